What follows belongs to an exercise in optimizing a design on an open flow for a short achievable clock period and few clock cycles; a production flow would make more cautious choices. Only simulation tests tie the RTL to the original design; equivalence was not proved. Runs are listed by start time; runs that overlapped did not see each other's results, and the first one shown may already differ from the original design. The series may have gaps, and a smaller design here may also do less where the tests do not look.

## flow/constraint.sdc

```tcl
create_clock -name core_clock -period 10.0 [get_ports {clk}]
set_input_delay 2.0000 -clock core_clock [delete_from_list [all_inputs] [get_ports {clk}]]
set_output_delay 2.0000 -clock core_clock [all_outputs]
set_load 0.01 [all_outputs]
```

## flow/config.mk

```make
export PLATFORM = sky130hd
export DESIGN_NAME = oac_core
export DESIGN_NICKNAME = oac_core
export VERILOG_FILES = /design/flow/design.v
export SDC_FILE = /design/flow/constraint.sdc
export NUM_CORES = 4
export LEC_CHECK = 0
export ABC_CLOCK_PERIOD_IN_PS = 4000
export CAP_MARGIN = 20
export CORE_MARGIN = 2
export CORE_UTILIZATION = 40
export SETUP_SLACK_MARGIN = 5
export SLEW_MARGIN = 20
export TNS_END_PERCENT = 30
```

## flow/design.v

```verilog
module oac_core_rd #(parameter W = 36) (
    input  wire [128*W-1:0] d,
    input  wire [127:0]     s,
    output wire [W-1:0]     q
);
    wire [W-1:0] l1 [0:31];
    wire [W-1:0] l2 [0:7];
    genvar i;
    generate
        for (i = 0; i < 32; i = i + 1) begin : g1
            assign l1[i] = (d[W*(4*i)   +: W] & {W{s[4*i]}})   |
                           (d[W*(4*i+1) +: W] & {W{s[4*i+1]}}) |
                           (d[W*(4*i+2) +: W] & {W{s[4*i+2]}}) |
                           (d[W*(4*i+3) +: W] & {W{s[4*i+3]}});
        end
        for (i = 0; i < 8; i = i + 1) begin : g2
            assign l2[i] = l1[4*i] | l1[4*i+1] | l1[4*i+2] | l1[4*i+3];
        end
    endgenerate
    assign q = l2[0] | l2[1] | l2[2] | l2[3] | l2[4] | l2[5] | l2[6] | l2[7];
endmodule
module oac_core_rd32 #(parameter W = 36) (
    input  wire [32*W-1:0] d,
    input  wire [31:0]     s,
    output wire [W-1:0]    q
);
    wire [W-1:0] l1 [0:7];
    genvar i;
    generate
        for (i = 0; i < 8; i = i + 1) begin : g1
            assign l1[i] = (d[W*(4*i)   +: W] & {W{s[4*i]}})   |
                           (d[W*(4*i+1) +: W] & {W{s[4*i+1]}}) |
                           (d[W*(4*i+2) +: W] & {W{s[4*i+2]}}) |
                           (d[W*(4*i+3) +: W] & {W{s[4*i+3]}});
        end
    endgenerate
    assign q = l1[0] | l1[1] | l1[2] | l1[3] | l1[4] | l1[5] | l1[6] | l1[7];
endmodule
module oac_core (
    input  wire        clk,
    input  wire        rst,           
    output wire        mem_req,
    output wire        mem_we,
    output wire [6:0]  mem_addr,
    output wire [31:0] mem_wdata,
    input  wire        mem_ack,
    input  wire [31:0] mem_rdata,
    output wire        halted,
    output wire        faulted,
    output reg  [1:0]  fault_kind,
    output reg  [31:0] fault_value,
    output wire [31:0] pc_out,
    output wire [31:0] x0_out,
    output wire [31:0] x1_out,
    output wire [31:0] x2_out,
    output wire [31:0] x3_out,
    output wire [1:0]  flags_out,
    output wire [31:0] stk_top_out
);
    localparam [6:0] STACK_TOP_INIT = 7'd112;
    localparam [6:0] STACK_BOTTOM   = 7'd96;
    localparam [1:0] F_OOB = 2'd0, F_BADREG = 2'd1, F_OVERFLOW = 2'd2, F_UNDERFLOW = 2'd3;
    integer i;
    genvar  g;
    reg [4095:0] mm;                  
    reg [127:0]  mv;                  
    reg [127:0]  m_op;                
    reg [127:0]  m_rg;                
    reg [127:0]  m_ad;                
    wire [128*36-1:0] ent;
    generate
        for (g = 0; g < 128; g = g + 1) begin : g_ent
            assign ent[36*g +: 36] = {mv[g], m_op[g], m_rg[g], m_ad[g], mm[32*g +: 32]};
        end
    endgenerate
    wire [32*36-1:0] bank [0:3];
    wire [31:0]      bank_v [0:3];
    generate
        for (g = 0; g < 128; g = g + 1) begin : g_bank
            assign bank[g % 4][36*(g / 4) +: 36] = ent[36*g +: 36];
            assign bank_v[g % 4][g / 4] = mv[g];
        end
    endgenerate
    reg        req_v, req_we;
    reg [6:0]  req_addr;
    reg [31:0] req_wdata;
    reg        outst, inf_we;
    reg [6:0]  inf_addr;
    reg [127:0] inf_oh;
    assign mem_req   = req_v;
    assign mem_we    = req_we;
    assign mem_addr  = req_addr;
    assign mem_wdata = req_wdata;
    wire accept   = req_v & (~outst | mem_ack);    
    wire bus_load = ~req_v | accept;               
    wire fill_ack = outst & mem_ack & ~inf_we;
    wire [2:0] pd_rd = {(mem_rdata[31:5] == 27'd0) && (mem_rdata[4:0] <= 5'd20),
                        (mem_rdata[31:2] == 30'd0), (mem_rdata[31:7] == 25'd0)};
    reg        mw_v, mw_push;
    reg [6:0]  mw_addr;
    reg [127:0] mw_oh;
    reg [31:0] mw_data;
    localparam QD = 8;
    reg [7*QD-1:0]  wq_addr;
    reg [32*QD-1:0] wq_data;
    reg [2:0]       wq_head;
    reg [3:0]       wq_n;
    wire            wq_any  = (wq_n != 4'd0);
    wire            wq_full = (wq_n == QD);
    wire [2:0]      wq_tail = wq_head + wq_n[2:0];
    reg [31:0] pc;
    reg [31:0] qoh;                    
    reg [6:0]  sp;                     
    reg        lp_v;                   
    reg [6:0]  lp_addr;
    reg [7:0]  lp_data;
    reg [31:0] x0, x1, x2, x3;
    reg        flag_z, flag_n;
    reg        f_end;                  
    reg        end_fault;
    reg        done_h, done_f;
    assign halted      = done_h;
    assign faulted     = done_f;
    assign pc_out      = pc;
    assign x0_out      = x0;
    assign x1_out      = x1;
    assign x2_out      = x2;
    assign x3_out      = x3;
    assign flags_out   = {flag_n, flag_z};
    assign stk_top_out = {25'd0, sp};
    reg        r_v;
    reg        r_needd;
    reg [6:0]  r_daddr;
    reg [127:0] r_doh;
    reg [31:0] r_imm;
    reg        r_wr, r_push;
    reg [6:0]  r_waddr;
    reg [1:0]  r_a, r_b, r_dst;
    reg        r_azero, r_bxb, r_inv, r_cin, r_wreg, r_wflags;
    reg        r_br, r_pred;             
    reg [1:0]  r_bt;                     
    reg [31:0] r_alt;                    
    reg [6:0]  r_sp;                     
    reg        x_v;
    reg [31:0] x_opa, x_opb;             
    reg        x_wr, x_push;
    reg [6:0]  x_waddr;
    reg [3:0]  x_wx;                     
    reg        x_cin, x_wflags;
    reg        x_br, x_pred;
    reg [1:0]  x_bt;
    reg [31:0] x_alt;
    reg [6:0]  x_sp;
    wire [6:0]  p7    = pc[6:0];
    wire        pc_ok = (pc[31:7] == 25'd0);
    wire [1:0]  pm = pc[1:0];
    wire [31:0] qoh1 = {qoh[30:0], 1'b0};
    wire [31:0] qoh2 = {qoh[29:0], 2'b0};
    wire [35:0] bq [0:3];
    wire [3:0]  bv2;                   
    generate
        for (g = 0; g < 4; g = g + 1) begin : g_bq
            wire nxt = (g < pm);
            oac_core_rd32 #(36) u_rdb (.d(bank[g]), .s(nxt ? qoh1 : qoh), .q(bq[g]));
            oac_core_rd32 #(1)  u_rdv (.d(bank_v[g]), .s(nxt ? qoh2 : qoh1), .q(bv2[g]));
        end
    endgenerate
    wire [35:0] m0 = bq[pm];
    wire [35:0] m1 = bq[pm + 2'd1];
    wire [35:0] m2 = bq[pm + 2'd2];
    wire [35:0] m3 = bq[pm + 2'd3];
    wire [35:0] e0 = m0;
    wire [35:0] e1 = m1;
    wire [35:0] e2 = m2;
    wire [31:0] w0 = e0[31:0];
    wire [31:0] w1 = e1[31:0];
    wire [31:0] w2 = e2[31:0];
    wire        v0 = e0[35], v1 = e1[35], v2 = e2[35];
    wire        isop    = e0[34];
    wire        w1_reg  = e1[33];
    wire        w1_addr = e1[32];
    wire        w2_reg  = e2[33];
    wire        w2_addr = e2[32];
    wire [7:0]  p8 = {1'b0, p7};
    wire [7:0]  p1 = p8 + 8'd1;
    wire [7:0]  p2 = p8 + 8'd2;
    wire [7:0]  p3 = p8 + 8'd3;
    wire        p1ok = ~p1[7];
    wire        p2ok = ~p2[7];
    wire [15:0] soh = 16'd1 << sp[3:0];
    reg  [35:0] es;
    always @(*) begin
        es = 36'd0;
        for (i = 0; i < 16; i = i + 1)
            es = es | (ent[36*(96+i) +: 36] & {36{soh[i]}});
    end
    wire        lp_hit  = lp_v & (lp_addr == {3'b110, sp[3:0]});
    wire [31:0] ws = lp_hit ? {24'd0, lp_data} : es[31:0];
    wire        ws_addr = lp_hit ? ~lp_data[7] : es[32];
    wire        sp_top = (sp == STACK_TOP_INIT);
    wire        sp_bot = (sp == STACK_BOTTOM);
    wire [4:0]  op   = w0[4:0];
    wire is_add  = isop && op == 5'd0;
    wire is_sub  = isop && op == 5'd1;
    wire is_jmp  = isop && op == 5'd2;
    wire is_jz   = isop && (op == 5'd3 || op == 5'd19);
    wire is_jn   = isop && op == 5'd4;
    wire is_read = isop && op == 5'd5;
    wire is_st   = isop && op == 5'd6;
    wire is_ldi  = isop && op == 5'd7;
    wire is_inc  = isop && op == 5'd8;
    wire is_mov  = isop && op == 5'd9;
    wire is_call = isop && op == 5'd10;
    wire is_ret  = isop && op == 5'd11;
    wire is_addr = isop && op == 5'd12;
    wire is_subr = isop && op == 5'd13;
    wire is_jnz  = isop && (op == 5'd14 || op == 5'd20);
    wire is_incm = isop && op == 5'd15;
    wire is_addm = isop && op == 5'd16;
    wire is_subm = isop && op == 5'd17;
    wire is_cmp  = isop && op == 5'd18;
    wire is_rr   = is_mov | is_addr | is_subr | is_cmp;
    wire is_rm   = is_addm | is_subm;
    wire is3     = is_rr | is_rm;
    wire is_mema = is_add | is_sub | is_read | is_st | is_incm;
    wire is_cond = is_jz | is_jn | is_jnz;
    wire need1 = isop & ~is_inc & ~is_ret & p1ok;
    wire need2 = is3 & p2ok;
    wire needS = is_ret & ~sp_top;
    wire wa_r = r_v & r_wr;
    wire wa_x = x_v & x_wr;
    wire [6:0] dr = r_waddr - p7;
    wire [6:0] dx = x_waddr - p7;
    wire [6:0] dw = mw_addr - p7;
    wire [6:0] s7 = {3'b110, sp[3:0]};
    wire haz_code = (wa_r & (dr <= 7'd2)) | (wa_x & (dx <= 7'd2)) | (mw_v & (dw <= 7'd2));
    wire haz_stk  = (wa_r & (r_waddr == s7)) | (wa_x & (x_waddr == s7)) | (mw_v & (mw_addr == s7));
    wire haz_stkw = (wa_r & ~r_push & (r_waddr == s7)) | (wa_x & ~x_push & (x_waddr == s7)) |
                    (mw_v & ~mw_push & (mw_addr == s7));
    wire flags_busy = (r_v & r_wflags) | (x_v & x_wflags);
    wire f_ready = ~pc_ok |
                   (v0 & ~haz_code & (~need1 | v1) & (~need2 | v2) &
                    (~needS | (lp_hit ? ~haz_stkw : (es[35] & ~haz_stk))));
    reg        f_fault;
    reg [1:0]  f_fk;
    reg [31:0] f_fv;
    always @(*) begin
        f_fault = 1'b0;
        f_fk    = F_OOB;
        f_fv    = pc;
        if (!pc_ok) begin
            f_fault = 1'b1; f_fk = F_OOB; f_fv = pc;
        end else if (!isop || is_inc) begin
            f_fault = 1'b0;
        end else if (is_ret) begin
            if (sp_top) begin f_fault = 1'b1; f_fk = F_UNDERFLOW; f_fv = {25'd0, sp}; end
        end else if (!p1ok) begin
            f_fault = 1'b1; f_fk = F_OOB; f_fv = {24'd0, p1};
        end else if (is3) begin
            if (!w1_reg) begin
                f_fault = 1'b1; f_fk = F_BADREG; f_fv = w1;
            end else if (!p2ok) begin
                f_fault = 1'b1; f_fk = F_OOB; f_fv = {24'd0, p2};
            end else if (is_rr && !w2_reg) begin
                f_fault = 1'b1; f_fk = F_BADREG; f_fv = w2;
            end else if (is_rm && !w2_addr) begin
                f_fault = 1'b1; f_fk = F_OOB; f_fv = w2;
            end
        end else if (is_mema && !w1_addr) begin
            f_fault = 1'b1; f_fk = F_OOB; f_fv = w1;
        end else if (is_call && sp_bot) begin
            f_fault = 1'b1; f_fk = F_OVERFLOW; f_fv = {25'd0, sp};
        end
    end
    wire f_halt = pc_ok & ~isop;
    wire f_cond  = (is_jz & flag_z) | (is_jnz & ~flag_z) | (is_jn & flag_n);
    wire f_back  = is_jnz;
    wire f_guess = is_cond & flags_busy;
    wire f_take  = f_guess ? f_back : f_cond;
    wire f_tojmp = is_jmp | is_call | (is_cond & f_take);
    reg [31:0] f_npc;
    always @(*) begin
        if (is_inc)                       f_npc = {24'd0, p1};
        else if (is3)                     f_npc = {24'd0, p3};
        else if (is_ret)                  f_npc = ws;
        else if (f_tojmp)                 f_npc = w1;
        else                              f_npc = {24'd0, p2};
    end
    wire [31:0] oh_w1 = w1_addr ? (32'd1 << w1[6:2]) : 32'd0;
    wire [31:0] oh_ws = ws_addr ? (32'd1 << ws[6:2]) : 32'd0;
    wire c1 = (pm == 2'd3);
    wire c2 = pm[1];
    wire c3 = (pm != 2'd0);
    reg  [31:0] f_nqoh;
    always @(*) begin
        if (is_inc)                       f_nqoh = c1 ? qoh1 : qoh;
        else if (is3)                     f_nqoh = c3 ? qoh1 : qoh;
        else if (is_ret)                  f_nqoh = oh_ws;
        else if (f_tojmp)                 f_nqoh = oh_w1;
        else                              f_nqoh = c2 ? qoh1 : qoh;
    end
    wire f_needx = ~(is_jmp | is_ret | (is_cond & ~f_guess));
    wire [6:0] f_daddr = is_rm ? w2[6:0] : w1[6:0];
    wire [35:0] ed;
    oac_core_rd #(36) u_rdd (.d(ent), .s(r_doh), .q(ed));
    wire [31:0] rd_m  = ed[31:0];
    wire        rd_v  = ed[35];
    wire        r_wbhit = mw_v & (mw_addr == r_daddr);
    wire        r_xhit  = wa_x & (x_waddr == r_daddr);
    wire        r_ready = ~r_needd | ((rd_v | r_wbhit) & ~r_xhit);
    wire [31:0] r_d = ~r_needd ? r_imm : (r_wbhit ? mw_data : rd_m);
    wire r_cond = (r_bt == 2'd0) ? flag_z : ((r_bt == 2'd1) ? ~flag_z : flag_n);
    wire r_chk  = r_v & r_br & ~(x_v & x_wflags);
    wire [31:0] alu_r = x_opa + x_opb + {31'd0, x_cin};
    wire [31:0] z_t   = x_opa ^ x_opb;
    wire [31:0] z_c   = {x_opa[30:0] | x_opb[30:0], x_cin};
    wire        alu_z = (z_t == z_c);
    reg  [31:0] ra, rb;
    always @(*) begin
        case (r_a)
            2'd0: ra = x0; 2'd1: ra = x1; 2'd2: ra = x2; default: ra = x3;
        endcase
        case (r_b)
            2'd0: rb = x0; 2'd1: rb = x1; 2'd2: rb = x2; default: rb = x3;
        endcase
    end
    wire        fwd_a  = x_commit & x_wx[r_a] & ~r_azero;
    wire        fwd_b  = x_commit & x_wx[r_b];
    wire [31:0] r_opa  = fwd_a ? alu_r : (r_azero ? 32'd0 : ra);
    wire [31:0] r_opb0 = r_bxb ? (fwd_b ? alu_r : rb) : r_d;
    wire [31:0] r_opb  = r_opb0 ^ {32{r_inv}};
    wire x_cond = (x_bt == 2'd0) ? flag_z : ((x_bt == 2'd1) ? ~flag_z : flag_n);
    wire x_stall  = x_v & x_wr & wq_full;
    wire x_commit = x_v & ~x_stall;
    wire x_free   = ~x_v | ~x_stall;
    wire x_mis    = x_v & x_br & (x_cond != x_pred);
    wire r_move   = r_v & r_ready & x_free;
    wire r_mis    = r_move & r_chk & (r_cond != r_pred) & ~x_mis;
    wire r_free   = ~r_v | r_move;
    wire flush    = x_mis | r_mis;
    wire f_run    = ~f_end;
    wire f_go     = f_run & f_ready & r_free & ~flush;
    wire f_stop   = f_go & (f_fault | f_halt);
    wire f_issue  = f_go & ~f_fault & ~f_halt;
    wire [31:0]  fl_pc  = x_mis ? x_alt : r_alt;
    wire [6:0]   fl_sp  = x_mis ? x_sp  : r_sp;
    wire [31:0]  fl_qoh = (fl_pc[31:7] == 25'd0) ? (32'd1 << fl_pc[6:2]) : 32'd0;
    wire enq      = x_commit & x_wr;
    wire done     = done_h | done_f;
    wire wr_go    = wq_any & (wq_full | f_end | ~fc_v | done);
    wire deq      = bus_load & wr_go;
    wire direct   = enq & bus_load & ~wq_any & ~(fc_v & ~done);
    wire drained  = ~r_v & ~x_v & ~wq_any & ~(req_v & req_we) &
                    ~(outst & inf_we & ~mem_ack);
    wire [7:0] vk;
    assign vk[0] = m0[35];
    assign vk[1] = m1[35];
    assign vk[2] = m2[35];
    assign vk[3] = m3[35];
    assign vk[4] = bv2[pm];
    assign vk[5] = bv2[pm + 2'd1];
    assign vk[6] = bv2[pm + 2'd2];
    assign vk[7] = bv2[pm + 2'd3];
    wire ex_req = req_v & ~req_we;
    wire ex_inf = outst & ~inf_we;
    reg        fc_v;
    reg [6:0]  fc_a;
    reg [6:0]  ca;
    always @(*) begin
        fc_v = 1'b0;
        fc_a = r_daddr;
        ca   = p7;
        if (r_v & r_needd & ~rd_v & ~r_wbhit & ~r_xhit &
            ~(ex_req & (req_addr == r_daddr)) & ~(ex_inf & (inf_addr == r_daddr))) begin
            fc_v = 1'b1;
            fc_a = r_daddr;
        end else begin
            for (i = 7; i >= 0; i = i - 1) begin
                ca = p7 + i[6:0];
                if (f_run & pc_ok & ({1'b0, p7} + i[7:0] < 8'd128) & ~vk[i] &
                    ~(ex_req & (req_addr == ca)) & ~(ex_inf & (inf_addr == ca)) &
                    ~(mw_v & (mw_addr == ca))) begin
                    fc_v = 1'b1;
                    fc_a = ca;
                end
            end
        end
    end
    wire [2:0] pd_mw = {(mw_data[31:5] == 27'd0) && (mw_data[4:0] <= 5'd20),
                        (mw_data[31:2] == 30'd0), (mw_data[31:7] == 25'd0)};
    always @(posedge clk) begin
        if (rst) begin
            mv        <= 128'd0;
            req_v     <= 1'b1;
            req_we    <= 1'b0;
            req_addr  <= 7'd0;
            req_wdata <= 32'd0;
            outst     <= 1'b0;
            inf_we    <= 1'b0;
            inf_addr  <= 7'd0;
            inf_oh    <= 128'd0;
            mw_v      <= 1'b0;
            wq_head   <= 3'd0;
            wq_n      <= 4'd0;
            pc        <= 32'd0;
            qoh       <= 32'd1;
            lp_v      <= 1'b0;
            sp        <= STACK_TOP_INIT;
            x0 <= 32'd0; x1 <= 32'd0; x2 <= 32'd0; x3 <= 32'd0;
            flag_z    <= 1'b0;
            flag_n    <= 1'b0;
            f_end     <= 1'b0;
            end_fault <= 1'b0;
            done_h    <= 1'b0;
            done_f    <= 1'b0;
            fault_kind  <= 2'd0;
            fault_value <= 32'd0;
            r_v       <= 1'b0;
            x_v       <= 1'b0;
        end else begin
            for (i = 0; i < 128; i = i + 1) begin
                if (mw_v && mw_oh[i]) begin
                    mm[32*i +: 32] <= mw_data;
                    {m_op[i], m_rg[i], m_ad[i]} <= pd_mw;
                    mv[i]          <= 1'b1;
                end else if (fill_ack && inf_oh[i] && !mv[i]) begin
                    mm[32*i +: 32] <= mem_rdata;
                    {m_op[i], m_rg[i], m_ad[i]} <= pd_rd;
                    mv[i]          <= 1'b1;
                end
            end
            if (accept) begin
                outst    <= 1'b1;
                inf_we   <= req_we;
                inf_addr <= req_addr;
                inf_oh   <= 128'd1 << req_addr;
            end else if (mem_ack) begin
                outst    <= 1'b0;
            end
            if (bus_load) begin
                if (wr_go) begin
                    req_v     <= 1'b1;
                    req_we    <= 1'b1;
                    req_addr  <= wq_addr[7*wq_head +: 7];
                    req_wdata <= wq_data[32*wq_head +: 32];
                end else if (fc_v && !done) begin
                    req_v     <= 1'b1;
                    req_we    <= 1'b0;
                    req_addr  <= fc_a;
                end else if (enq) begin
                    req_v     <= 1'b1;
                    req_we    <= 1'b1;
                    req_addr  <= x_waddr;
                    req_wdata <= alu_r;
                end else begin
                    req_v     <= 1'b0;
                    req_we    <= 1'b0;
                end
            end
            mw_v    <= enq;
            mw_push <= x_push;
            mw_addr <= x_waddr;
            mw_oh   <= 128'd1 << x_waddr;
            mw_data <= alu_r;
            if (enq && !direct) begin
                wq_addr[7*wq_tail +: 7]   <= x_waddr;
                wq_data[32*wq_tail +: 32] <= alu_r;
            end
            if (deq) wq_head <= wq_head + 3'd1;
            wq_n <= wq_n + {3'd0, enq & ~direct} - {3'd0, deq};
            if (x_commit) begin
                if (x_wx[0]) x0 <= alu_r;
                if (x_wx[1]) x1 <= alu_r;
                if (x_wx[2]) x2 <= alu_r;
                if (x_wx[3]) x3 <= alu_r;
                if (x_wflags) begin
                    flag_z <= alu_z;
                    flag_n <= alu_r[31];
                end
            end
            if (x_free) begin
                x_v      <= r_move & ~x_mis;
                x_br     <= r_br & ~r_chk;
                x_pred   <= r_pred;
                x_bt     <= r_bt;
                x_alt    <= r_alt;
                x_sp     <= r_sp;
                x_opa    <= r_opa;
                x_opb    <= r_opb;
                x_wr     <= r_wr;
                x_push   <= r_push;
                x_waddr  <= r_waddr;
                x_wx     <= r_wreg ? (4'd1 << r_dst) : 4'd0;
                x_cin    <= r_cin;
                x_wflags <= r_wflags;
            end
            if (x_mis) begin
                r_v      <= 1'b0;
            end else if (r_free) begin
                r_v      <= f_issue & f_needx;
                r_br     <= f_guess;
                r_pred   <= f_back;
                r_bt     <= is_jz ? 2'd0 : (is_jnz ? 2'd1 : 2'd2);
                r_alt    <= f_back ? {24'd0, p2} : w1;
                r_sp     <= sp;
                r_needd  <= is_add | is_sub | is_read | is_incm | is_rm;
                r_daddr  <= f_daddr;
                r_doh    <= 128'd1 << f_daddr;
                r_imm    <= is_ldi ? w1 : (is_call ? {24'd0, p2} : 32'd0);
                r_wr     <= is_st | is_incm | is_call;
                r_push   <= is_call;
                r_waddr  <= is_call ? (sp - 7'd1) : w1[6:0];
                r_a      <= is3 ? w1[1:0] : 2'd0;
                r_b      <= w2[1:0];
                r_dst    <= is_rr ? w2[1:0] : (is_rm ? w1[1:0] : 2'd0);
                r_azero  <= is_read | is_ldi | is_incm | is_call;
                r_bxb    <= is_addr | is_subr | is_cmp;
                r_inv    <= is_sub | is_subr | is_cmp | is_subm;
                r_cin    <= is_sub | is_subr | is_cmp | is_subm | is_inc | is_incm;
                r_wreg   <= is_add | is_sub | is_read | is_ldi | is_inc | is_mov |
                            is_addr | is_subr | is_addm | is_subm;
                r_wflags <= is_add | is_sub | is_inc | is_addr | is_subr | is_cmp;
            end
            if (flush) begin
                lp_v  <= 1'b0;
            end else if (f_issue) begin
                if (is_call) begin
                    lp_v    <= 1'b1;
                    lp_addr <= sp - 7'd1;
                    lp_data <= p2;
                end else if ((is_st | is_incm) && w1[6:0] == lp_addr) begin
                    lp_v    <= 1'b0;
                end
            end
            if (flush) begin
                pc    <= fl_pc;
                qoh   <= fl_qoh;
                sp    <= fl_sp;
                f_end <= 1'b0;
            end else if (f_issue) begin
                pc  <= f_npc;
                qoh <= f_nqoh;
                if (is_call) sp <= sp - 7'd1;
                if (is_ret)  sp <= sp + 7'd1;
            end
            if (f_stop) begin
                f_end       <= 1'b1;
                end_fault   <= f_fault;
                fault_kind  <= f_fk;
                fault_value <= f_fv;
            end
            if (f_end && drained) begin
                done_h <= ~end_fault;
                done_f <= end_fault;
            end
        end
    end
endmodule
```

## flow/run.sh

```bash
#!/bin/bash
# synth_recipe.tcl (not shown) runs the flow's synth.tcl, then flattens the netlist and writes it again
# the make line also repeats each setting of config.mk as NAME=value (left out here)
make -C /OpenROAD-flow-scripts/flow DESIGN_CONFIG=/design/flow/config.mk WORK_HOME=/design/flow/orfs CLKGATE_MAP_FILE= SYNTH_SCRIPT=/design/flow/synth_recipe.tcl finish
```

==> results of run 1 <==
==> worst min-delay path by stage <==
stage                       start  endpoint  slack, ns  depth (start not counted)
after floorplan             r_cin     x_cin       0.40                          0
after global placement      r_cin     x_cin       0.42                          0
after detailed placement    r_cin     x_cin       0.43                          0
after CTS                 r_sp[4]   x_sp[4]       0.43                          0
==> layer usage <==
metal	GRT overflow	GRT usage, %
met1	1085	94.3
met5	180	81.9
met2	2176	97.8
met4	1785	90.0
met3	1409	90.1
==> per-stage QoR <==
step	std cells	instance area [um^2]	hold slack (ns)	utilization, %	worst slack [ns]
detailed placement	35348	340000	0.431	43.2	1.41
floorplan	25682	316000	0.400	-	3.71
global placement	35330	340000	0.423	43.2	1.14
CTS	37096	373000	0.432	47.4	4.18
==> repair_timing <==
action,in CTS
pin swaps,169
resized for setup,966
setup buffers,427
setup endpoints to repair,1537
gates cloned,54
==> cells by family after synthesis <==
kind of cell    count (synthesis)  share of synthesized area [%]
flops                        5885                           54.2
other cells                     1                        0.00119
fa+ha+maj                     117                          0.480
buf+inv                      3221                           3.93
simple gates                 4446                           6.73
mux                          4542                           16.7
xor+xnor                      299                          0.856
compound gates               7147                           17.1
==> summary.txt, run 1 <==
asr flop ratio synth=0%; area of the mapped netlist=316000 um^2; die height=892 um; post-DP HPWL=2330 mm; number of hold buffers added after CTS=0; Top FF cell, synth=edfxtp_1; CTS root buf=clkbuf_16; clock buffer depth=4; Ports=306; top cell type by total area after synthesis=edfxtp_1; Post-synth top cells=edfxtp_1 (5329), mux2_2 (4337), clkbuf_1 (2620); largest net degree at the start of global routing=169; Mapped Cells=25658; Die Wd=892 um; Row Count=326; IO Port Bufs=280; register bit total from synthesis=5885; Fail Step=global routing (5_1_grt); most instantiated library cell after synthesis=edfxtp_1; status=stopped before the end; Yosys top cell area share=50.7%; Total GRT Usage=93.5%; EDFF count, synth=5329; Synth cell types=109; initial core utilization=40.1%; CTS buffer count=692; H-tree depth=6; Final GP Congestion=1.26; GR Overflow Total=6635; Warnings, synthesis=4; Avg Synthesized Cell Area=12.3 um^2; vias in the first global route=382908; synth top area cells=edfxtp_1 (51%), mux2_2 (15%), a22oi_1 (5.7%), a221oi_1 (3.6%), a22o_1 (3.5%); register area share after synthesis=54.2%; clk sinks=5885; tool error=[ERROR GRT-0116] Global routing finished with congestion. Check the congestion regions in the DRC Viewer.; global-route wire length before repair=4950 mm
Testbench counts, summed over its fixed seeds: cycles 12,684.
==> inputs of run 2 (changes only) <==
--- a/flow/design.v
+++ b/flow/design.v
@@ -19,6 +19,17 @@
     endgenerate
     assign q = l2[0] | l2[1] | l2[2] | l2[3] | l2[4] | l2[5] | l2[6] | l2[7];
 endmodule
+module oac_core_bsel (
+    input  wire [31:0]  row,
+    input  wire [1:0]   lo,
+    output wire [127:0] bs
+);
+    wire [31:0] nrow = {row[30:0], 1'b0};
+    assign bs[31:0]   = (lo != 2'd0) ? nrow : row;
+    assign bs[63:32]  = lo[1]        ? nrow : row;
+    assign bs[95:64]  = (lo == 2'd3) ? nrow : row;
+    assign bs[127:96] = row;
+endmodule
 module oac_core_rd32 #(parameter W = 36) (
     input  wire [32*W-1:0] d,
     input  wire [31:0]     s,
@@ -110,6 +121,8 @@
     wire [2:0]      wq_tail = wq_head + wq_n[2:0];
     reg [31:0] pc;
     reg [31:0] qoh;                    
+    reg [127:0] bsel;                  
+    reg [3:0]  pmoh;                   
     reg [6:0]  sp;                     
     reg        lp_v;                   
     reg [6:0]  lp_addr;
@@ -117,6 +130,9 @@
     reg [31:0] x0, x1, x2, x3;
     reg        flag_z, flag_n;
     reg        f_end;                  
+    reg [31:0] end_pc;                 
+    reg [6:0]  end_sp;
+    reg        fcv_q;                  
     reg        end_fault;
     reg        done_h, done_f;
     assign halted      = done_h;
@@ -160,15 +176,19 @@
     wire [3:0]  bv2;                   
     generate
         for (g = 0; g < 4; g = g + 1) begin : g_bq
-            wire nxt = (g < pm);
-            oac_core_rd32 #(36) u_rdb (.d(bank[g]), .s(nxt ? qoh1 : qoh), .q(bq[g]));
-            oac_core_rd32 #(1)  u_rdv (.d(bank_v[g]), .s(nxt ? qoh2 : qoh1), .q(bv2[g]));
+            wire [31:0] sb = bsel[32*g +: 32];
+            oac_core_rd32 #(36) u_rdb (.d(bank[g]), .s(sb), .q(bq[g]));
+            oac_core_rd32 #(1)  u_rdv (.d(bank_v[g]), .s({sb[30:0], 1'b0}), .q(bv2[g]));
         end
     endgenerate
-    wire [35:0] m0 = bq[pm];
-    wire [35:0] m1 = bq[pm + 2'd1];
-    wire [35:0] m2 = bq[pm + 2'd2];
-    wire [35:0] m3 = bq[pm + 2'd3];
+    wire [35:0] m0 = ({36{pmoh[0]}} & bq[0]) | ({36{pmoh[1]}} & bq[1]) |
+                     ({36{pmoh[2]}} & bq[2]) | ({36{pmoh[3]}} & bq[3]);
+    wire [35:0] m1 = ({36{pmoh[3]}} & bq[0]) | ({36{pmoh[0]}} & bq[1]) |
+                     ({36{pmoh[1]}} & bq[2]) | ({36{pmoh[2]}} & bq[3]);
+    wire [35:0] m2 = ({36{pmoh[2]}} & bq[0]) | ({36{pmoh[3]}} & bq[1]) |
+                     ({36{pmoh[0]}} & bq[2]) | ({36{pmoh[1]}} & bq[3]);
+    wire [35:0] m3 = ({36{pmoh[1]}} & bq[0]) | ({36{pmoh[2]}} & bq[1]) |
+                     ({36{pmoh[3]}} & bq[2]) | ({36{pmoh[0]}} & bq[3]);
     wire [35:0] e0 = m0;
     wire [35:0] e1 = m1;
     wire [35:0] e2 = m2;
@@ -299,10 +319,37 @@
         else if (f_tojmp)                 f_nqoh = oh_w1;
         else                              f_nqoh = c2 ? qoh1 : qoh;
     end
+    wire [31:0]  fl_pc  = x_mis ? x_alt : r_alt;
+    wire [6:0]   fl_sp  = x_mis ? x_sp  : r_sp;
+    wire [31:0]  fl_qoh = (fl_pc[31:7] == 25'd0) ? (32'd1 << fl_pc[6:2]) : 32'd0;
+    wire [127:0] bs_p1, bs_p2, bs_p3, bs_w1, bs_ws, bs_fl;
+    oac_core_bsel u_bs1 (.row(c1 ? qoh1 : qoh), .lo(p1[1:0]),   .bs(bs_p1));
+    oac_core_bsel u_bs2 (.row(c2 ? qoh1 : qoh), .lo(p2[1:0]),   .bs(bs_p2));
+    oac_core_bsel u_bs3 (.row(c3 ? qoh1 : qoh), .lo(p3[1:0]),   .bs(bs_p3));
+    oac_core_bsel u_bsj (.row(oh_w1),           .lo(w1[1:0]),   .bs(bs_w1));
+    oac_core_bsel u_bsr (.row(oh_ws),           .lo(ws[1:0]),   .bs(bs_ws));
+    oac_core_bsel u_bsf (.row(fl_qoh),          .lo(fl_pc[1:0]), .bs(bs_fl));
+    reg  [127:0] f_nbsel;
+    reg  [3:0]   f_npmoh;
+    always @(*) begin
+        if (is_inc)       begin f_nbsel = bs_p1; f_npmoh = 4'd1 << p1[1:0]; end
+        else if (is3)     begin f_nbsel = bs_p3; f_npmoh = 4'd1 << p3[1:0]; end
+        else if (is_ret)  begin f_nbsel = bs_ws; f_npmoh = 4'd1 << ws[1:0]; end
+        else if (f_tojmp) begin f_nbsel = bs_w1; f_npmoh = 4'd1 << w1[1:0]; end
+        else              begin f_nbsel = bs_p2; f_npmoh = 4'd1 << p2[1:0]; end
+    end
     wire f_needx = ~(is_jmp | is_ret | (is_cond & ~f_guess));
     wire [6:0] f_daddr = is_rm ? w2[6:0] : w1[6:0];
     wire [35:0] ed;
-    oac_core_rd #(36) u_rdd (.d(ent), .s(r_doh), .q(ed));
+    wire [128*33-1:0] entd;
+    generate
+        for (g = 0; g < 128; g = g + 1) begin : g_entd
+            assign entd[33*g +: 33] = {mv[g], mm[32*g +: 32]};
+        end
+    endgenerate
+    wire [32:0] ed33;
+    oac_core_rd #(33) u_rdd (.d(entd), .s(r_doh), .q(ed33));
+    assign ed = {ed33[32], 3'b000, ed33[31:0]};
     wire [31:0] rd_m  = ed[31:0];
     wire        rd_v  = ed[35];
     wire        r_wbhit = mw_v & (mw_addr == r_daddr);
@@ -342,12 +389,9 @@
     wire f_go     = f_run & f_ready & r_free & ~flush;
     wire f_stop   = f_go & (f_fault | f_halt);
     wire f_issue  = f_go & ~f_fault & ~f_halt;
-    wire [31:0]  fl_pc  = x_mis ? x_alt : r_alt;
-    wire [6:0]   fl_sp  = x_mis ? x_sp  : r_sp;
-    wire [31:0]  fl_qoh = (fl_pc[31:7] == 25'd0) ? (32'd1 << fl_pc[6:2]) : 32'd0;
     wire enq      = x_commit & x_wr;
     wire done     = done_h | done_f;
-    wire wr_go    = wq_any & (wq_full | f_end | ~fc_v | done);
+    wire wr_go    = wq_any & (wq_full | f_end | ~fcv_q | done);
     wire deq      = bus_load & wr_go;
     wire direct   = enq & bus_load & ~wq_any & ~(fc_v & ~done);
     wire drained  = ~r_v & ~x_v & ~wq_any & ~(req_v & req_we) &
@@ -357,10 +401,10 @@
     assign vk[1] = m1[35];
     assign vk[2] = m2[35];
     assign vk[3] = m3[35];
-    assign vk[4] = bv2[pm];
-    assign vk[5] = bv2[pm + 2'd1];
-    assign vk[6] = bv2[pm + 2'd2];
-    assign vk[7] = bv2[pm + 2'd3];
+    assign vk[4] = |(pmoh & bv2);
+    assign vk[5] = |({pmoh[2:0], pmoh[3]}   & bv2);
+    assign vk[6] = |({pmoh[1:0], pmoh[3:2]} & bv2);
+    assign vk[7] = |({pmoh[0],   pmoh[3:1]} & bv2);
     wire ex_req = req_v & ~req_we;
     wire ex_inf = outst & ~inf_we;
     reg        fc_v;
@@ -404,6 +448,8 @@
             wq_n      <= 4'd0;
             pc        <= 32'd0;
             qoh       <= 32'd1;
+            bsel      <= {4{32'd1}};
+            pmoh      <= 4'd1;
             lp_v      <= 1'b0;
             sp        <= STACK_TOP_INIT;
             x0 <= 32'd0; x1 <= 32'd0; x2 <= 32'd0; x3 <= 32'd0;
@@ -418,7 +464,7 @@
             r_v       <= 1'b0;
             x_v       <= 1'b0;
         end else begin
-            for (i = 0; i < 128; i = i + 1) begin
+                        for (i = 0; i < 128; i = i + 1) begin
                 if (mw_v && mw_oh[i]) begin
                     mm[32*i +: 32] <= mw_data;
                     {m_op[i], m_rg[i], m_ad[i]} <= pd_mw;
@@ -447,7 +493,7 @@
                     req_v     <= 1'b1;
                     req_we    <= 1'b0;
                     req_addr  <= fc_a;
-                end else if (enq) begin
+                end else if (enq && !wq_any) begin
                     req_v     <= 1'b1;
                     req_we    <= 1'b1;
                     req_addr  <= x_waddr;
@@ -457,6 +503,7 @@
                     req_we    <= 1'b0;
                 end
             end
+            fcv_q   <= fc_v;
             mw_v    <= enq;
             mw_push <= x_push;
             mw_addr <= x_waddr;
@@ -535,15 +582,24 @@
             if (flush) begin
                 pc    <= fl_pc;
                 qoh   <= fl_qoh;
+                bsel  <= bs_fl;
+                pmoh  <= 4'd1 << fl_pc[1:0];
                 sp    <= fl_sp;
                 f_end <= 1'b0;
-            end else if (f_issue) begin
+            end else if (f_end) begin
+                pc  <= end_pc;
+                sp  <= end_sp;
+            end else if (f_go) begin
                 pc  <= f_npc;
                 qoh <= f_nqoh;
+                bsel <= f_nbsel;
+                pmoh <= f_npmoh;
                 if (is_call) sp <= sp - 7'd1;
                 if (is_ret)  sp <= sp + 7'd1;
             end
             if (f_stop) begin
+                end_pc      <= pc;
+                end_sp      <= sp;
                 f_end       <= 1'b1;
                 end_fault   <= f_fault;
                 fault_kind  <= f_fk;
--- a/flow/config.mk
+++ b/flow/config.mk
@@ -8,7 +8,7 @@
 export ABC_CLOCK_PERIOD_IN_PS = 4000
 export CAP_MARGIN = 20
 export CORE_MARGIN = 2
-export CORE_UTILIZATION = 40
+export CORE_UTILIZATION = 25
 export SETUP_SLACK_MARGIN = 5
 export SLEW_MARGIN = 20
 export TNS_END_PERCENT = 30
==> summary.txt, run 2 <==
largest net degree at the start of global routing=129; clk sinks=6025 (+2.4%); Post-synth top cells=edfxtp_1 (5369), mux2_2 (4201), a22oi_1 (2953); Ports=306 (unchanged); Yosys top cell area share=49.2% (-1.5 points); CTS buffer count=788 (+14%); initial core utilization=25.1% (-15 points); area of the mapped netlist=328000 um^2 (+3.8%); Row Count=420 (+29%); Total GRT Usage=65.8%; most instantiated library cell after synthesis=edfxtp_1; Fail Step=global routing (5_1_grt); CTS root buf=clkbuf_16; Die Wd=1.15 mm (+29%); register area share after synthesis=53.2% (-1.0 points); IO Port Bufs=280 (unchanged); tool error=[ERROR GRT-0232] Routing congestion too high. Check the congestion heatmap in the GUI.; EDFF count, synth=5369 (+0.75%); synth top area cells=edfxtp_1 (49%), mux2_2 (14%), a22oi_1 (6.8%), dfxtp_1 (4.0%), clkbuf_1 (3.3%); Synth cell types=116 (+6.4%); GR Overflow Total=2; register bit total from synthesis=6025 (+2.4%); status=stopped before the end; H-tree depth=6 (unchanged); Place WS=1.72 ns (+0.307 ns); Final GP Congestion=1.13 (-9.9%); Top FF cell, synth=edfxtp_1; post-DP HPWL=2960 mm (+27%); asr flop ratio synth=0% (unchanged); Warnings, synthesis=4 (unchanged); die height=1.15 mm (+29%); top cell type by total area after synthesis=edfxtp_1; clock buffer depth=5 (+1); Placed Area=365000 um^2 (+7.3%); Avg Synthesized Cell Area=11.9 um^2 (-3.3%); Mapped Cells=27543 (+7.3%)
## run 2: cell types whose count changed after synthesis, moves of 209 or more
| cell | change |
|---|---|
| a221oi_1 | -257 |
| a21oi_1 | +227 |
| nor2_1 | +389 |
| nand4_1 | +209 |
| clkbuf_1 | +267 |
| a22oi_1 | +538 |
| mux2i_1 | +253 |
## run 2: how the worst max path moves through the flow
| stage | cells after the start | from | end |
|---|---|---|---|
| 2_1_floorplan | 15 | pc[2] | wq_addr[0] |
| 3_3_place_gp | 14 | bsel[20] | bsel[9] |
| 3_5_place_dp | 13 | bsel[20] | bsel[9] |
| 4_1_cts | 14 | r_doh[57] | x_opb[12] |
## run 2: cells by family after synthesis
| family | after synthesis | synth area share, % |
|---|---|---|
| AO/OA/AOI/OAI | 8007 | 17.8 |
| adder cells (fa/ha/maj) | 117 | 0.463 |
| AND/OR/NAND/NOR | 4938 | 7.22 |
| buffers and inverters | 3506 | 4.10 |
| flip-flops | 6025 | 53.2 |
| XOR/XNOR | 291 | 0.790 |
| multiplexers | 4658 | 16.4 |
| other | 1 | 0.00114 |
## run 2: layer usage
layer | global-route usage [%] | GRT overflow
met2 | 76.8 | 2
met5 | 29.9 | 0
met1 | 69.7 | 0
met3 | 52.4 | 0
met4 | 62.1 | 0
## run 2: metrics by stage
stage          cells  hold slack [ns]  utilization [%]  TNS (ns)
2_1_floorplan  27567            0.400                -   -209.19
3_3_place_gp   44143            0.423             27.9         0
3_5_place_dp   44185            0.413             27.9         0
4_1_cts        46279            0.435             30.9         0
## run 2: what timing repair did
item,4_1_cts
pin swaps,220
endpoints found under the setup margin,2148
hold buffers,0
cloned,45
gates resized for setup,1357
setup buffers,603
Testbench counts for the RTL of run 2, summed over its fixed seeds: cycles 12,688.
==> inputs of run 3 (changes only) <==
--- a/flow/design.v
+++ b/flow/design.v
@@ -30,6 +30,21 @@
     assign bs[95:64]  = (lo == 2'd3) ? nrow : row;
     assign bs[127:96] = row;
 endmodule
+module oac_core_pk (
+    input  wire [31:0] w,
+    output wire [6:0]  k
+);
+    wire       op = (w[31:5] == 27'd0);
+    wire [4:0] o  = w[4:0];
+    assign k[6] = op && o == 5'd8;
+    assign k[5] = op && o == 5'd11;
+    assign k[4] = op && (o == 5'd9 || o == 5'd12 || o == 5'd13 || o == 5'd16 ||
+                         o == 5'd17 || o == 5'd18);
+    assign k[3] = op && (o == 5'd2 || o == 5'd10);
+    assign k[2] = op && (o == 5'd3 || o == 5'd19);
+    assign k[1] = op && (o == 5'd14 || o == 5'd20);
+    assign k[0] = op && o == 5'd4;
+endmodule
 module oac_core_rd32 #(parameter W = 36) (
     input  wire [32*W-1:0] d,
     input  wire [31:0]     s,
@@ -78,17 +93,18 @@
     reg [127:0]  m_op;                
     reg [127:0]  m_rg;                
     reg [127:0]  m_ad;                
-    wire [128*36-1:0] ent;
+    reg [7*128-1:0] m_k;              
+    wire [128*43-1:0] ent;
     generate
         for (g = 0; g < 128; g = g + 1) begin : g_ent
-            assign ent[36*g +: 36] = {mv[g], m_op[g], m_rg[g], m_ad[g], mm[32*g +: 32]};
+            assign ent[43*g +: 43] = {m_k[7*g +: 7], mv[g], m_op[g], m_rg[g], m_ad[g], mm[32*g +: 32]};
         end
     endgenerate
-    wire [32*36-1:0] bank [0:3];
+    wire [32*43-1:0] bank [0:3];
     wire [31:0]      bank_v [0:3];
     generate
         for (g = 0; g < 128; g = g + 1) begin : g_bank
-            assign bank[g % 4][36*(g / 4) +: 36] = ent[36*g +: 36];
+            assign bank[g % 4][43*(g / 4) +: 43] = ent[43*g +: 43];
             assign bank_v[g % 4][g / 4] = mv[g];
         end
     endgenerate
@@ -107,6 +123,8 @@
     wire fill_ack = outst & mem_ack & ~inf_we;
     wire [2:0] pd_rd = {(mem_rdata[31:5] == 27'd0) && (mem_rdata[4:0] <= 5'd20),
                         (mem_rdata[31:2] == 30'd0), (mem_rdata[31:7] == 25'd0)};
+    wire [6:0] pk_rd;
+    oac_core_pk u_pk_rd (.w(mem_rdata), .k(pk_rd));
     reg        mw_v, mw_push;
     reg [6:0]  mw_addr;
     reg [127:0] mw_oh;
@@ -120,9 +138,9 @@
     wire            wq_full = (wq_n == QD);
     wire [2:0]      wq_tail = wq_head + wq_n[2:0];
     reg [31:0] pc;
-    reg [31:0] qoh;                    
     reg [127:0] bsel;                  
     reg [3:0]  pmoh;                   
+    wire [31:0] qoh = bsel[127:96];    
     reg [6:0]  sp;                     
     reg        lp_v;                   
     reg [6:0]  lp_addr;
@@ -133,17 +151,19 @@
     reg [31:0] end_pc;                 
     reg [6:0]  end_sp;
     reg        fcv_q;                  
+    reg [31:0] pc_q;                   
+    reg [6:0]  sp_q;                   
     reg        end_fault;
     reg        done_h, done_f;
     assign halted      = done_h;
     assign faulted     = done_f;
-    assign pc_out      = pc;
+    assign pc_out      = pc_q;
     assign x0_out      = x0;
     assign x1_out      = x1;
     assign x2_out      = x2;
     assign x3_out      = x3;
     assign flags_out   = {flag_n, flag_z};
-    assign stk_top_out = {25'd0, sp};
+    assign stk_top_out = {25'd0, sp_q};
     reg        r_v;
     reg        r_needd;
     reg [6:0]  r_daddr;
@@ -172,26 +192,26 @@
     wire [1:0]  pm = pc[1:0];
     wire [31:0] qoh1 = {qoh[30:0], 1'b0};
     wire [31:0] qoh2 = {qoh[29:0], 2'b0};
-    wire [35:0] bq [0:3];
+    wire [42:0] bq [0:3];
     wire [3:0]  bv2;                   
     generate
         for (g = 0; g < 4; g = g + 1) begin : g_bq
             wire [31:0] sb = bsel[32*g +: 32];
-            oac_core_rd32 #(36) u_rdb (.d(bank[g]), .s(sb), .q(bq[g]));
+            oac_core_rd32 #(43) u_rdb (.d(bank[g]), .s(sb), .q(bq[g]));
             oac_core_rd32 #(1)  u_rdv (.d(bank_v[g]), .s({sb[30:0], 1'b0}), .q(bv2[g]));
         end
     endgenerate
-    wire [35:0] m0 = ({36{pmoh[0]}} & bq[0]) | ({36{pmoh[1]}} & bq[1]) |
-                     ({36{pmoh[2]}} & bq[2]) | ({36{pmoh[3]}} & bq[3]);
-    wire [35:0] m1 = ({36{pmoh[3]}} & bq[0]) | ({36{pmoh[0]}} & bq[1]) |
-                     ({36{pmoh[1]}} & bq[2]) | ({36{pmoh[2]}} & bq[3]);
-    wire [35:0] m2 = ({36{pmoh[2]}} & bq[0]) | ({36{pmoh[3]}} & bq[1]) |
-                     ({36{pmoh[0]}} & bq[2]) | ({36{pmoh[1]}} & bq[3]);
-    wire [35:0] m3 = ({36{pmoh[1]}} & bq[0]) | ({36{pmoh[2]}} & bq[1]) |
-                     ({36{pmoh[3]}} & bq[2]) | ({36{pmoh[0]}} & bq[3]);
-    wire [35:0] e0 = m0;
-    wire [35:0] e1 = m1;
-    wire [35:0] e2 = m2;
+    wire [42:0] m0 = ({43{pmoh[0]}} & bq[0]) | ({43{pmoh[1]}} & bq[1]) |
+                     ({43{pmoh[2]}} & bq[2]) | ({43{pmoh[3]}} & bq[3]);
+    wire [42:0] m1 = ({43{pmoh[3]}} & bq[0]) | ({43{pmoh[0]}} & bq[1]) |
+                     ({43{pmoh[1]}} & bq[2]) | ({43{pmoh[2]}} & bq[3]);
+    wire [42:0] m2 = ({43{pmoh[2]}} & bq[0]) | ({43{pmoh[3]}} & bq[1]) |
+                     ({43{pmoh[0]}} & bq[2]) | ({43{pmoh[1]}} & bq[3]);
+    wire [42:0] m3 = ({43{pmoh[1]}} & bq[0]) | ({43{pmoh[2]}} & bq[1]) |
+                     ({43{pmoh[3]}} & bq[2]) | ({43{pmoh[0]}} & bq[3]);
+    wire [42:0] e0 = m0;
+    wire [42:0] e1 = m1;
+    wire [42:0] e2 = m2;
     wire [31:0] w0 = e0[31:0];
     wire [31:0] w1 = e1[31:0];
     wire [31:0] w2 = e2[31:0];
@@ -212,7 +232,7 @@
     always @(*) begin
         es = 36'd0;
         for (i = 0; i < 16; i = i + 1)
-            es = es | (ent[36*(96+i) +: 36] & {36{soh[i]}});
+            es = es | (ent[43*(96+i) +: 36] & {36{soh[i]}});
     end
     wire        lp_hit  = lp_v & (lp_addr == {3'b110, sp[3:0]});
     wire [31:0] ws = lp_hit ? {24'd0, lp_data} : es[31:0];
@@ -223,25 +243,26 @@
     wire is_add  = isop && op == 5'd0;
     wire is_sub  = isop && op == 5'd1;
     wire is_jmp  = isop && op == 5'd2;
-    wire is_jz   = isop && (op == 5'd3 || op == 5'd19);
-    wire is_jn   = isop && op == 5'd4;
+    wire is_jz   = e0[38];
+    wire is_jn   = e0[36];
+    wire is_uj   = e0[39];                
     wire is_read = isop && op == 5'd5;
     wire is_st   = isop && op == 5'd6;
     wire is_ldi  = isop && op == 5'd7;
-    wire is_inc  = isop && op == 5'd8;
+    wire is_inc  = e0[42];
     wire is_mov  = isop && op == 5'd9;
     wire is_call = isop && op == 5'd10;
-    wire is_ret  = isop && op == 5'd11;
+    wire is_ret  = e0[41];
     wire is_addr = isop && op == 5'd12;
     wire is_subr = isop && op == 5'd13;
-    wire is_jnz  = isop && (op == 5'd14 || op == 5'd20);
+    wire is_jnz  = e0[37];
     wire is_incm = isop && op == 5'd15;
     wire is_addm = isop && op == 5'd16;
     wire is_subm = isop && op == 5'd17;
     wire is_cmp  = isop && op == 5'd18;
     wire is_rr   = is_mov | is_addr | is_subr | is_cmp;
     wire is_rm   = is_addm | is_subm;
-    wire is3     = is_rr | is_rm;
+    wire is3     = e0[40];
     wire is_mema = is_add | is_sub | is_read | is_st | is_incm;
     wire is_cond = is_jz | is_jn | is_jnz;
     wire need1 = isop & ~is_inc & ~is_ret & p1ok;
@@ -297,7 +318,7 @@
     wire f_back  = is_jnz;
     wire f_guess = is_cond & flags_busy;
     wire f_take  = f_guess ? f_back : f_cond;
-    wire f_tojmp = is_jmp | is_call | (is_cond & f_take);
+    wire f_tojmp = is_uj | (is_cond & f_take);
     reg [31:0] f_npc;
     always @(*) begin
         if (is_inc)                       f_npc = {24'd0, p1};
@@ -415,7 +436,8 @@
         fc_a = r_daddr;
         ca   = p7;
         if (r_v & r_needd & ~rd_v & ~r_wbhit & ~r_xhit &
-            ~(ex_req & (req_addr == r_daddr)) & ~(ex_inf & (inf_addr == r_daddr))) begin
+            ~(ex_req & (req_addr == r_daddr)) & ~(ex_inf & (inf_addr == r_daddr)) &
+            ~(fh_v & (fh_addr == r_daddr))) begin
             fc_v = 1'b1;
             fc_a = r_daddr;
         end else begin
@@ -423,15 +445,28 @@
                 ca = p7 + i[6:0];
                 if (f_run & pc_ok & ({1'b0, p7} + i[7:0] < 8'd128) & ~vk[i] &
                     ~(ex_req & (req_addr == ca)) & ~(ex_inf & (inf_addr == ca)) &
-                    ~(mw_v & (mw_addr == ca))) begin
+                    ~(mw_v & (mw_addr == ca)) & ~(fh_v & (fh_addr == ca))) begin
                     fc_v = 1'b1;
                     fc_a = ca;
                 end
             end
         end
     end
+    wire [6:0] pk_mw;
+    oac_core_pk u_pk_mw (.w(mw_data), .k(pk_mw));
     wire [2:0] pd_mw = {(mw_data[31:5] == 27'd0) && (mw_data[4:0] <= 5'd20),
                         (mw_data[31:2] == 30'd0), (mw_data[31:7] == 25'd0)};
+    reg         fh_v;
+    reg [127:0] fh_oh;
+    reg [6:0]   fh_addr;
+    reg [31:0]  fh_data;
+    reg [2:0]   fh_pd;
+    reg [6:0]   fh_pk;
+    wire        wm_fh   = ~mw_v & fh_v;
+    wire        wm_rd   = ~mw_v & ~fh_v & fill_ack;
+    wire [31:0] wm_data = mw_v ? mw_data : (fh_v ? fh_data : mem_rdata);
+    wire [2:0]  wm_pd   = mw_v ? pd_mw : (fh_v ? fh_pd : pd_rd);
+    wire [6:0]  wm_pk   = mw_v ? pk_mw : (fh_v ? fh_pk : pk_rd);
     always @(posedge clk) begin
         if (rst) begin
             mv        <= 128'd0;
@@ -444,10 +479,12 @@
             inf_addr  <= 7'd0;
             inf_oh    <= 128'd0;
             mw_v      <= 1'b0;
+            fh_v      <= 1'b0;
             wq_head   <= 3'd0;
             wq_n      <= 4'd0;
             pc        <= 32'd0;
-            qoh       <= 32'd1;
+            pc_q      <= 32'd0;
+            sp_q      <= STACK_TOP_INIT;
             bsel      <= {4{32'd1}};
             pmoh      <= 4'd1;
             lp_v      <= 1'b0;
@@ -465,16 +502,23 @@
             x_v       <= 1'b0;
         end else begin
                         for (i = 0; i < 128; i = i + 1) begin
-                if (mw_v && mw_oh[i]) begin
-                    mm[32*i +: 32] <= mw_data;
-                    {m_op[i], m_rg[i], m_ad[i]} <= pd_mw;
-                    mv[i]          <= 1'b1;
-                end else if (fill_ack && inf_oh[i] && !mv[i]) begin
-                    mm[32*i +: 32] <= mem_rdata;
-                    {m_op[i], m_rg[i], m_ad[i]} <= pd_rd;
+                if (mw_v ? mw_oh[i] : ((wm_fh ? fh_oh[i] : (wm_rd & inf_oh[i])) && !mv[i])) begin
+                    mm[32*i +: 32] <= wm_data;
+                    {m_op[i], m_rg[i], m_ad[i]} <= wm_pd;
+                    m_k[7*i +: 7]  <= wm_pk;
                     mv[i]          <= 1'b1;
                 end
             end
+            if (fill_ack && !wm_rd) begin
+                fh_v    <= 1'b1;
+                fh_oh   <= inf_oh;
+                fh_addr <= inf_addr;
+                fh_data <= mem_rdata;
+                fh_pd   <= pd_rd;
+                fh_pk   <= pk_rd;
+            end else if (wm_fh) begin
+                fh_v    <= 1'b0;
+            end
             if (accept) begin
                 outst    <= 1'b1;
                 inf_we   <= req_we;
@@ -504,6 +548,8 @@
                 end
             end
             fcv_q   <= fc_v;
+            pc_q    <= f_end ? end_pc : pc;
+            sp_q    <= f_end ? end_sp : sp;
             mw_v    <= enq;
             mw_push <= x_push;
             mw_addr <= x_waddr;
@@ -581,7 +627,6 @@
             end
             if (flush) begin
                 pc    <= fl_pc;
-                qoh   <= fl_qoh;
                 bsel  <= bs_fl;
                 pmoh  <= 4'd1 << fl_pc[1:0];
                 sp    <= fl_sp;
@@ -591,7 +636,6 @@
                 sp  <= end_sp;
             end else if (f_go) begin
                 pc  <= f_npc;
-                qoh <= f_nqoh;
                 bsel <= f_nbsel;
                 pmoh <= f_npmoh;
                 if (is_call) sp <= sp - 7'd1;
--- a/flow/config.mk
+++ b/flow/config.mk
@@ -8,7 +8,9 @@
 export ABC_CLOCK_PERIOD_IN_PS = 4000
 export CAP_MARGIN = 20
 export CORE_MARGIN = 2
-export CORE_UTILIZATION = 25
-export SETUP_SLACK_MARGIN = 5
+export CORE_UTILIZATION = 30
+export GPL_TIMING_DRIVEN = 0
+export PLACE_DENSITY = 0.38
+export SETUP_SLACK_MARGIN = 4
 export SLEW_MARGIN = 20
-export TNS_END_PERCENT = 30
+export TNS_END_PERCENT = 20
==> summary.txt, run 3 <==
top cell type by total area after synthesis=edfxtp_1; Total GRT Usage=88.2%; Post-synth top cells=edfxtp_1 (6442), a22oi_1 (3591), nand2_1 (1593); Mapped Cells=23668 (-14%); status=stopped before the end; GR Overflow Total=14894; most instantiated library cell after synthesis=edfxtp_1; clock buffer depth=5 (unchanged); number of hold buffers added after CTS=0 (unchanged); H-tree depth=6 (unchanged); Top FF cell, synth=edfxtp_1; Warnings, synthesis=4 (unchanged); register bit total from synthesis=7138 (+18%); Fail Step=global routing (5_1_grt); asr flop ratio synth=0% (unchanged); Synth cell types=110 (-5.2%); Row Count=376 (-10%); global-route wire length before repair=6140 mm; vias in the first global route=410932; die height=1.03 mm (-11%); synth top area cells=edfxtp_1 (62%), a22oi_1 (8.6%), dfxtp_1 (4.4%), a22o_1 (2.9%), a221oi_1 (2.9%); clk sinks=7138 (+18%); CTS root buf=clkbuf_16; Yosys top cell area share=61.5% (+12 points); Ports=306 (unchanged); Avg Synthesized Cell Area=13.3 um^2 (+12%); initial core utilization=30.0% (+5.0 points); Place WS=0.289 ns (-1.43 ns); area of the mapped netlist=314000 um^2 (-4.1%); largest net degree at the start of global routing=129; tool error=[ERROR GRT-0116] Global routing finished with congestion. Check the congestion regions in the DRC Viewer.; register area share after synthesis=66.0% (+13 points); EDFF count, synth=6442 (+20%); IO Port Bufs=279 (-0.36%); CTS buffer count=840 (+6.6%); Final GP Congestion=1.21 (+6.8%); Die Wd=1.03 mm (-11%); post-DP HPWL=3310 mm (+12%)
==> run 3: worst max path at each step <==
stage,start,depth (start not counted),to,slack (ns)
4_1_cts,bsel[111],14,bsel[48],3.83
3_5_place_dp,sp[0],19,bsel[90],0.29
3_3_place_gp,fh_v,6,mm[2425],-14.45
2_1_floorplan,rst,4,r_a[0],1.60
==> run 3: cells by family after synthesis <==
group / synth area share [%]
compound gates: 19.5
flops: 66.0
simple gates: 7.57
buf+inv: 2.79
mux: 2.77
xor+xnor: 0.904
fa+ha+maj: 0.482
other cells: 0.00119
==> run 3: what timing repair did <==
| action | 4_1_cts |
|---|---|
| pin swaps | 96 |
| cloned | 5 |
| setup buffers | 78 |
| setup endpoints to repair | 748 |
| gates resized for setup | 1082 |
==> run 3: stage by stage <==
step	util [%]	area, um^2	cells	hold WS, ns
after global placement	32.0	335000	37957	0.410
after detailed placement	39.3	412000	41031	0.405
after CTS	42.4	444000	42660	0.420
after floorplan	-	315000	23692	0.400
==> run 3: per-layer routing <==
| layer | GRT overflow | GRT usage, % |
|---|---|---|
| met5 | 161 | 67.1 |
| met4 | 4155 | 83.7 |
| met3 | 1477 | 81.6 |
| met2 | 7839 | 97.0 |
| met1 | 1262 | 88.5 |
Testbench counts for the RTL of run 3, summed over its fixed seeds: cycles 13,060.
==> inputs of run 4 (changes only) <==
==> flow/design.v (replaced) <==
module oac_core (
    input  wire        clk,
    input  wire        rst,           
    output wire        mem_req,
    output wire        mem_we,
    output wire [6:0]  mem_addr,
    output wire [31:0] mem_wdata,
    input  wire        mem_ack,
    input  wire [31:0] mem_rdata,
    output wire        halted,
    output wire        faulted,
    output reg  [1:0]  fault_kind,
    output reg  [31:0] fault_value,
    output wire [31:0] pc_out,
    output wire [31:0] x0_out,
    output wire [31:0] x1_out,
    output wire [31:0] x2_out,
    output wire [31:0] x3_out,
    output wire [1:0]  flags_out,
    output wire [31:0] stk_top_out
);
    localparam [31:0] MEM_SIZE       = 32'd128;
    localparam [31:0] STACK_TOP_INIT = 32'd112;
    localparam [31:0] STACK_BOTTOM   = 32'd96;
    localparam [31:0] ENTRY          = 32'd0;
    localparam [4:0] OP_ADD = 5'd0,  OP_SUB = 5'd1,  OP_JMP = 5'd2,  OP_JZ = 5'd3,
                     OP_JN = 5'd4,   OP_READ = 5'd5, OP_STORE = 5'd6, OP_LDI = 5'd7,
                     OP_INC = 5'd8,  OP_MOVRR = 5'd9, OP_CALL = 5'd10, OP_RET = 5'd11,
                     OP_ADDRR = 5'd12, OP_SUBRR = 5'd13, OP_JNZ = 5'd14, OP_INCMEM = 5'd15,
                     OP_ADDRM = 5'd16, OP_SUBRM = 5'd17, OP_CMP = 5'd18, OP_JE = 5'd19,
                     OP_JNE = 5'd20;
    localparam [1:0] F_OOB = 2'd0, F_BADREG = 2'd1, F_OVERFLOW = 2'd2, F_UNDERFLOW = 2'd3;
    localparam [3:0] S_FETCH  = 4'd0,    
                     S_DECODE = 4'd1,    
                     S_OP1    = 4'd2,    
                     S_OP2    = 4'd3,    
                     S_DATA   = 4'd4,    
                     S_EXEC   = 4'd5,    
                     S_MEM    = 4'd6,    
                     S_MEMW   = 4'd7,    
                     S_HALT   = 4'd8,
                     S_FAULT  = 4'd9;
    reg [3:0]  state;
    reg [3:0]  ret_state;       
    reg [31:0] pc;
    reg [31:0] x [0:3];
    reg        flag_z, flag_n;
    reg [31:0] stk_top;
    reg [4:0]  ir;              
    reg [31:0] op1, op2;        
    reg [31:0] mdata;           
    reg [31:0] rdata_q;         
    reg        req_we;
    reg [6:0]  req_addr;
    reg [31:0] req_wdata;
    assign mem_req   = (state == S_MEM);
    assign mem_we    = req_we;
    assign mem_addr  = req_addr;
    assign mem_wdata = req_wdata;
    assign halted      = (state == S_HALT);
    assign faulted     = (state == S_FAULT);
    assign pc_out      = pc;
    assign x0_out      = x[0];
    assign x1_out      = x[1];
    assign x2_out      = x[2];
    assign x3_out      = x[3];
    assign flags_out   = {flag_n, flag_z};
    assign stk_top_out = stk_top;
    wire [31:0] pc_p1 = pc + 32'd1;
    wire [31:0] pc_p2 = pc + 32'd2;
    wire [31:0] pc_p3 = pc + 32'd3;
    wire        pc_ok    = (pc < MEM_SIZE);
    wire        pc_p1_ok = (pc_p1 < MEM_SIZE);
    wire        pc_p2_ok = (pc_p2 < MEM_SIZE);
    wire        rd_addr_ok = (rdata_q < MEM_SIZE);
    wire        rd_reg_ok  = (rdata_q < 32'd4);
    wire is_rr = (ir == OP_MOVRR) || (ir == OP_ADDRR) || (ir == OP_SUBRR) || (ir == OP_CMP);
    wire is_rm = (ir == OP_ADDRM) || (ir == OP_SUBRM);
    wire [31:0] xa = x[op1[1:0]];
    wire [31:0] xb = x[op2[1:0]];
    reg  [31:0] alu_a, alu_b;
    reg         alu_sub;
    always @(*) begin
        alu_a   = x[0];
        alu_b   = mdata;
        alu_sub = 1'b0;
        case (ir)
            OP_ADD:    begin alu_a = x[0]; alu_b = mdata; alu_sub = 1'b0; end
            OP_SUB:    begin alu_a = x[0]; alu_b = mdata; alu_sub = 1'b1; end
            OP_INC:    begin alu_a = x[0]; alu_b = 32'd1; alu_sub = 1'b0; end
            OP_ADDRR:  begin alu_a = xa;   alu_b = xb;    alu_sub = 1'b0; end
            OP_SUBRR,
            OP_CMP:    begin alu_a = xa;   alu_b = xb;    alu_sub = 1'b1; end
            OP_ADDRM:  begin alu_a = xa;   alu_b = mdata; alu_sub = 1'b0; end
            OP_SUBRM:  begin alu_a = xa;   alu_b = mdata; alu_sub = 1'b1; end
            default:   begin alu_a = x[0]; alu_b = mdata; alu_sub = 1'b0; end
        endcase
    end
    wire [31:0] alu_r = alu_sub ? (alu_a - alu_b) : (alu_a + alu_b);
    integer i;
    always @(posedge clk) begin
        if (rst) begin
            state       <= S_FETCH;
            ret_state   <= S_FETCH;
            pc          <= ENTRY;
            for (i = 0; i < 4; i = i + 1)
                x[i] <= 32'd0;
            flag_z      <= 1'b0;
            flag_n      <= 1'b0;
            stk_top     <= STACK_TOP_INIT;
            ir          <= 5'd0;
            op1         <= 32'd0;
            op2         <= 32'd0;
            mdata       <= 32'd0;
            rdata_q     <= 32'd0;
            req_we      <= 1'b0;
            req_addr    <= 7'd0;
            req_wdata   <= 32'd0;
            fault_kind  <= 2'd0;
            fault_value <= 32'd0;
        end else begin
            case (state)
                S_FETCH: begin
                    if (!pc_ok) begin
                        state       <= S_FAULT;
                        fault_kind  <= F_OOB;
                        fault_value <= pc;
                    end else begin
                        req_we    <= 1'b0;
                        req_addr  <= pc[6:0];
                        ret_state <= S_DECODE;
                        state     <= S_MEM;
                    end
                end
                S_DECODE: begin
                    ir <= rdata_q[4:0];
                    if (rdata_q > 32'd20) begin
                        state <= S_HALT;
                    end else if (rdata_q[4:0] == OP_INC) begin
                        state <= S_EXEC;
                    end else if (rdata_q[4:0] == OP_RET) begin
                        if (stk_top == STACK_TOP_INIT) begin
                            state       <= S_FAULT;
                            fault_kind  <= F_UNDERFLOW;
                            fault_value <= stk_top;
                        end else begin
                            req_we    <= 1'b0;
                            req_addr  <= stk_top[6:0];
                            ret_state <= S_EXEC;
                            state     <= S_MEM;
                        end
                    end else if (!pc_p1_ok) begin
                        state       <= S_FAULT;
                        fault_kind  <= F_OOB;
                        fault_value <= pc_p1;
                    end else begin
                        req_we    <= 1'b0;
                        req_addr  <= pc_p1[6:0];
                        ret_state <= S_OP1;
                        state     <= S_MEM;
                    end
                end
                S_OP1: begin
                    op1 <= rdata_q;
                    if (is_rr || is_rm) begin
                        if (!rd_reg_ok) begin
                            state       <= S_FAULT;
                            fault_kind  <= F_BADREG;
                            fault_value <= rdata_q;
                        end else if (!pc_p2_ok) begin
                            state       <= S_FAULT;
                            fault_kind  <= F_OOB;
                            fault_value <= pc_p2;
                        end else begin
                            req_we    <= 1'b0;
                            req_addr  <= pc_p2[6:0];
                            ret_state <= S_OP2;
                            state     <= S_MEM;
                        end
                    end else begin
                        case (ir)
                            OP_ADD, OP_SUB, OP_READ, OP_INCMEM: begin
                                if (!rd_addr_ok) begin
                                    state       <= S_FAULT;
                                    fault_kind  <= F_OOB;
                                    fault_value <= rdata_q;
                                end else begin
                                    req_we    <= 1'b0;
                                    req_addr  <= rdata_q[6:0];
                                    ret_state <= S_DATA;
                                    state     <= S_MEM;
                                end
                            end
                            OP_STORE: begin
                                if (!rd_addr_ok) begin
                                    state       <= S_FAULT;
                                    fault_kind  <= F_OOB;
                                    fault_value <= rdata_q;
                                end else begin
                                    req_we    <= 1'b1;
                                    req_addr  <= rdata_q[6:0];
                                    req_wdata <= x[0];
                                    ret_state <= S_EXEC;
                                    state     <= S_MEM;
                                end
                            end
                            OP_CALL: begin
                                if (stk_top == STACK_BOTTOM) begin
                                    state       <= S_FAULT;
                                    fault_kind  <= F_OVERFLOW;
                                    fault_value <= stk_top;
                                end else begin
                                    req_we    <= 1'b1;
                                    req_addr  <= stk_top[6:0] - 7'd1;
                                    req_wdata <= pc_p2;
                                    ret_state <= S_EXEC;
                                    state     <= S_MEM;
                                end
                            end
                            default: begin
                                state <= S_EXEC;
                            end
                        endcase
                    end
                end
                S_OP2: begin
                    op2 <= rdata_q;
                    if (is_rr) begin
                        if (!rd_reg_ok) begin
                            state       <= S_FAULT;
                            fault_kind  <= F_BADREG;
                            fault_value <= rdata_q;
                        end else begin
                            state <= S_EXEC;
                        end
                    end else begin
                        if (!rd_addr_ok) begin
                            state       <= S_FAULT;
                            fault_kind  <= F_OOB;
                            fault_value <= rdata_q;
                        end else begin
                            req_we    <= 1'b0;
                            req_addr  <= rdata_q[6:0];
                            ret_state <= S_DATA;
                            state     <= S_MEM;
                        end
                    end
                end
                S_DATA: begin
                    mdata <= rdata_q;
                    if (ir == OP_INCMEM) begin
                        req_we    <= 1'b1;
                        req_addr  <= op1[6:0];
                        req_wdata <= rdata_q + 32'd1;
                        ret_state <= S_EXEC;
                        state     <= S_MEM;
                    end else begin
                        state <= S_EXEC;
                    end
                end
                S_EXEC: begin
                    state <= S_FETCH;
                    case (ir)
                        OP_ADD, OP_SUB: begin
                            x[0]   <= alu_r;
                            flag_z <= (alu_r == 32'd0);
                            flag_n <= alu_r[31];
                            pc     <= pc_p2;
                        end
                        OP_INC: begin
                            x[0]   <= alu_r;
                            flag_z <= (alu_r == 32'd0);
                            flag_n <= alu_r[31];
                            pc     <= pc_p1;
                        end
                        OP_JMP:            pc <= op1;
                        OP_JZ, OP_JE:      pc <= flag_z ? op1 : pc_p2;
                        OP_JNZ, OP_JNE:    pc <= flag_z ? pc_p2 : op1;
                        OP_JN:             pc <= flag_n ? op1 : pc_p2;
                        OP_READ: begin
                            x[0] <= mdata;
                            pc   <= pc_p2;
                        end
                        OP_STORE, OP_INCMEM: pc <= pc_p2;
                        OP_LDI: begin
                            x[0] <= op1;
                            pc   <= pc_p2;
                        end
                        OP_MOVRR: begin
                            x[op2[1:0]] <= xa;
                            pc          <= pc_p3;
                        end
                        OP_ADDRR, OP_SUBRR: begin
                            x[op2[1:0]] <= alu_r;
                            flag_z      <= (alu_r == 32'd0);
                            flag_n      <= alu_r[31];
                            pc          <= pc_p3;
                        end
                        OP_CMP: begin
                            flag_z <= (alu_r == 32'd0);
                            flag_n <= alu_r[31];
                            pc     <= pc_p3;
                        end
                        OP_ADDRM, OP_SUBRM: begin
                            x[op1[1:0]] <= alu_r;
                            pc          <= pc_p3;
                        end
                        OP_CALL: begin
                            stk_top <= stk_top - 32'd1;
                            pc      <= op1;
                        end
                        OP_RET: begin
                            stk_top <= stk_top + 32'd1;
                            pc      <= rdata_q;
                        end
                        default: ;
                    endcase
                end
                S_MEM: begin
                    state <= S_MEMW;
                end
                S_MEMW: begin
                    if (mem_ack) begin
                        rdata_q <= mem_rdata;
                        state   <= ret_state;
                    end
                end
                S_HALT:  state <= S_HALT;
                S_FAULT: state <= S_FAULT;
                default: state <= S_FAULT;
            endcase
        end
    end
endmodule
==> flow/config.mk (replaced) <==
export PLATFORM = sky130hd
export DESIGN_NAME = oac_core
export DESIGN_NICKNAME = oac_core
export VERILOG_FILES = /design/flow/design.v
export SDC_FILE = /design/flow/constraint.sdc
export NUM_CORES = 4
export LEC_CHECK = 0
export ABC_CLOCK_PERIOD_IN_PS = 3000
export CAP_MARGIN = 20
export CORE_MARGIN = 2
export CORE_UTILIZATION = 40
export SETUP_SLACK_MARGIN = 5
export SLEW_MARGIN = 20
==> summary.txt, run 4 <==
Final WS setup=4.53 ns; CTS tree=built; Mapped Cells=3673 (-84%); # setup viols final=0; Fin Clk Skew=0.0228 ns; number of hold buffers added after CTS=0 (unchanged); Row Count=98 (-74%); worst path cell trace=buf_12 -> mux4_2 -> nor2_1 -> o21a_1 -> ha_2 -> inv_2 -> a221oi_4 -> nand2_1 -> nand4b_1 -> nand3b_1 -> or2_4 -> o21ai_4 -> xnor2_2 -> ha_2 -> a21o_1 -> a21o_1 -> a211oi_2 -> buf_4 -> a31oi_4 -> xor2_4 -> mux2i_1 -> a211oi_2 -> a221oi_2 -> nor2_1; top cell type by total area after synthesis=dfxtp_1; area of the mapped netlist=28900 um^2 (-91%); EDFF count, synth=128 (-98%); initial antenna violation count=1; largest family of logic cells by synthesized area=compound AO/OA/AOI/OAI gates; core area=71500 um^2; die height=273 um (-73%); Warnings, synthesis=1 (-3); required time of the critical path=10.34 ns; most instantiated library cell after synthesis=nand2_1; TNS Setup=0 ns; area of the multi-input gates=19600 um^2; worst-path maximum fanout=4; Final GP Congestion=1.05 (-13%); FF/Latch Area=8980 um^2; post-DP HPWL=97.1 mm (-97%); DRC errors left=0; CTS buffer count=45 (-95%); vias in the first global route=28737; Tcrit/Tclk final=54.7%; Nets=4012; Final ANT Viol Nets=0; IO Port Bufs=305 (+9.3%); Clk Latency, worst-skew pair=0.62 ns; Place WS=3.48 ns (+3.19 ns); Hold Fails Final Rpt=0; Worst setup SP type=register; HP Class=register to register; worst slew pin tran=1.18 ns; number of flip-flops in the largest register=128; Top FF cell, synth=dfxtp_1; mean number of vias per cell=6.47; GR Overflow Total=0; clock-pin slew on the worst setup and hold paths=0.07 ns; post-route insts no fill=4894; routed length per instance=28.0 um; filler cell count in the final layout=6853; drt pass-1 iters=7; Worst slew margin=21.4%; asr flop ratio synth=0% (unchanged); largest net degree at the start of global routing=82; post-synthesis compound-gate area fraction=24.4% (+4.9 points); global-route wire length before repair=198 mm; Synth cell types=99 (-10%); Ports=306 (unchanged); fin. max-slew vios=0; # Max-Cap Violations=0; Biggest register=x; multiplexer share of the synthesized area=7.06% (+4.3 points); synth top area cells=dfxtp_1 (18%), edfxtp_1 (13%), nand2_1 (7.0%), a21oi_1 (6.3%), nor2_1 (5.6%); Avg Synthesized Cell Area=7.87 um^2 (-41%); register area share after synthesis=31.0% (-35 points); most common cell after layout, fill and taps aside=nand2_1; DR vias=31666; crit end category=register; xor-xnor portion of the synthesized cell area=5.88% (+5.0 points); initial core utilization=40.4% (+10 points); most frequent cells in the layout=nand2_1 (533), nor2_1 (419), a21oi_1 (344); status=timing/DRC/antenna clean; CTS root buf=clkbuf_16; Total Die Area=74400 um^2; Arr. time, crit path=5.81 ns; H-tree depth=2 (-4); initial detailed-routing violation count=4053; Post-synth top cells=nand2_1 (537), nor2_1 (432), a21oi_1 (362); fraction of layout cells with a size suffix above 1=15.2%; final WL=137 mm; placed cells=4703 (-89%); clk sinks=383 (-95%); post-synthesis adder-cell area fraction=3.17% (+2.7 points); critical path class=register to register; worst hold slack=0.453 ns; unrepaired setup endpoints after global routing=yes; Fmax=183 MHz; CP max stage cell=mux4_2; register bit total from synthesis=383 (-95%); P&R area growth vs syn=25.3%; CP max stage delay=0.54 ns; clock buffer depth=3 (-2); Die Wd=273 um (-73%); fin crit period=5.47 ns; Total GRT Usage=35.2%; Simple-Gate Fraction of Synth Area=23.3% (+16 points); Yosys top cell area share=17.7% (-44 points)
==> run 4: cell count changes after synthesis, sizes merged, moves of 361 or more <==
cell	previous run	this run
a22oi	3594	40
buf	549	64
nand2	1593	539
o21ai	717	171
nand4	869	51
edfxtp	6442	128
a22o	1057	11
nand3	447	72
clkbuf	1542	251
a21oi	724	363
nor2	994	432
a221oi	1031	67
dfxtp	696	255
==> run 4: critical path, delay by kind of cell, from the launching register on <==
family	cells	cell delay, ns
AOI/OAI and AO/OA	9	1.77
buffers and inverters	3	0.34
adders and majority gates	2	0.40
DFF	1	0.39
muxes	2	0.74
and+or+nand+nor	6	1.24
xor gates and xnor gates	2	0.31
==> run 4: cell families (layout without fill, tap and decap cells) <==
group,Yosys count,count (layout)
xor gates and xnor gates,194,194
muxes,120,120
buffers and inverters,381,649
adders and majority gates,72,72
AOI/OAI and AO/OA,1073,1073
and+or+nand+nor,1450,1451
DFF,383,383
other,0,2
==> run 4: area by class of cell <==
| type | count | area share (%) |
|---|---|---|
| inverter | 66 | 0.694 |
| clock buffer | 60 | 3.47 |
| antenna | 2 | 0.0138 |
| clock inverter | 24 | 0.736 |
| timing repair buffer | 499 | 12.9 |
| tap | 950 | 3.28 |
| sequential | 383 | 24.8 |
| multi-input combinational | 2910 | 54.1 |
==> run 4: metrics by stage <==
step                      utilization (%)  cell area [um^2]
final                                50.7             36200
after global placement               45.8             32800
after CTS                            49.4             35300
after detailed placement             45.8             32800
after global routing                 50.7             36200
after floorplan                         -             29000
==> run 4: what timing repair did <==
item	4_1_cts	5_1_grt
endpoints found under the hold margin	0	0
setup buffers	54	47
cloned	3	1
resized for setup	113	113
setup endpoints to repair	266	246
pin swaps	35	76
==> run 4: final timing paths <==
kind / from / to / slack, ns / cells after the start
setup reg to reg: register / x[2][26] / 4.53 / 24
hold / removal: req_wdata[20] / req_wdata[20] / 0.45 / 2
setup / recovery: register / x[2][26] / 4.53 / 24
hold reg to reg: req_wdata[20] / req_wdata[20] / 0.45 / 2
==> run 4: layer usage <==
metal / part of all wire [%] / track usage, %
met1: 41 / 48.5
met2: 43 / 52.7
met3: 11 / 7.53
met4: 5.3 / 15.7
met5: 0 / 0
Testbench counts for the RTL of run 4, summed over its fixed seeds: cycles 95,194.
Power of run 4 is not shown: the default activity estimate is doubtful for this run.
==> inputs of run 5 (changes only) <==
--- a/flow/design.v
+++ b/flow/design.v
@@ -72,8 +72,10 @@
     wire        pc_ok    = (pc < MEM_SIZE);
     wire        pc_p1_ok = (pc_p1 < MEM_SIZE);
     wire        pc_p2_ok = (pc_p2 < MEM_SIZE);
-    wire        rd_addr_ok = (rdata_q < MEM_SIZE);
-    wire        rd_reg_ok  = (rdata_q < 32'd4);
+    wire [31:0] rd  = (state == S_MEMW) ? mem_rdata : rdata_q;
+    wire [3:0]  cur = (state == S_MEMW && mem_ack) ? ret_state : state;
+    wire        rd_addr_ok = (rd < MEM_SIZE);
+    wire        rd_reg_ok  = (rd < 32'd4);
     wire is_rr = (ir == OP_MOVRR) || (ir == OP_ADDRR) || (ir == OP_SUBRR) || (ir == OP_CMP);
     wire is_rm = (ir == OP_ADDRM) || (ir == OP_SUBRM);
     wire [31:0] xa = x[op1[1:0]];
@@ -98,6 +100,20 @@
     end
     wire [31:0] alu_r = alu_sub ? (alu_a - alu_b) : (alu_a + alu_b);
     integer i;
+    reg [31:0] ex_npc;
+    always @(*) begin
+        case (ir)
+            OP_INC:                     ex_npc = pc_p1;
+            OP_JMP, OP_CALL:            ex_npc = op1;
+            OP_JZ, OP_JE:               ex_npc = flag_z ? op1 : pc_p2;
+            OP_JNZ, OP_JNE:             ex_npc = flag_z ? pc_p2 : op1;
+            OP_JN:                      ex_npc = flag_n ? op1 : pc_p2;
+            OP_MOVRR, OP_ADDRR, OP_SUBRR, OP_CMP, OP_ADDRM, OP_SUBRM:
+                                        ex_npc = pc_p3;
+            OP_RET:                     ex_npc = rd;
+            default:                    ex_npc = pc_p2;
+        endcase
+    end
     always @(posedge clk) begin
         if (rst) begin
             state       <= S_FETCH;
@@ -119,7 +135,8 @@
             fault_kind  <= 2'd0;
             fault_value <= 32'd0;
         end else begin
-            case (state)
+            if (state == S_MEMW && mem_ack) rdata_q <= mem_rdata;
+            case (cur)
                 S_FETCH: begin
                     if (!pc_ok) begin
                         state       <= S_FAULT;
@@ -133,12 +150,12 @@
                     end
                 end
                 S_DECODE: begin
-                    ir <= rdata_q[4:0];
-                    if (rdata_q > 32'd20) begin
+                    ir <= rd[4:0];
+                    if (rd > 32'd20) begin
                         state <= S_HALT;
-                    end else if (rdata_q[4:0] == OP_INC) begin
+                    end else if (rd[4:0] == OP_INC) begin
                         state <= S_EXEC;
-                    end else if (rdata_q[4:0] == OP_RET) begin
+                    end else if (rd[4:0] == OP_RET) begin
                         if (stk_top == STACK_TOP_INIT) begin
                             state       <= S_FAULT;
                             fault_kind  <= F_UNDERFLOW;
@@ -161,12 +178,12 @@
                     end
                 end
                 S_OP1: begin
-                    op1 <= rdata_q;
+                    op1 <= rd;
                     if (is_rr || is_rm) begin
                         if (!rd_reg_ok) begin
                             state       <= S_FAULT;
                             fault_kind  <= F_BADREG;
-                            fault_value <= rdata_q;
+                            fault_value <= rd;
                         end else if (!pc_p2_ok) begin
                             state       <= S_FAULT;
                             fault_kind  <= F_OOB;
@@ -183,10 +200,10 @@
                                 if (!rd_addr_ok) begin
                                     state       <= S_FAULT;
                                     fault_kind  <= F_OOB;
-                                    fault_value <= rdata_q;
+                                    fault_value <= rd;
                                 end else begin
                                     req_we    <= 1'b0;
-                                    req_addr  <= rdata_q[6:0];
+                                    req_addr  <= rd[6:0];
                                     ret_state <= S_DATA;
                                     state     <= S_MEM;
                                 end
@@ -195,10 +212,10 @@
                                 if (!rd_addr_ok) begin
                                     state       <= S_FAULT;
                                     fault_kind  <= F_OOB;
-                                    fault_value <= rdata_q;
+                                    fault_value <= rd;
                                 end else begin
                                     req_we    <= 1'b1;
-                                    req_addr  <= rdata_q[6:0];
+                                    req_addr  <= rd[6:0];
                                     req_wdata <= x[0];
                                     ret_state <= S_EXEC;
                                     state     <= S_MEM;
@@ -224,12 +241,12 @@
                     end
                 end
                 S_OP2: begin
-                    op2 <= rdata_q;
+                    op2 <= rd;
                     if (is_rr) begin
                         if (!rd_reg_ok) begin
                             state       <= S_FAULT;
                             fault_kind  <= F_BADREG;
-                            fault_value <= rdata_q;
+                            fault_value <= rd;
                         end else begin
                             state <= S_EXEC;
                         end
@@ -237,21 +254,21 @@
                         if (!rd_addr_ok) begin
                             state       <= S_FAULT;
                             fault_kind  <= F_OOB;
-                            fault_value <= rdata_q;
+                            fault_value <= rd;
                         end else begin
                             req_we    <= 1'b0;
-                            req_addr  <= rdata_q[6:0];
+                            req_addr  <= rd[6:0];
                             ret_state <= S_DATA;
                             state     <= S_MEM;
                         end
                     end
                 end
                 S_DATA: begin
-                    mdata <= rdata_q;
+                    mdata <= rd;
                     if (ir == OP_INCMEM) begin
                         req_we    <= 1'b1;
                         req_addr  <= op1[6:0];
-                        req_wdata <= rdata_q + 32'd1;
+                        req_wdata <= rd + 32'd1;
                         ret_state <= S_EXEC;
                         state     <= S_MEM;
                     end else begin
@@ -259,7 +276,15 @@
                     end
                 end
                 S_EXEC: begin
-                    state <= S_FETCH;
+                    pc <= ex_npc;
+                    if (ex_npc < MEM_SIZE) begin
+                        req_we    <= 1'b0;
+                        req_addr  <= ex_npc[6:0];
+                        ret_state <= S_DECODE;
+                        state     <= S_MEM;
+                    end else begin
+                        state     <= S_FETCH;
+                    end
                     case (ir)
                         OP_ADD, OP_SUB: begin
                             x[0]   <= alu_r;
@@ -311,7 +336,7 @@
                         end
                         OP_RET: begin
                             stk_top <= stk_top + 32'd1;
-                            pc      <= rdata_q;
+                            pc      <= rd;
                         end
                         default: ;
                     endcase
@@ -320,10 +345,6 @@
                     state <= S_MEMW;
                 end
                 S_MEMW: begin
-                    if (mem_ack) begin
-                        rdata_q <= mem_rdata;
-                        state   <= ret_state;
-                    end
                 end
                 S_HALT:  state <= S_HALT;
                 S_FAULT: state <= S_FAULT;
==> summary.txt, run 5 <==
worst hold slack=0.453 ns (-0.000611 ns); CTS root buf=clkbuf_16; asr flop ratio synth=0% (unchanged); Final GP Congestion=1.05 (-0.20%); P&R area growth vs syn=30.7%; # Max-Cap Violations=0 (unchanged); Final ANT Viol Nets=0 (unchanged); initial detailed-routing violation count=4482 (+11%); number of flip-flops in the largest register=128 (unchanged); Final WS setup=4.53 ns (+0.00600 ns); GR Overflow Total=0 (unchanged); Synth cell types=109 (+10%); Total Die Area=75000 um^2 (+0.70%); top cell type by total area after synthesis=dfxtp_1; Tcrit/Tclk final=54.7% (-0.060 points); # setup viols final=0 (unchanged); FF/Latch Area=8980 um^2 (about the same); clock buffer depth=3 (unchanged); TNS Setup=0 ns (unchanged); vias in the first global route=29441 (+2.4%); initial antenna violation count=5 (+4); register bit total from synthesis=383 (unchanged); status=timing/DRC/antenna clean; crit end category=register; Ports=306 (unchanged); Hold Fails Final Rpt=0 (unchanged); Clk Latency, worst-skew pair=0.62 ns (about the same); most frequent cells in the layout=nor2_1 (463), nand2_1 (351), clkdlybuf4s50_1 (304); EDFF count, synth=128 (unchanged); final WL=147 mm (+7.4%); drt pass-1 iters=8 (+1); worst-path maximum fanout=5 (+1); Avg Synthesized Cell Area=8.13 um^2 (+3.2%); largest net degree at the start of global routing=98 (+20%); fin. max-slew vios=0 (unchanged); clock-pin slew on the worst setup and hold paths=0.06 ns (about the same); Critical path destination=x[2][30]; worst slew pin tran=1.12 ns (-0.0629 ns); mean number of vias per cell=6.58 (+1.7%); Row Count=98 (unchanged); CTS tree=built; synth top area cells=dfxtp_1 (18%), edfxtp_1 (13%), nor2_1 (6.3%), a21oi_1 (5.6%), mux4_2 (5.0%); fin crit period=5.47 ns (-0.00600 ns); required time of the critical path=10.35 ns (about the same); Arr. time, crit path=5.82 ns (about the same); DR vias=32341 (+2.1%); Worst slew margin=24.9% (+3.5 points); H-tree depth=2 (unchanged); FF-to-FF End=x[2][30]; register area share after synthesis=30.7% (-0.22 points); routed length per instance=29.9 um (+6.9%); Nets=4031 (+0.47%); DRC errors left=0 (unchanged); area of the multi-input gates=20400 um^2 (+4.1%); fraction of layout cells with a size suffix above 1=20.0% (+4.9 points); Yosys top cell area share=17.5% (-0.13 points); IO Port Bufs=305 (unchanged); critical path class=register to register; area of the mapped netlist=29100 um^2 (+0.71%); fin util=53.0% (+2.4 points); Post-synth top cells=nor2_1 (487), nand2_1 (371), a21oi_1 (326); Fin Clk Skew=0.0232 ns (+0.000479 ns); post-DP HPWL=103 mm (+5.8%); CTS buffer count=47 (+4.4%); global-route wire length before repair=208 mm (+5.4%); initial core utilization=40.6% (+0.15 points); number of hold buffers added after CTS=0 (unchanged); core area=71700 um^2 (+0.34%); filler cell count in the final layout=6784 (-1.0%); Die Wd=274 um (+0.35%); Place WS=3.08 ns (-0.394 ns); HP Class=register to register; most common cell after layout, fill and taps aside=nor2_1; clk sinks=383 (unchanged); Fmax=183 MHz (+0.11%); Total GRT Usage=37.3% (+2.1 points); hold path start=rdata_q[4]; Mapped Cells=3583 (-2.5%); most instantiated library cell after synthesis=nor2_1; Top FF cell, synth=dfxtp_1; die height=274 um (+0.35%); Warnings, synthesis=1 (unchanged); Biggest register=x; unrepaired setup endpoints after global routing=yes; Worst setup SP type=register; flop-to-flop setup slack=4.53 ns (about the same); worst-case reg-to-reg path depth=24 (unchanged)
## run 5: changes by cell type in the layout (fill, tap and decap cells not counted), sizes merged, moves of 27 or more
cell and delta:
a211oi +87, a21oi -37, a22oi -27, nor3 +29, and3 +27, buf +68, mux2i +30, nor2 +57
nand2 -161
## run 5: worst min path at each step
stage | to | slack (ns) | cells past startpoint
4_1_cts | rdata_q[9] | 0.46 | 2
2_1_floorplan | rdata_q[0] | 0.44 | 2
5_1_grt | rdata_q[24] | 0.48 | 2
3_5_place_dp | rdata_q[9] | 0.45 | 2
3_3_place_gp | rdata_q[19] | 0.44 | 2
6_report | rdata_q[4] | 0.45 | 2
## run 5: cells by family (layout without fill, tap and decap cells)
family | count (synthesis) | in the layout | share of synthesized area, %
compound gates | 1082 | 1082 | 24.8
xor+xnor | 187 | 187 | 5.65
fa+ha+maj | 73 | 73 | 3.18
buf+inv | 359 | 732 | 5.25
flops | 383 | 383 | 30.7
mux | 154 | 154 | 8.38
other cells | 0 | 1 | 0
simple gates | 1345 | 1351 | 22.0
## run 5: layer usage
layer  vias up  GRT usage [%]  part of all wire [%]
met1     15743           50.7                    40
met5         -              0                0.0095
met3       425           9.49                    12
li1      14093              -                     -
met2      2078           55.8                    43
met4         2           16.4                   5.2
## run 5: layout make-up
cell class | count | area share, %
clock buffer | 64 | 3.45
timing repair buffer | 570 | 14.4
multi-input combinational | 2847 | 53.7
tap | 950 | 3.12
sequential | 383 | 23.6
clock inverter | 23 | 1.04
inverter | 75 | 0.750
antenna | 1 | 0.00658
## run 5: critical path, cell delays in order, from the launching register on
cell	delay [ns]
dfxtp_4	0.40
buf_12	0.14
mux4_2	0.53
a211oi_4	0.28
ha_2	0.23
nor4b_4	0.29
nand2_2	0.15
buf_12	0.17
nor3_4	0.26
nand2_2	0.12
o21ai_2	0.17
xnor2_1	0.14
ha_2	0.33
nand2_2	0.08
o21bai_4	0.07
a2111o_1	0.40
nor3_4	0.14
o31a_1	0.24
o21ai_2	0.10
a21o_1	0.18
a21oi_2	0.19
xnor2_2	0.11
a221oi_2	0.25
buf_4	0.19
nor2_2	0.04
## run 5: through the flow
step           area [um^2]  instances
5_1_grt              38000       4912
6_report             38000       4913
3_3_place_gp         33200       4671
4_1_cts              36900       4860
3_5_place_dp         33200       4671
2_1_floorplan        29200       3583
## run 5: repair_timing
item,CTS,global route
pin swaps,100,88
endpoints found under the setup margin,348,331
resized for setup,248,162
setup buffers,93,47
gates cloned,9,5
Testbench counts for the RTL of run 5, summed over its fixed seeds: cycles 59,433.
Power of run 5 is not shown: the default activity estimate is doubtful for this run.
==> inputs of run 6 (changes only) <==
--- a/flow/design.v
+++ b/flow/design.v
@@ -51,11 +51,13 @@
     reg [31:0] mdata;           
     reg [31:0] rdata_q;         
     reg        req_we;
+    wire       mem_req_w, mem_we_w;
+    wire [6:0] mem_addr_w;
     reg [6:0]  req_addr;
     reg [31:0] req_wdata;
-    assign mem_req   = (state == S_MEM);
-    assign mem_we    = req_we;
-    assign mem_addr  = req_addr;
+    assign mem_req   = mem_req_w;
+    assign mem_we    = mem_we_w;
+    assign mem_addr  = mem_addr_w;
     assign mem_wdata = req_wdata;
     assign halted      = (state == S_HALT);
     assign faulted     = (state == S_FAULT);
@@ -73,11 +75,37 @@
     wire        pc_p1_ok = (pc_p1 < MEM_SIZE);
     wire        pc_p2_ok = (pc_p2 < MEM_SIZE);
     wire [31:0] rd  = (state == S_MEMW) ? mem_rdata : rdata_q;
-    wire [3:0]  cur = (state == S_MEMW && mem_ack) ? ret_state : state;
+    wire [3:0]  cur = (state == S_MEMW && mem_ack && !spec_dead) ? ret_state : state;
     wire        rd_addr_ok = (rd < MEM_SIZE);
     wire        rd_reg_ok  = (rd < 32'd4);
     wire is_rr = (ir == OP_MOVRR) || (ir == OP_ADDRR) || (ir == OP_SUBRR) || (ir == OP_CMP);
     wire is_rm = (ir == OP_ADDRM) || (ir == OP_SUBRM);
+    reg         outst, spec_dead;
+    wire        spec1 = (state == S_MEMW) && (ret_state == S_DECODE) && pc_p1_ok;
+    wire        spec2 = (state == S_MEMW) && (ret_state == S_OP1) && (is_rr || is_rm) && pc_p2_ok;
+    reg [31:0] ex_npc;
+    always @(*) begin
+        case (ir)
+            OP_INC:                     ex_npc = pc_p1;
+            OP_JMP, OP_CALL:            ex_npc = op1;
+            OP_JZ, OP_JE:               ex_npc = flag_z ? op1 : pc_p2;
+            OP_JNZ, OP_JNE:             ex_npc = flag_z ? pc_p2 : op1;
+            OP_JN:                      ex_npc = flag_n ? op1 : pc_p2;
+            OP_MOVRR, OP_ADDRR, OP_SUBRR, OP_CMP, OP_ADDRM, OP_SUBRM:
+                                        ex_npc = pc_p3;
+            OP_RET:                     ex_npc = rd;
+            default:                    ex_npc = pc_p2;
+        endcase
+    end
+    wire        exf   = (state == S_EXEC) && (ex_npc < MEM_SIZE);
+    wire        is_ld1 = (ir == OP_ADD) || (ir == OP_SUB) || (ir == OP_READ) || (ir == OP_INCMEM);
+    wire        spec3 = (state == S_MEMW) && (((ret_state == S_OP1) && is_ld1) ||
+                                              ((ret_state == S_OP2) && is_rm));
+    assign mem_req_w = (state == S_MEM) || spec1 || spec2 || spec3 || exf;
+    assign mem_we_w  = (spec1 || spec2 || spec3 || exf) ? 1'b0 : req_we;
+    assign mem_addr_w = spec1 ? pc_p1[6:0] : (spec2 ? pc_p2[6:0] :
+                        (spec3 ? mem_rdata[6:0] : (exf ? ex_npc[6:0] : req_addr)));
+    wire        issue = mem_req && (!outst || mem_ack);
     wire [31:0] xa = x[op1[1:0]];
     wire [31:0] xb = x[op2[1:0]];
     reg  [31:0] alu_a, alu_b;
@@ -100,20 +128,6 @@
     end
     wire [31:0] alu_r = alu_sub ? (alu_a - alu_b) : (alu_a + alu_b);
     integer i;
-    reg [31:0] ex_npc;
-    always @(*) begin
-        case (ir)
-            OP_INC:                     ex_npc = pc_p1;
-            OP_JMP, OP_CALL:            ex_npc = op1;
-            OP_JZ, OP_JE:               ex_npc = flag_z ? op1 : pc_p2;
-            OP_JNZ, OP_JNE:             ex_npc = flag_z ? pc_p2 : op1;
-            OP_JN:                      ex_npc = flag_n ? op1 : pc_p2;
-            OP_MOVRR, OP_ADDRR, OP_SUBRR, OP_CMP, OP_ADDRM, OP_SUBRM:
-                                        ex_npc = pc_p3;
-            OP_RET:                     ex_npc = rd;
-            default:                    ex_npc = pc_p2;
-        endcase
-    end
     always @(posedge clk) begin
         if (rst) begin
             state       <= S_FETCH;
@@ -129,13 +143,18 @@
             op2         <= 32'd0;
             mdata       <= 32'd0;
             rdata_q     <= 32'd0;
+            outst       <= 1'b0;
+            spec_dead   <= 1'b0;
             req_we      <= 1'b0;
             req_addr    <= 7'd0;
             req_wdata   <= 32'd0;
             fault_kind  <= 2'd0;
             fault_value <= 32'd0;
         end else begin
-            if (state == S_MEMW && mem_ack) rdata_q <= mem_rdata;
+            if (state == S_MEMW && mem_ack && !spec_dead) rdata_q <= mem_rdata;
+            if (issue) outst <= 1'b1;
+            else if (mem_ack) outst <= 1'b0;
+            if (mem_ack && spec_dead) spec_dead <= 1'b0;
             case (cur)
                 S_FETCH: begin
                     if (!pc_ok) begin
@@ -153,9 +172,12 @@
                     ir <= rd[4:0];
                     if (rd > 32'd20) begin
                         state <= S_HALT;
+                        spec_dead <= pc_p1_ok;
                     end else if (rd[4:0] == OP_INC) begin
                         state <= S_EXEC;
+                        spec_dead <= pc_p1_ok;
                     end else if (rd[4:0] == OP_RET) begin
+                        spec_dead <= pc_p1_ok;
                         if (stk_top == STACK_TOP_INIT) begin
                             state       <= S_FAULT;
                             fault_kind  <= F_UNDERFLOW;
@@ -171,10 +193,8 @@
                         fault_kind  <= F_OOB;
                         fault_value <= pc_p1;
                     end else begin
-                        req_we    <= 1'b0;
-                        req_addr  <= pc_p1[6:0];
                         ret_state <= S_OP1;
-                        state     <= S_MEM;
+                        state     <= S_MEMW;
                     end
                 end
                 S_OP1: begin
@@ -184,15 +204,14 @@
                             state       <= S_FAULT;
                             fault_kind  <= F_BADREG;
                             fault_value <= rd;
+                            spec_dead   <= pc_p2_ok;
                         end else if (!pc_p2_ok) begin
                             state       <= S_FAULT;
                             fault_kind  <= F_OOB;
                             fault_value <= pc_p2;
                         end else begin
-                            req_we    <= 1'b0;
-                            req_addr  <= pc_p2[6:0];
                             ret_state <= S_OP2;
-                            state     <= S_MEM;
+                            state     <= S_MEMW;
                         end
                     end else begin
                         case (ir)
@@ -201,11 +220,10 @@
                                     state       <= S_FAULT;
                                     fault_kind  <= F_OOB;
                                     fault_value <= rd;
+                                    spec_dead   <= 1'b1;
                                 end else begin
-                                    req_we    <= 1'b0;
-                                    req_addr  <= rd[6:0];
                                     ret_state <= S_DATA;
-                                    state     <= S_MEM;
+                                    state     <= S_MEMW;
                                 end
                             end
                             OP_STORE: begin
@@ -255,11 +273,10 @@
                             state       <= S_FAULT;
                             fault_kind  <= F_OOB;
                             fault_value <= rd;
+                            spec_dead   <= 1'b1;
                         end else begin
-                            req_we    <= 1'b0;
-                            req_addr  <= rd[6:0];
                             ret_state <= S_DATA;
-                            state     <= S_MEM;
+                            state     <= S_MEMW;
                         end
                     end
                 end
@@ -281,7 +298,7 @@
                         req_we    <= 1'b0;
                         req_addr  <= ex_npc[6:0];
                         ret_state <= S_DECODE;
-                        state     <= S_MEM;
+                        state     <= (exf && issue) ? S_MEMW : S_MEM;
                     end else begin
                         state     <= S_FETCH;
                     end
@@ -342,7 +359,7 @@
                     endcase
                 end
                 S_MEM: begin
-                    state <= S_MEMW;
+                    if (issue) state <= S_MEMW;
                 end
                 S_MEMW: begin
                 end
==> summary.txt, run 6 <==
mean number of vias per cell=6.60 (+0.20%); asr flop ratio synth=0% (unchanged); register bit total from synthesis=385 (+0.52%); DRC errors left=0 (unchanged); Worst slew margin=23.9% (-1.0 points); Final GP Congestion=1.06 (+1.6%); fraction of layout cells with a size suffix above 1=24.0% (+4.0 points); GR Overflow Total=0 (unchanged); FF/Latch Area=9070 um^2 (+1.0%); top cell type by total area after synthesis=dfxtp_1; DR vias=34667 (+7.2%); clock-pin slew on the worst setup and hold paths=0.06 ns (about the same); Yosys top cell area share=17.2% (-0.38 points); most frequent cells in the layout=nand2_1 (431), nor2_1 (430), a21oi_1 (300); most used cell, CP=buf_6; Tcrit/Tclk final=67.4% (+13 points); Total GRT Usage=37.8% (+0.46 points); post-synthesis adder-cell area fraction=3.05% (-0.13 points); Clk Latency, worst-skew pair=0.62 ns (about the same); H-tree depth=2 (unchanged); initial detailed-routing violation count=4813 (+7.4%); global-route wire length before repair=219 mm (+5.0%); area of the multi-input gates=22100 um^2 (+8.4%); CP max stage cell=a32o_2; # Max-Cap Violations=0 (unchanged); post-DP HPWL=106 mm (+3.1%); Nets=4358 (+8.1%); Biggest register=x; initial core utilization=40.4% (-0.23 points); Mapped Cells=3809 (+6.3%); Top FF cell, synth=dfxtp_1; Synth cell types=97 (-11%); Avg Synthesized Cell Area=7.87 um^2 (-3.1%); IO Port Bufs=305 (unchanged); critical path class=primary input to output pin; register area share after synthesis=30.0% (-0.77 points); Ports=306 (unchanged); largest family of logic cells by synthesized area=compound AO/OA/AOI/OAI gates; fin crit period=6.74 ns (+1.28 ns); synth top area cells=dfxtp_1 (17%), edfxtp_1 (13%), a21oi_1 (5.8%), nor2_1 (5.8%), nand2_1 (5.7%); final WL=155 mm (+5.7%); fin util=55.1% (+2.0 points); HP Class=register to register; status=timing/DRC/antenna clean; filler cell count in the final layout=6942 (+2.3%); CTS buffer count=46 (-2.1%); P&R area growth vs syn=36.5%; Row Count=100 (+2.0%); most common cell after layout, fill and taps aside=nand2_1; Worst setup SP type=primary input; Arr. time, crit path=4.74 ns (-1.08 ns); multiplexer share of the synthesized area=8.53% (+0.15 points); Final ANT Viol Nets=0 (unchanged); antenna cells=0 (-1); Hold Fails Final Rpt=0 (unchanged); number of flip-flops in the largest register=128 (unchanged); unrepaired setup endpoints after global routing=yes; clock buffer depth=3 (unchanged); worst path cell trace=clkdlybuf4s15_1 -> mux2i_4 -> buf_12 -> o221ai_2 -> o22ai_2 -> nand4_1 -> nor4_1 -> nand4_1 -> buf_6 -> nor3_4 -> buf_6 -> mux2i_4 -> o211ai_1 -> a32o_2 -> buf_6; post-synthesis compound-gate area fraction=25.4% (+0.59 points); area of the mapped netlist=30000 um^2 (+3.0%); core area=74300 um^2 (+3.6%); Fin Clk Skew=0.0252 ns (+0.00195 ns); required time of the critical path=8.00 ns (-2.35 ns); Fmax=148 MHz (-19%); CTS root buf=clkbuf_16; routed length per instance=29.6 um (-1.2%); TNS Setup=0 ns (unchanged); CTS tree=built; largest net degree at the start of global routing=112 (+14%); crit end category=output pin; vias in the first global route=31562 (+7.2%); most instantiated library cell after synthesis=nor2_1; die height=278 um (+1.5%); Simple-Gate Fraction of Synth Area=22.6% (+0.57 points); xor-xnor portion of the synthesized cell area=5.17% (-0.48 points); Total Die Area=77200 um^2 (+3.0%); Warnings, synthesis=1 (unchanged); CP max stage delay=0.28 ns (-0.25 ns); drt pass-1 iters=6 (-2); clk sinks=385 (+0.52%); fin. max-slew vios=0 (unchanged); EDFF count, synth=128 (unchanged); Die Wd=278 um (+1.5%); worst-path maximum fanout=5 (unchanged); number of hold buffers added after CTS=0 (unchanged); worst hold slack=0.453 ns (+0.0000550 ns); initial antenna violation count=2 (-3); worst slew pin tran=1.14 ns (+0.0222 ns); # setup viols final=0 (unchanged); Post-synth top cells=nor2_1 (463), nand2_1 (459), a21oi_1 (349)
## run 6: timing repair
item / 4_1_cts / 5_1_grt
endpoints found under the setup margin: 388 / 339
pin swaps: 94 / 177
setup buffers: 167 / 99
resized for setup: 392 / 303
gates cloned: 12 / 10
## run 6: worst paths after layout
kind | from | end | slack, ns | depth (start not counted)
worst max register to register | ir[3] | flag_z | 4.42 | 28
worst min register to register | rdata_q[28] | rdata_q[28] | 0.45 | 2
worst min-delay path | rdata_q[28] | rdata_q[28] | 0.45 | 2
worst max-delay path | mem_rdata[21] | mem_addr[0] | 3.26 | 15
## run 6: cell type report
type | count | share of cell area [%]
well taps | 969 | 2.96
flip-flops and latches | 385 | 22.2
clock inverters | 18 | 0.468
inverters | 75 | 0.737
clock buffers | 66 | 3.22
multi-input cells | 3049 | 54.1
repair buffers | 694 | 16.4
## run 6: metal layers
layer  wire length, um  vias up  track usage [%]
met4             10700        2             20.6
met1             60500    16671             50.4
met2             67000     2319             57.3
met5                33        -                0
met3             17200      548             7.47
li1                  -    15127                -
## run 6: cells by family (layout without fill, tap and decap cells)
kind of cell    count (synthesis)  in the layout
simple gates                 1444           1454
flops                         385            385
buf+inv                       388            853
fa+ha+maj                      72             72
compound gates               1176           1179
mux                           167            167
xor+xnor                      177            177
## run 6: critical path, delay by kind of cell
family / cells / cell delay [ns]
compound gates: 4 / 0.77
buf+inv: 5 / 0.82
mux: 2 / 0.40
simple gates: 4 / 0.72
## run 6: through the flow
step	instances	area [um^2]	worst slack, ns
floorplan	3809	30400	3.52
global placement	4884	34200	1.76
detailed placement	4884	34200	1.70
CTS	5147	38700	3.29
global route	5256	40900	3.23
finish	5256	40900	3.26
Testbench counts for the RTL of run 6, summed over its fixed seeds: cycles 38,343.
Power of run 6 is not shown: the default activity estimate is doubtful for this run.
==> inputs of run 7 (changes only) <==
--- a/flow/design.v
+++ b/flow/design.v
@@ -52,13 +52,14 @@
     reg [31:0] rdata_q;         
     reg        req_we;
     wire       mem_req_w, mem_we_w;
+    wire [31:0] mem_wdata_w;
     wire [6:0] mem_addr_w;
     reg [6:0]  req_addr;
     reg [31:0] req_wdata;
     assign mem_req   = mem_req_w;
     assign mem_we    = mem_we_w;
     assign mem_addr  = mem_addr_w;
-    assign mem_wdata = req_wdata;
+    assign mem_wdata = mem_wdata_w;
     assign halted      = (state == S_HALT);
     assign faulted     = (state == S_FAULT);
     assign pc_out      = pc;
@@ -98,13 +99,23 @@
         endcase
     end
     wire        exf   = (state == S_EXEC) && (ex_npc < MEM_SIZE);
+    wire [31:0] md    = (state == S_MEMW) ? mem_rdata : mdata;
+    wire        spec5 = (state == S_MEMW) && (ret_state == S_DATA) && (ir != OP_INCMEM) &&
+                        (ex_npc < MEM_SIZE);
     wire        is_ld1 = (ir == OP_ADD) || (ir == OP_SUB) || (ir == OP_READ) || (ir == OP_INCMEM);
     wire        spec3 = (state == S_MEMW) && (((ret_state == S_OP1) && is_ld1) ||
                                               ((ret_state == S_OP2) && is_rm));
-    assign mem_req_w = (state == S_MEM) || spec1 || spec2 || spec3 || exf;
-    assign mem_we_w  = (spec1 || spec2 || spec3 || exf) ? 1'b0 : req_we;
+    wire        spec6 = (state == S_MEMW) && (ret_state == S_EXEC) && (ex_npc < MEM_SIZE);
+    wire        spec7 = (state == S_MEMW) && (ret_state == S_OP1) && (ir == OP_STORE) && rd_addr_ok;
+    wire        spec8 = (state == S_MEMW) && (ret_state == S_OP1) && (ir == OP_CALL) &&
+                        (stk_top != STACK_BOTTOM);
+    wire        rdreq = spec1 || spec2 || spec3 || spec5 || spec6 || exf;
+    assign mem_req_w = (state == S_MEM) || rdreq || spec7 || spec8;
+    assign mem_we_w  = (spec7 || spec8) ? 1'b1 : (rdreq ? 1'b0 : req_we);
     assign mem_addr_w = spec1 ? pc_p1[6:0] : (spec2 ? pc_p2[6:0] :
-                        (spec3 ? mem_rdata[6:0] : (exf ? ex_npc[6:0] : req_addr)));
+                        (spec3 ? mem_rdata[6:0] : ((exf || spec5 || spec6) ? ex_npc[6:0] :
+                        (spec7 ? mem_rdata[6:0] : (spec8 ? (stk_top[6:0] - 7'd1) : req_addr)))));
+    assign mem_wdata_w = spec7 ? x[0] : (spec8 ? pc_p2 : req_wdata);
     wire        issue = mem_req && (!outst || mem_ack);
     wire [31:0] xa = x[op1[1:0]];
     wire [31:0] xb = x[op2[1:0]];
@@ -112,18 +123,18 @@
     reg         alu_sub;
     always @(*) begin
         alu_a   = x[0];
-        alu_b   = mdata;
+        alu_b   = md;
         alu_sub = 1'b0;
         case (ir)
-            OP_ADD:    begin alu_a = x[0]; alu_b = mdata; alu_sub = 1'b0; end
-            OP_SUB:    begin alu_a = x[0]; alu_b = mdata; alu_sub = 1'b1; end
+            OP_ADD:    begin alu_a = x[0]; alu_b = md; alu_sub = 1'b0; end
+            OP_SUB:    begin alu_a = x[0]; alu_b = md; alu_sub = 1'b1; end
             OP_INC:    begin alu_a = x[0]; alu_b = 32'd1; alu_sub = 1'b0; end
             OP_ADDRR:  begin alu_a = xa;   alu_b = xb;    alu_sub = 1'b0; end
             OP_SUBRR,
             OP_CMP:    begin alu_a = xa;   alu_b = xb;    alu_sub = 1'b1; end
-            OP_ADDRM:  begin alu_a = xa;   alu_b = mdata; alu_sub = 1'b0; end
-            OP_SUBRM:  begin alu_a = xa;   alu_b = mdata; alu_sub = 1'b1; end
-            default:   begin alu_a = x[0]; alu_b = mdata; alu_sub = 1'b0; end
+            OP_ADDRM:  begin alu_a = xa;   alu_b = md; alu_sub = 1'b0; end
+            OP_SUBRM:  begin alu_a = xa;   alu_b = md; alu_sub = 1'b1; end
+            default:   begin alu_a = x[0]; alu_b = md; alu_sub = 1'b0; end
         endcase
     end
     wire [31:0] alu_r = alu_sub ? (alu_a - alu_b) : (alu_a + alu_b);
@@ -232,11 +243,8 @@
                                     fault_kind  <= F_OOB;
                                     fault_value <= rd;
                                 end else begin
-                                    req_we    <= 1'b1;
-                                    req_addr  <= rd[6:0];
-                                    req_wdata <= x[0];
                                     ret_state <= S_EXEC;
-                                    state     <= S_MEM;
+                                    state     <= S_MEMW;
                                 end
                             end
                             OP_CALL: begin
@@ -245,11 +253,8 @@
                                     fault_kind  <= F_OVERFLOW;
                                     fault_value <= stk_top;
                                 end else begin
-                                    req_we    <= 1'b1;
-                                    req_addr  <= stk_top[6:0] - 7'd1;
-                                    req_wdata <= pc_p2;
                                     ret_state <= S_EXEC;
-                                    state     <= S_MEM;
+                                    state     <= S_MEMW;
                                 end
                             end
                             default: begin
@@ -289,7 +294,22 @@
                         ret_state <= S_EXEC;
                         state     <= S_MEM;
                     end else begin
-                        state <= S_EXEC;
+                        case (ir)
+                            OP_ADD, OP_SUB: begin
+                                x[0]   <= alu_r;
+                                flag_z <= (alu_r == 32'd0);
+                                flag_n <= alu_r[31];
+                            end
+                            OP_READ: x[0] <= rd;
+                            default: x[op1[1:0]] <= alu_r;    
+                        endcase
+                        pc <= ex_npc;
+                        if (ex_npc < MEM_SIZE) begin
+                            ret_state <= S_DECODE;
+                            state     <= S_MEMW;
+                        end else begin
+                            state     <= S_FETCH;
+                        end
                     end
                 end
                 S_EXEC: begin
@@ -298,7 +318,7 @@
                         req_we    <= 1'b0;
                         req_addr  <= ex_npc[6:0];
                         ret_state <= S_DECODE;
-                        state     <= (exf && issue) ? S_MEMW : S_MEM;
+                        state     <= ((exf || spec6) && issue) ? S_MEMW : S_MEM;
                     end else begin
                         state     <= S_FETCH;
                     end
==> summary.txt, run 7 <==
status=timing/DRC/antenna clean; Mapped Cells=3810 (+0.026%); global-route wire length before repair=229 mm (+4.6%); worst-case reg-to-reg path depth=25 (-11%); synth top area cells=dfxtp_1 (17%), edfxtp_1 (13%), nand2_1 (6.1%), a21oi_1 (6.1%), nor2_1 (5.7%); critical path class=register to output pin; Worst slew margin=29.9% (+6.0 points); asr flop ratio synth=0% (unchanged); Clk Latency, worst-skew pair=0.61 ns (about the same); CTS buffer count=47 (+2.2%); register bit total from synthesis=385 (unchanged); mean number of vias per cell=6.71 (+1.7%); HP Class=register to register; required time of the critical path=8.00 ns (about the same); routed length per instance=30.8 um (+4.1%); Worst R2R Start=state[3]; worst path cell trace=buf_4 -> nand4_1 -> buf_4 -> nor4_4 -> xor2_1 -> a22o_1 -> or4b_4 -> nor4_4 -> nand4_1 -> buf_6 -> or3_4 -> or4_4 -> o311ai_2 -> mux2_4 -> buf_6; clk sinks=385 (unchanged); Ports=306 (unchanged); vias in the first global route=32438 (+2.8%); worst hold slack=0.451 ns (-0.00171 ns); crit end category=output pin; P&R area growth vs syn=37.9%; largest net degree at the start of global routing=76 (-32%); CP max stage delay=0.54 ns (+0.26 ns); worst-path maximum fanout=20 (+15); number of hold buffers added after CTS=0 (unchanged); Tcrit/Tclk final=69.6% (+2.1 points); top cell type by total area after synthesis=dfxtp_1; core area=74100 um^2 (-0.34%); DRC errors left=0 (unchanged); number of flip-flops in the largest register=128 (unchanged); die height=277 um (-0.38%); Top FF cell, synth=dfxtp_1; Fmax=144 MHz (-3.1%); Nets=4367 (+0.21%); grt met2 use=60.5% (+3.2 points); Hold EP=req_wdata[25]; initial detailed-routing violation count=5305 (+10%); Synth cell types=95 (-2.1%); Yosys top cell area share=17.3% (+0.13 points); met1 Use GR=53.4% (+2.9 points); Total GRT Usage=40.0% (+2.2 points); FF-to-FF End=flag_z; fraction of layout cells with a size suffix above 1=26.4% (+2.3 points); met3 global-route usage=8.28% (+0.81 points); IO Port Bufs=305 (unchanged); unrepaired setup endpoints after global routing=yes; CP max stage cell=or4b_4; Final GP Congestion=1.05 (-1.1%); fin crit period=6.96 ns (+0.214 ns); post-DP HPWL=112 mm (+5.5%); fin. max-slew vios=0 (unchanged); most instantiated library cell after synthesis=nand2_1; Arr. time, crit path=4.96 ns (+0.22 ns); initial core utilization=40.2% (-0.18 points); drt pass-1 iters=6 (unchanged); Hold Fails Final Rpt=0 (unchanged); Final ANT Viol Nets=0 (unchanged); register area share after synthesis=30.2% (+0.23 points); grt peak-use layer=met2; worst slew pin tran=1.05 ns (-0.0908 ns); Warnings, synthesis=1 (unchanged); final WL=162 mm (+4.4%); clock buffer depth=3 (unchanged); Post-synth top cells=nand2_1 (485), nor2_1 (449), a21oi_1 (360); CTS tree=built; H-tree depth=2 (unchanged); clock-pin slew on the worst setup and hold paths=0.07 ns (about the same); Die Wd=277 um (-0.38%); Avg Synthesized Cell Area=7.81 um^2 (-0.80%); EDFF count, synth=128 (unchanged); Total Die Area=76600 um^2 (-0.76%); post-route insts no fill=5270 (+0.27%); placed cells=4887 (+0.061%); Fin Clk Skew=0.0218 ns (-0.00340 ns); hold path start=req_wdata[25]; TNS Setup=0 ns (unchanged); CTS root buf=clkbuf_16; DR vias=35340 (+1.9%); Biggest register=x; Row Count=100 (unchanged); GR Overflow Total=0 (unchanged); # Max-Cap Violations=0 (unchanged); most frequent cells in the layout=nand2_1 (436), nor2_1 (414), a21oi_1 (318); Worst setup SP type=register; flop-to-flop setup slack=3.60 ns (-0.82 ns); most common cell after layout, fill and taps aside=nand2_1; area of the mapped netlist=29800 um^2 (-0.77%); Hold Path Depth=2 (unchanged); # setup viols final=0 (unchanged); initial antenna violation count=9 (+7)
==> run 7: cell types whose count changed after synthesis, moves of 18 or more <==
cell,before,now
a22o_1,0,21
o22ai_1,26,45
buf_2,45,27
a211oi_1,175,127
nand2_1,459,485
or3_1,16,40
==> run 7: area by class of cell <==
type | count | area, um^2
fill | 6925 | 33000
sequential | 385 | 9050
multi-input combinational | 3051 | 22300
clock inverter | 22 | 223
timing repair buffer | 697 | 6620
antenna | 3 | 7.51
clock buffer | 64 | 1320
tap | 969 | 1210
inverter | 79 | 299
==> run 7: worst max-delay path by stage <==
stage,from,slack [ns],to,cells past startpoint
final,pc[11],3.04,mem_addr[0],15
after detailed placement,mem_rdata[27],1.58,mem_addr[0],12
after global placement,mem_rdata[16],1.73,mem_addr[0],12
after floorplan,mem_rdata[16],3.56,mem_addr[0],10
after CTS,mem_rdata[16],3.00,mem_addr[0],13
after global routing,pc[11],3.01,mem_addr[0],15
==> run 7: logic make-up (layout without fill, tap and decap cells) <==
family | Yosys count | in the layout | synth area share [%]
XOR/XNOR | 162 | 162 | 4.77
flip-flops | 385 | 385 | 30.2
AND/OR/NAND/NOR | 1463 | 1474 | 22.7
adder cells (fa/ha/maj) | 72 | 72 | 3.07
multiplexers | 173 | 173 | 8.67
AO/OA/AOI/OAI | 1170 | 1170 | 25.5
other | 0 | 3 | 0
buffers and inverters | 385 | 862 | 5.15
==> run 7: worst max-delay path: cells and delay by family, from the launching register on <==
| kind | cells | cell delay [ns] |
|---|---|---|
| flip-flops | 1 | 0.31 |
| multiplexers | 1 | 0.22 |
| buffers and inverters | 4 | 0.79 |
| AO/OA/AOI/OAI | 2 | 0.34 |
| AND/OR/NAND/NOR | 7 | 2.56 |
| XOR/XNOR | 1 | 0.12 |
==> run 7: routing by layer <==
metal  wire length, um  up-vias
met5               135        -
met4             11100        8
met3             18600      542
met2             69500     2501
met1             62700    17122
li1                  -    15167
==> run 7: what timing repair did <==
| action | CTS | global route |
|---|---|---|
| resized for setup | 638 | 214 |
| setup buffers | 195 | 81 |
| setup endpoints to repair | 374 | 248 |
| pin swaps | 131 | 70 |
| gates cloned | 12 | 6 |
==> run 7: metrics by stage <==
stage | instance area (um^2) | setup slack [ns] | utilization, %
floorplan | 30800 | 3.56 | -
global placement | 34600 | 1.73 | 46.7
detailed placement | 34600 | 1.58 | 46.7
CTS | 39400 | 3.00 | 53.2
global route | 41000 | 3.01 | 55.4
finish | 41000 | 3.04 | 55.4
Testbench counts for the RTL of run 7, summed over its fixed seeds: cycles 31,386.
Power of run 7 is not shown: the default activity estimate is doubtful for this run.
==> inputs of run 8 (changes only) <==
--- a/flow/config.mk
+++ b/flow/config.mk
@@ -8,6 +8,6 @@
 export ABC_CLOCK_PERIOD_IN_PS = 3000
 export CAP_MARGIN = 20
 export CORE_MARGIN = 2
-export CORE_UTILIZATION = 40
+export CORE_UTILIZATION = 60
 export SETUP_SLACK_MARGIN = 5
 export SLEW_MARGIN = 20
==> summary.txt, run 8 <==
status=stopped before the end; Fail Step=global routing (5_1_grt); tool error=[ERROR GRT-0232] Routing congestion too high. Check the congestion heatmap in the GUI.; IO Port Bufs=305 (unchanged); initial core utilization=60.8% (+21 points); Avg Synthesized Cell Area=7.81 um^2 (unchanged); most instantiated library cell after synthesis=nand2_1; largest net degree at the start of global routing=110; clk sinks=385 (unchanged); post-DP HPWL=110 mm (-1.1%); CTS root buf=clkbuf_16; Yosys top cell area share=17.3% (unchanged); number of hold buffers added after CTS=0 (unchanged); critical endpoint after global-route timing repair=mem_addr[0]; top cell type by total area after synthesis=dfxtp_1; register area share after synthesis=30.2% (unchanged); synth top area cells=dfxtp_1 (17%), edfxtp_1 (13%), nand2_1 (6.1%), a21oi_1 (6.1%), nor2_1 (5.7%); area of the mapped netlist=29800 um^2 (unchanged); Ports=306 (unchanged); Final GP Congestion=1.27 (+21%); GR Overflow Total=994; H-tree depth=2 (unchanged); die height=227 um (-18%); Die Wd=227 um (-18%); asr flop ratio synth=0% (unchanged); register bit total from synthesis=385 (unchanged); Row Count=81 (-19%); Post-synth top cells=nand2_1 (485), nor2_1 (449), a21oi_1 (360); CTS buffer count=45 (-4.3%); Warnings, synthesis=1 (unchanged); clock buffer depth=3 (unchanged); EDFF count, synth=128 (unchanged); Synth cell types=95 (unchanged); Mapped Cells=3810 (unchanged); Top FF cell, synth=dfxtp_1; Worst End Pin Type=top-level output; Total GRT Usage=91.4%
[run 8: cell counts after synthesis]
Identical to the previous run, type by type.
[run 8: layer usage]
metal  overflow  track usage [%]
met5          9             62.0
met4        340             94.8
met3         59             82.9
met2        532              101
met1         54             89.4
[run 8: cells by family after synthesis]
logic type               count (synthesis)  share of synthesized area, %
flip-flops                             385                          30.2
AO/OA/AOI/OAI                         1170                          25.5
adder cells (fa/ha/maj)                 72                          3.07
buffers and inverters                  385                          5.15
AND/OR/NAND/NOR                       1463                          22.7
multiplexers                           173                          8.67
XOR/XNOR                               162                          4.77
[run 8: repair_timing]
action                     4_1_cts
pin swaps                      139
gates cloned                    16
setup endpoints to repair      379
setup buffers                  228
gates resized for setup        728
[run 8: stage by stage]
step                std cells  instance area (um^2)  setup WS, ns
floorplan                3810                 30800          3.56
global placement         4563                 34000          1.65
detailed placement       4563                 34000          1.51
CTS                      4887                 39500          3.35
[run 8: worst max-delay path by stage]
stage / startpoint / end / slack, ns / cells past startpoint
after floorplan: mem_rdata[16] / mem_addr[0] / 3.56 / 10
after global placement: mem_rdata[25] / mem_addr[0] / 1.65 / 12
after detailed placement: mem_rdata[25] / mem_addr[0] / 1.51 / 12
after CTS: mem_rdata[16] / mem_addr[0] / 3.35 / 13

what the ideal ports hide:
In the flow no input, the clock included, has a driving cell. The finished layouts below were timed again as built, in two steps. Step 1, drivers: a clkbuf_16 drives clk and a buf_2 each remaining input, both assumed. Step 2 adds t to the input delays and takes it off the output delays; t is the mean of the earliest and latest rising clock arrival at the registers after step 1. Input paths then give back, and output paths get back, about the clock's delay inside the block. Slacks: no drivers / after step 1 / after step 2; pairs: no drivers / after step 1.
| run | t, ns | setup slack, ns | slew at the worst register clock pin (ns) |
|---|---|---|---|
| run 4 | 0.679 | 4.527 / 4.527 / 4.469 | 0.07 / 0.07 |
| run 5 | 0.669 | 4.533 / 4.533 / 4.266 | 0.06 / 0.06 |
| run 6 | 0.675 | 3.256 / 3.188 / 3.225 | 0.07 / 0.07 |
| run 7 | 0.669 | 3.041 / 2.976 / 2.967 | 0.07 / 0.07 |
After both steps setup and hold are still met in every run listed. For run 5, which loses most, drivers alone change the setup slack by 0.000 ns; drivers and shift together by -0.267 ns.
